Source: an optimization exercise on an open RTL-to-GDS flow (aim: small area, a short achievable clock period and few clock cycles). Production flows keep margins and buffers that such runs may drop. Function was checked by simulation only, so behaviour that the tests miss may differ from the original. The runs stand in the order in which they began. Some may have run side by side, so a run need not build on the results above it, and the first need not be the original design. The series may have gaps, and a smaller design here may also do less where the tests do not look. Power figures rest on the tool's default switching activity, not on a simulated workload.

==> flow/run.sh <==
#!/bin/bash
# synth_recipe.tcl (not shown) runs the flow's synth.tcl, then flattens the netlist and writes it again
# the make line also repeats each setting of config.mk as NAME=value (left out here)
make -C /OpenROAD-flow-scripts/flow DESIGN_CONFIG=/design/flow/config.mk WORK_HOME=/design/flow/orfs CLKGATE_MAP_FILE= SYNTH_SCRIPT=/design/flow/synth_recipe.tcl finish
==> flow/config.mk <==
export PLATFORM = sky130hd
export DESIGN_NAME = cache_engine
export DESIGN_NICKNAME = cache_engine
export VERILOG_FILES = /design/flow/design.v
export SDC_FILE = /design/flow/constraint.sdc
export NUM_CORES = 4
export LEC_CHECK = 0
export CAP_MARGIN = 20
export CORE_MARGIN = 2
export CORE_UTILIZATION = 40
export SLEW_MARGIN = 20
==> flow/constraint.sdc <==
create_clock -name core_clock -period 10.0 [get_ports {clk}]
set_input_delay 2.0000 -clock core_clock [delete_from_list [all_inputs] [get_ports {clk}]]
set_output_delay 2.0000 -clock core_clock [all_outputs]
set_load 0.01 [all_outputs]
==> flow/design.v <==
module cache_array #(
    parameter IDXW = 2,                  
    parameter TAGW = 13 - IDXW           
) (
    input  wire            clk,
    input  wire            rst,
    input  wire [IDXW-1:0] set,
    input  wire [TAGW-1:0] tag,
    output wire            hit,
    output wire            hit_way,
    output wire            hit_m,
    output wire [63:0]     hit_data,
    output wire            vic_way,
    output wire            vic_m,
    output wire [TAGW-1:0] vic_tag,
    output wire [63:0]     vic_data,
    input  wire            cmd_way,
    input  wire            cmd_st_we,    
    input  wire [1:0]      cmd_st,
    input  wire            cmd_dat_we,   
    input  wire            cmd_mru_we,   
    input  wire [63:0]     cmd_data
);
    localparam SETS = 1 << IDXW;
    localparam ST_I = 2'd0, ST_M = 2'd2;
    reg [1:0]      st0_q  [0:SETS-1];
    reg [1:0]      st1_q  [0:SETS-1];
    reg [TAGW-1:0] tag0_q [0:SETS-1];
    reg [TAGW-1:0] tag1_q [0:SETS-1];
    reg [63:0]     dat0_q [0:SETS-1];
    reg [63:0]     dat1_q [0:SETS-1];
    reg            mru_q  [0:SETS-1];
    wire [1:0]      s0 = st0_q[set];
    wire [1:0]      s1 = st1_q[set];
    wire [TAGW-1:0] t0 = tag0_q[set];
    wire [TAGW-1:0] t1 = tag1_q[set];
    wire [63:0]     d0 = dat0_q[set];
    wire [63:0]     d1 = dat1_q[set];
    wire v0 = s0 != ST_I;
    wire v1 = s1 != ST_I;
    wire h1 = v1 && t1 == tag;
    wire h0 = v0 && t0 == tag;
    assign hit      = h0 | h1;
    assign hit_way  = h1;
    assign hit_m    = h1 ? s1[1] : s0[1];
    assign hit_data = h1 ? d1 : d0;
    assign vic_way  = !v0 ? 1'b0 : !v1 ? 1'b1 : !mru_q[set];
    assign vic_m    = vic_way ? s1[1] : s0[1];
    assign vic_tag  = vic_way ? t1 : t0;
    assign vic_data = vic_way ? d1 : d0;
    integer i;
    always @(posedge clk) begin
        if (rst) begin
            for (i = 0; i < SETS; i = i + 1) begin
                st0_q[i] <= ST_I;
                st1_q[i] <= ST_I;
            end
        end else if (cmd_st_we) begin
            if (cmd_way) st1_q[set] <= cmd_st;
            else         st0_q[set] <= cmd_st;
        end
        if (cmd_dat_we) begin
            if (cmd_way) begin
                tag1_q[set] <= tag;
                dat1_q[set] <= cmd_data;
            end else begin
                tag0_q[set] <= tag;
                dat0_q[set] <= cmd_data;
            end
        end
        if (cmd_mru_we)
            mru_q[set] <= cmd_way;
    end
endmodule
module cache_engine (
    input  wire        clk,
    input  wire        rst,
    input  wire        req_valid,
    output wire        req_ready,
    input  wire [31:0] req_word,
    input  wire [15:0] req_addr,
    input  wire [63:0] req_data,     
    output reg         resp_valid,
    output reg         resp_fault,
    output reg  [63:0] resp_data,    
    output reg         mem_req,
    output reg         mem_we,
    output reg  [12:0] mem_addr,
    output reg  [63:0] mem_wdata,
    input  wire        mem_ack,
    input  wire [63:0] mem_rdata,
    output reg         dev_we,
    output reg  [15:0] dev_addr,
    output reg  [7:0]  dev_data,
    output reg         fault_valid,
    output reg  [3:0]  fault_code,
    output reg  [3:0]  fault_cache,
    output reg  [1:0]  fault_level,
    output reg  [15:0] fault_addr
);
    localparam OP_GET = 2'd0, OP_PUT = 2'd1, OP_RDLINE = 2'd2, OP_WRLINE = 2'd3;
    localparam ST_I = 2'd0, ST_S = 2'd1, ST_M = 2'd2;
    localparam FC_WRITE_MISS = 4'd2, FC_ILLEGAL = 4'd5;
    wire [1:0] r_op     = req_word[1:0];
    wire [1:0] r_sz     = req_word[5:4];
    wire [3:0] r_cid    = req_word[9:6];
    wire       r_cidbad = r_cid > 4'd2;
    wire       r_ill    = (req_word[31:10] != 22'd0) || (req_word[3:2] != 2'd0) ||
                          (r_op[1] && r_sz != 2'd0) || r_cidbad;
    reg req_ready_q;
    assign req_ready = req_ready_q;
    wire accept = req_valid && req_ready_q;
    reg        b_valid;
    reg [1:0]  b_op, b_sz, b_k;
    reg        b_ill, b_cidbad;
    reg [15:0] b_addr;
    reg [63:0] b_data;
    reg        e_valid;
    reg [1:0]  e_op, e_sz, e_k;
    reg        e_ill, e_cidbad;
    reg [15:0] e_addr;
    reg [63:0] e_data;
    reg [12:0] e_line;       
    reg        e_second;     
    reg [2:0]  e_dj;         
    reg        e_act;        
    reg [1:0]  e_slot;       
    reg [63:0] lb;           
    wire [2:0] off = e_addr[2:0];
    wire [3:0] nm1 = (4'd1 << e_sz) - 4'd1;
    wire [3:0] last_p = {1'b0, off} + nm1;      
    wire       two_lines  = last_p[3];
    wire       is_wr  = e_op == OP_PUT || e_op == OP_WRLINE;
    wire       cl_dev = e_line[12:1] == 12'hF00 && e_op == OP_PUT;
    wire [2:0]  hit, hway, hm, vway, vm;
    wire [63:0] hdata [0:2];
    wire [63:0] vdata [0:2];
    wire [12:0] vline [0:2];
    wire [10:0] vtag0, vtag1;
    wire [9:0]  vtag2;
    reg  [2:0]  c_way, c_st_we, c_dat_we, c_mru_we;
    reg  [1:0]  c_st [0:2];
    wire [63:0] c_data;
    assign vline[0] = {vtag0, e_line[1:0]};
    assign vline[1] = {vtag1, e_line[1:0]};
    assign vline[2] = {vtag2, e_line[2:0]};
    cache_array #(.IDXW(2)) u_l1i (
        .clk(clk), .rst(rst), .set(e_line[1:0]), .tag(e_line[12:2]),
        .hit(hit[0]), .hit_way(hway[0]), .hit_m(hm[0]), .hit_data(hdata[0]),
        .vic_way(vway[0]), .vic_m(vm[0]), .vic_tag(vtag0), .vic_data(vdata[0]),
        .cmd_way(c_way[0]), .cmd_st_we(c_st_we[0]), .cmd_st(c_st[0]),
        .cmd_dat_we(c_dat_we[0]), .cmd_mru_we(c_mru_we[0]), .cmd_data(c_data));
    cache_array #(.IDXW(2)) u_l1d (
        .clk(clk), .rst(rst), .set(e_line[1:0]), .tag(e_line[12:2]),
        .hit(hit[1]), .hit_way(hway[1]), .hit_m(hm[1]), .hit_data(hdata[1]),
        .vic_way(vway[1]), .vic_m(vm[1]), .vic_tag(vtag1), .vic_data(vdata[1]),
        .cmd_way(c_way[1]), .cmd_st_we(c_st_we[1]), .cmd_st(c_st[1]),
        .cmd_dat_we(c_dat_we[1]), .cmd_mru_we(c_mru_we[1]), .cmd_data(c_data));
    cache_array #(.IDXW(3)) u_l2 (
        .clk(clk), .rst(rst), .set(e_line[2:0]), .tag(e_line[12:3]),
        .hit(hit[2]), .hit_way(hway[2]), .hit_m(hm[2]), .hit_data(hdata[2]),
        .vic_way(vway[2]), .vic_m(vm[2]), .vic_tag(vtag2), .vic_data(vdata[2]),
        .cmd_way(c_way[2]), .cmd_st_we(c_st_we[2]), .cmd_st(c_st[2]),
        .cmd_dat_we(c_dat_we[2]), .cmd_mru_we(c_mru_we[2]), .cmd_data(c_data));
    wire [2:0] kdec = (e_k == 2'd0) ? 3'b001 : (e_k == 2'd1) ? 3'b010 : 3'b100;
    wire       hk   = |(hit & kdec);
    wire       vkm  = |(vm & kdec);
    wire [2:0] oth  = hit & ~kdec;
    wire [2:0] sdec = oth[0] ? 3'b001 : oth[1] ? 3'b010 : oth[2] ? 3'b100 : 3'b000;
    wire       sib_found = |oth;
    wire       sm   = |(hm & sdec);
    wire is_sib  = !hk && sib_found;
    wire is_miss = !hk && !sib_found;
    wire [63:0] k_hdata = kdec[0] ? hdata[0] : kdec[1] ? hdata[1] : hdata[2];
    wire [63:0] s_data  = sdec[0] ? hdata[0] : sdec[1] ? hdata[1] : hdata[2];
    wire [63:0] k_vdata = kdec[0] ? vdata[0] : kdec[1] ? vdata[1] : vdata[2];
    wire [12:0] k_vline = kdec[0] ? vline[0] : kdec[1] ? vline[1] : vline[2];
    wire [2:0] en = {!hk && vkm, is_miss && !kdec[2] && vm[2], is_miss || (is_sib && sm)};
    wire [2:0] allowed = !e_act         ? 3'b111 :
                         e_slot == 2'd0 ? 3'b110 :
                         e_slot == 2'd1 ? 3'b100 : 3'b000;
    wire [2:0] cand  = en & allowed;
    wire       nany  = |cand;
    wire [1:0] nslot = cand[0] ? 2'd0 : cand[1] ? 2'd1 : 2'd2;
    wire       step  = !e_act || mem_ack;
    wire [3:0] dev_p    = {1'b0, off} + {1'b0, e_dj};
    wire       dev_last = ({1'b0, e_dj} == nm1) || (!e_second && dev_p[2:0] == 3'd7);
    wire run      = e_valid && !e_ill;
    wire f_ill    = e_valid && e_ill;
    wire f_wmiss  = run && e_op == OP_WRLINE && !hk;
    wire e_fault  = f_ill || f_wmiss;
    wire wr_done  = run && e_op == OP_WRLINE && hk;
    wire dev_op   = run && cl_dev;
    wire norm_op  = run && !cl_dev && e_op != OP_WRLINE;
    wire norm_done = norm_op && step && (hk || !nany);
    wire xfer_start = norm_op && step && !hk && nany;
    wire line_done = norm_done || (dev_op && dev_last);
    wire advance  = line_done && two_lines && !e_second;
    wire e_final  = (line_done && !advance) || wr_done;
    wire e_fin    = e_fault || e_final;
    wire e_free   = !e_valid || e_fin;
    wire [63:0] line_src = hk ? k_hdata :
                           is_sib ? s_data :
                           (e_act && e_slot == 2'd0) ? mem_rdata : lb;
    reg [63:0] put_rot, put_mask, get_rot, get_mask;
    integer b;
    always @(*) begin
        for (b = 0; b < 8; b = b + 1) begin
            put_rot[8*b +: 8] = e_data[8*((b - off) & 7) +: 8];
            put_mask[8*b +: 8] = (({e_second, 3'd0} + b) >= {1'b0, off} &&
                                  ({e_second, 3'd0} + b - {1'b0, off}) <= nm1) ? 8'hFF : 8'h00;
            get_rot[8*b +: 8] = line_src[8*((b + off) & 7) +: 8];
            get_mask[8*b +: 8] = (b <= nm1 && ((({1'b0, off} + b) >= 8) == e_second)) ? 8'hFF : 8'h00;
        end
    end
    wire [63:0] merged = (put_rot & put_mask) | (line_src & ~put_mask);
    assign c_data = (e_op == OP_WRLINE) ? e_data :
                    (e_op == OP_PUT)    ? merged : line_src;
    wire upd = norm_done || wr_done;
    integer c;
    always @(*) begin
        for (c = 0; c < 3; c = c + 1) begin
            c_way[c] = 1'b0; c_st_we[c] = 1'b0; c_st[c] = ST_I;
            c_dat_we[c] = 1'b0; c_mru_we[c] = 1'b0;
            if (upd) begin
                if (kdec[c]) begin
                    c_mru_we[c] = 1'b1;
                    if (hk) begin
                        c_way[c]    = hway[c];
                        c_st_we[c]  = is_wr;
                        c_st[c]     = ST_M;
                        c_dat_we[c] = is_wr;
                    end else begin
                        c_way[c]    = vway[c];
                        c_st_we[c]  = 1'b1;
                        c_st[c]     = is_wr ? ST_M : ST_S;
                        c_dat_we[c] = 1'b1;
                    end
                end else if (is_wr && hit[c]) begin
                    c_way[c]   = hway[c];
                    c_st_we[c] = 1'b1;
                    c_st[c]    = ST_I;
                end else if (!is_wr && is_sib && sdec[c] && sm) begin
                    c_way[c]   = hway[c];
                    c_st_we[c] = 1'b1;
                    c_st[c]    = ST_S;
                end else if (is_miss && c == 2) begin
                    c_way[c]    = vway[c];
                    c_st_we[c]  = 1'b1;
                    c_st[c]     = is_wr ? ST_I : ST_S;
                    c_dat_we[c] = 1'b1;
                    c_mru_we[c] = 1'b1;
                end
            end
        end
    end
    always @(posedge clk) begin
        resp_valid <= 1'b0;
        dev_we     <= 1'b0;
        if (rst) begin
            req_ready_q <= 1'b1;
            b_valid     <= 1'b0;
            e_valid     <= 1'b0;
            e_act       <= 1'b0;
            mem_req     <= 1'b0;
            fault_valid <= 1'b0;
            fault_code  <= 4'd0;
            fault_cache <= 4'hF;
            fault_level <= 2'd0;
            fault_addr  <= 16'd0;
        end else begin
            if (dev_op) begin
                dev_we   <= 1'b1;
                dev_addr <= e_addr + {13'd0, e_dj};
                dev_data <= e_data[8*e_dj +: 8];
                e_dj     <= e_dj + 3'd1;
            end
            if (xfer_start) begin
                e_act     <= 1'b1;
                e_slot    <= nslot;
                mem_req   <= 1'b1;
                mem_we    <= !(nslot == 2'd0 && is_miss);
                mem_addr  <= (nslot == 2'd0) ? e_line :
                             (nslot == 2'd1) ? vline[2] : k_vline;
                mem_wdata <= (nslot == 2'd0) ? s_data :
                             (nslot == 2'd1) ? vdata[2] : k_vdata;
            end
            if (e_act && e_slot == 2'd0 && mem_ack)
                lb <= mem_rdata;
            if (norm_done) begin
                e_act   <= 1'b0;
                mem_req <= 1'b0;
            end
            if (line_done && (e_op == OP_GET)) begin
                resp_data <= (e_second ? resp_data : 64'd0) | (get_rot & get_mask);
            end
            if (advance) begin
                e_line   <= e_line + 13'd1;
                e_second <= 1'b1;
                e_dj     <= 3'd0 - off;
            end
            if (e_final) begin
                resp_valid <= 1'b1;
                resp_fault <= 1'b0;
                if (e_op == OP_RDLINE)
                    resp_data <= line_src;
                else if (e_op != OP_GET)
                    resp_data <= 64'd0;
            end
            if (e_fault) begin
                resp_valid  <= 1'b1;
                resp_fault  <= 1'b1;
                fault_valid <= 1'b1;
                fault_addr  <= e_addr;
                if (f_ill) begin
                    fault_code  <= FC_ILLEGAL;
                    fault_cache <= e_cidbad ? 4'hF : {2'd0, e_k};
                    fault_level <= e_cidbad ? 2'd0 : (e_k == 2'd2) ? 2'd2 : 2'd1;
                end else begin
                    fault_code  <= FC_WRITE_MISS;
                    fault_cache <= {2'd0, e_k};
                    fault_level <= (e_k == 2'd2) ? 2'd2 : 2'd1;
                end
            end
            if (e_fault || fault_valid) begin
                e_valid     <= 1'b0;
                b_valid     <= 1'b0;
                req_ready_q <= 1'b0;
            end else begin
                if (e_free) begin
                    if (b_valid) begin
                        e_valid  <= 1'b1;
                        e_op     <= b_op;
                        e_sz     <= b_sz;
                        e_k      <= b_k;
                        e_ill    <= b_ill;
                        e_cidbad <= b_cidbad;
                        e_addr   <= b_addr;
                        e_data   <= b_data;
                        e_line   <= b_addr[15:3];
                    end else if (accept) begin
                        e_valid  <= 1'b1;
                        e_op     <= r_op;
                        e_sz     <= r_sz;
                        e_k      <= r_cid[1:0];
                        e_ill    <= r_ill;
                        e_cidbad <= r_cidbad;
                        e_addr   <= req_addr;
                        e_data   <= req_data;
                        e_line   <= req_addr[15:3];
                    end else begin
                        e_valid  <= 1'b0;
                    end
                    e_second <= 1'b0;
                    e_dj     <= 3'd0;
                    e_act    <= 1'b0;
                    b_valid  <= 1'b0;
                end else if (accept) begin
                    b_valid  <= 1'b1;
                    b_op     <= r_op;
                    b_sz     <= r_sz;
                    b_k      <= r_cid[1:0];
                    b_ill    <= r_ill;
                    b_cidbad <= r_cidbad;
                    b_addr   <= req_addr;
                    b_data   <= req_data;
                end
                req_ready_q <= e_free || !(b_valid || accept);
            end
        end
    end
endmodule
==> summary.txt, run 1 <==
Run status -> complete, no violations
Logic pwr share -> 0.161
Sw frac -> 0.272
# rows -> 210
Hold Crit Class -> reg -> reg
CP Data Arrival Time -> 8300 ps
Power Total -> 30.1 mW
Worst-path fanout max -> 47
Clock transition at path regs -> 60 ps
Final wirelength -> 488000 um
Synth cell types -> 110
Max_slew headroom -> 0.125
DRT Pass-1 Iters -> 8
Post-CTS Hold Fix Bufs -> 0
Sequential Power Share -> 0.458
Fillers -> 28000
Clock Path Buffers -> 4
Fmax -> 129 MHz
Area Overhead vs Synth -> 16.0%
Post-DR wirelength/cell -> 36.8 um
Clock Skew -> 100 ps
R2R Path End -> u_l2.dat0_q[1][36]
Final slew viol count -> 0
I/O Pins -> 378
Hold Startpoint -> fault_addr[10]
Place WS -> 2430 ps
CP Class -> reg -> reg
Area of the multi-input gates -> 42500 um2
CTS Buf Count -> 309
Die Width -> 578 um
Remaining antenna violation count -> 0
Max-Cap Viols -> 0
Worst-skew pair later-pin latency -> 960 ps
Final net count -> 8873
Net switching power figure -> 8.20 mW
Setup TNS -> 0 ps
H-tree Lvls -> 5
Unrepaired setup endpoints after global routing -> no
Pleak -> 49.2 nW
PnR worst setup slack -> 2260 ps
Warnings from Yosys -> 5
Total track usage -> 0.286
Post-route DRC violation count -> 0
Storage element area -> 87500 um2
Final setup viols -> 0
Max IR drop VDD -> 155 uV
Initial antenna violation count -> 43
Postcts setup bufs -> 0
Effective utilization at floorplan -> 0.402
Core Box Area -> 327000 um2
DR vias/cell -> 6.41
TritonCTS clock tree -> built
Most frequent cells in the layout -> edfxtp_1 (2890), nand2_1 (918), mux4_2 (724), clkdlybuf4s50_1 (375), nor2_1 (357)
Hold Path Sink -> fault_addr[10]
Post-synth EDFFs -> 2890
Synth Net Count -> 8444
Endpoints failing hold -> 0
Cts repair resizes -> 0
Routed vias -> 85100
CP endpoint kind -> register
Leading cell type in the layout, fill and taps excluded -> edfxtp_1
Vias in the first global route -> 81900
P per Cell Area -> 197 nW/um2
Die ar. -> 334000 um2
Port Buf Inserts -> 376
Flops & latches, synth -> 2924
Period utilization -> 0.774
Cell area after technology mapping -> 132000 um2
Syn Area/Cell -> 16.0 um2
First-pass GRT wire length -> 667000 um
Least-Margin Pin Slew -> 1310 ps
Clock power share -> 0.381
Worst Reg-to-Reg Cells -> 18
Worst hold path depth -> 2
Post-synthesis cell count -> 8222
Final Critical Period -> 7740 ps
CP Launch Type -> register
CTS sink count -> 2924
Pin count of the biggest net entering global routing -> 126
Asr flop ratio synth -> 0
Share of layout cells above drive strength 1 -> 0.227
Post-DP HPWL -> 331000 um
FF-to-FF setup slack -> 2260 ps
Internal power -> 21.9 mW
Iteration-0 DRC Markers -> 12800
GP Congestion -> 0.970
Sequential-to-total area share from yosys stat -> 0.664
Root buffer cell -> clkbuf_16
Worst Path Required -> 10560 ps
Ys flop type -> edfxtp_1
Total gr overflow -> 0
Die Y -> 578 um
## state kept, by name (all words and copies together), names as in the netlist, 44 cells and up, named ones only
| register | flops |
|---|---|
| u_l2.dat0_q | 512 |
| u_l2.dat1_q | 512 |
| u_l1d.dat0_q | 256 |
| u_l1d.dat1_q | 256 |
| u_l1i.dat0_q | 256 |
| u_l1i.dat1_q | 256 |
| u_l2.tag0_q | 80 |
| u_l2.tag1_q | 80 |
| b_data | 64 |
| e_data | 64 |
| lb | 64 |
| mem_wdata | 64 |
| resp_data | 64 |
| u_l1d.tag0_q | 44 |
| u_l1d.tag1_q | 44 |
| u_l1i.tag0_q | 44 |
| u_l1i.tag1_q | 44 |
## routing by layer
layer	up-vias	part of all wire	wire, um	global-route usage
met5	-	0.00038	187	0.00468
met4	14	0.065	31600	0.155
met3	1163	0.11	51900	0.0666
met2	5772	0.46	223000	0.444
met1	44200	0.37	181000	0.373
li1	33900	-	-	-
## stage by stage
step | utilization | instances | instance area, um2 | hold WS (ps)
after global routing | 0.466 | 13300 | 153000 | 480
final | 0.467 | 13300 | 153000 | 454
after floorplan | - | 8222 | 132000 | 479
after global placement | 0.435 | 12700 | 142000 | 449
after CTS | 0.465 | 13200 | 152000 | 457
after detailed placement | 0.435 | 12700 | 142000 | 448
## cell families after synthesis
group | Yosys count | synth area share
flops | 2924 | 0.664
simple gates | 1868 | 0.0625
compound gates | 1361 | 0.0698
mux | 1304 | 0.171
buf+inv | 632 | 0.0222
xor+xnor | 90 | 0.00599
fa+ha+maj | 42 | 0.00405
other cells | 1 | 0.0000285
## worst max-delay path: stages, from the launching register on
cell	delay (ps)
dfxtp_4	660
buf_4	730
mux4_2	620
or2_1	330
and4_1	250
nand3_2	90
buf_4	540
o41ai_4	180
buf_4	260
nor3_2	320
a311oi_1	170
o21ai_1	110
buf_4	230
nand2_1	250
nand2_1	190
inv_2	100
or4_1	870
nor2_4	1020
buf_12	300
## power groups by stage
stage	Clock, mW	Sequential [mW]	Combinational, mW
after floorplan	0	14.0	2.90
after global placement	0	14.0	4.73
after detailed placement	0	14.0	4.76
after CTS	11.6	13.8	4.78
after global routing	12.0	13.8	5.03
final	11.5	13.8	4.86
## worst max path at each step
| stage | start | endpoint | cells after the start |
|---|---|---|---|
| floorplan | register | e_slot[0] | 17 |
| global placement | register | u_l2.dat1_q[2][61] | 18 |
| detailed placement | register | u_l2.dat0_q[2][5] | 14 |
| CTS | register | u_l2.dat1_q[6][14] | 17 |
| global route | register | u_l1d.dat0_q[1][4] | 16 |
| finish | register | u_l2.dat0_q[1][36] | 18 |
## synthesized netlist by cell type, drive strengths merged, types with 17 or more instances
cell	number	area, um2
nand2b	21	131
ha	41	513
nor4	20	146
nand4	49	307
o221ai	31	278
mux2i	278	2800
a22o	20	175
o22ai	31	200
a31o	26	228
edfxtp	2890	86800
or3	21	136
a21o	36	270
and2	32	200
nor3	90	455
o31ai	34	260
nor2	400	1510
inv	61	229
a22oi	85	643
o211a	19	190
clkbuf	331	1250
o21ai	260	1300
nand2	927	3480
a221oi	23	201
xnor2	71	622
and3	121	762
o211ai	62	465
o21a	30	225
a21oi	263	1320
buf	239	1440
or2	17	106
a31oi	143	913
dfxtp	34	681
mux4	724	16300
mux2	302	3400
nand3	114	571
xor2	19	166
a211oi	151	1160
nor2b	23	146
## final cells by class
cell class	instances	share of cell area
clock buffer	373	0.0535
antenna	30	0.000492
inverter	62	0.00156
multi-input combinational	4666	0.278
tap	4346	0.0356
sequential	2924	0.573
clock inverter	179	0.0115
timing repair buffer	688	0.0463
Testbench counts, summed over its fixed seeds: cycles 7,198.
==> run 2, diff against run 1 <==
==> flow/design.v (replaced) <==
module cache_array #(
    parameter IDXW = 2,                  
    parameter TAGW = 13 - IDXW           
) (
    input  wire            clk,
    input  wire            rst,
    input  wire [IDXW-1:0] l_set,
    input  wire [TAGW-1:0] l_tag,
    input  wire            byp,          
    input  wire            same_line,    
    output wire            hit,
    output wire            hit_way,
    output wire            hit_m,
    output wire            vic_way,      
    output wire            vic_m,
    input  wire [IDXW-1:0] b_set,
    input  wire [TAGW-1:0] b_tag,
    input  wire            rd_way,
    output wire [63:0]     rd_data,
    output wire [TAGW-1:0] rd_tag,
    input  wire            u_way,
    input  wire            u_st_we,      
    input  wire [1:0]      u_st,
    input  wire            u_dat_we,     
    input  wire            u_mru_we,     
    input  wire            fire,
    input  wire [63:0]     cmd_data
);
    localparam SETS = 1 << IDXW;
    localparam ST_I = 2'd0, ST_M = 2'd2;
    reg [1:0]      st0_q  [0:SETS-1];
    reg [1:0]      st1_q  [0:SETS-1];
    reg [TAGW-1:0] tag0_q [0:SETS-1];
    reg [TAGW-1:0] tag1_q [0:SETS-1];
    reg [63:0]     dat0_q [0:SETS-1];
    reg [63:0]     dat1_q [0:SETS-1];
    reg            mru_q  [0:SETS-1];
    reg [SETS-1:0] tm0, tm1;
    integer j;
    always @(*) begin
        for (j = 0; j < SETS; j = j + 1) begin
            tm0[j] = tag0_q[j] == l_tag;
            tm1[j] = tag1_q[j] == l_tag;
        end
    end
    wire b0 = byp && !u_way;
    wire b1 = byp &&  u_way;
    wire [1:0] s0  = (b0 && u_st_we) ? u_st : st0_q[l_set];
    wire [1:0] s1  = (b1 && u_st_we) ? u_st : st1_q[l_set];
    wire       t0  = (b0 && u_dat_we) ? same_line : tm0[l_set];
    wire       t1  = (b1 && u_dat_we) ? same_line : tm1[l_set];
    wire       mru = (byp && u_mru_we) ? u_way : mru_q[l_set];
    wire v0 = s0 != ST_I;
    wire v1 = s1 != ST_I;
    wire h0 = v0 && t0;
    wire h1 = v1 && t1;
    assign hit      = h0 | h1;
    assign hit_way  = h1;
    assign hit_m    = h1 ? s1[1] : s0[1];
    assign vic_way  = !v0 ? 1'b0 : !v1 ? 1'b1 : !mru;
    assign vic_m    = vic_way ? s1[1] : s0[1];
    assign rd_data = rd_way ? dat1_q[b_set] : dat0_q[b_set];
    assign rd_tag  = rd_way ? tag1_q[b_set] : tag0_q[b_set];
    integer i;
    always @(posedge clk) begin
        if (rst) begin
            for (i = 0; i < SETS; i = i + 1) begin
                st0_q[i] <= ST_I;
                st1_q[i] <= ST_I;
            end
        end else if (fire && u_st_we) begin
            if (u_way) st1_q[b_set] <= u_st;
            else       st0_q[b_set] <= u_st;
        end
        if (fire && u_dat_we) begin
            if (u_way) begin
                tag1_q[b_set] <= b_tag;
                dat1_q[b_set] <= cmd_data;
            end else begin
                tag0_q[b_set] <= b_tag;
                dat0_q[b_set] <= cmd_data;
            end
        end
        if (fire && u_mru_we)
            mru_q[b_set] <= u_way;
    end
endmodule
module cache_engine (
    input  wire        clk,
    input  wire        rst,
    input  wire        req_valid,
    output wire        req_ready,
    input  wire [31:0] req_word,
    input  wire [15:0] req_addr,
    input  wire [63:0] req_data,     
    output reg         resp_valid,
    output reg         resp_fault,
    output reg  [63:0] resp_data,    
    output wire        mem_req,
    output reg         mem_we,
    output reg  [12:0] mem_addr,
    output reg  [63:0] mem_wdata,
    input  wire        mem_ack,
    input  wire [63:0] mem_rdata,
    output reg         dev_we,
    output reg  [15:0] dev_addr,
    output reg  [7:0]  dev_data,
    output reg         fault_valid,
    output reg  [3:0]  fault_code,
    output reg  [3:0]  fault_cache,
    output reg  [1:0]  fault_level,
    output reg  [15:0] fault_addr
);
    localparam OP_GET = 2'd0, OP_PUT = 2'd1, OP_RDLINE = 2'd2, OP_WRLINE = 2'd3;
    localparam ST_I = 2'd0, ST_S = 2'd1, ST_M = 2'd2;
    localparam FC_WRITE_MISS = 4'd2, FC_ILLEGAL = 4'd5;
    wire [1:0] r_op     = req_word[1:0];
    wire [1:0] r_sz     = req_word[5:4];
    wire [3:0] r_cid    = req_word[9:6];
    wire       r_cidbad = r_cid > 4'd2;
    wire       r_ill    = (req_word[31:10] != 22'd0) || (req_word[3:2] != 2'd0) ||
                          (r_op[1] && r_sz != 2'd0) || r_cidbad;
    reg req_ready_q;
    assign req_ready = req_ready_q;
    wire accept = req_valid && req_ready_q;
    reg        s_valid;
    reg [1:0]  s_op, s_sz, s_k;
    reg        s_ill, s_cidbad;
    reg [15:0] s_addr;
    reg [63:0] s_data;
    reg        a_valid;
    reg [1:0]  a_op, a_sz, a_k;
    reg        a_ill, a_cidbad;
    reg [15:0] a_addr;
    reg [63:0] a_data;
    reg [12:0] a_line;
    reg        a_second;
    reg        b_valid;
    reg [1:0]  b_op, b_sz, b_k;
    reg        b_cidbad;
    reg [15:0] b_addr;
    reg [63:0] b_data;
    reg [12:0] b_line;
    reg        b_second;
    reg        b_ill, b_wrmiss, b_wrhit, b_norm, b_dev, b_last_line;
    reg        b_hk, b_sib;
    reg [2:0]  b_kdec, b_en, b_hr_sel;
    reg        b_hr_way, b_vway2, b_vwayk;
    reg [2:0]  b_u_way, b_u_st_we, b_u_dat_we, b_u_mru_we;
    reg [1:0]  b_u_st [0:2];
    reg        b_act;        
    reg [1:0]  b_slot;       
    reg [2:0]  b_dj;         
    reg [63:0] lb;           
    wire [2:0]  hit, hway, hm, vway, vm;
    wire [63:0] rdata [0:2];
    wire [10:0] rtag0, rtag1;
    wire [9:0]  rtag2;
    wire [2:0]  rd_way, rd_sel;
    wire        fire;
    wire [63:0] c_data;
    wire same_line = a_line == b_line;
    wire byp1 = b_valid && a_line[1:0] == b_line[1:0];
    wire byp2 = b_valid && a_line[2:0] == b_line[2:0];
    cache_array #(.IDXW(2)) u_l1i (
        .clk(clk), .rst(rst),
        .l_set(a_line[1:0]), .l_tag(a_line[12:2]), .byp(byp1), .same_line(same_line),
        .hit(hit[0]), .hit_way(hway[0]), .hit_m(hm[0]), .vic_way(vway[0]), .vic_m(vm[0]),
        .b_set(b_line[1:0]), .b_tag(b_line[12:2]), .rd_way(rd_way[0]),
        .rd_data(rdata[0]), .rd_tag(rtag0),
        .u_way(b_u_way[0]), .u_st_we(b_u_st_we[0]), .u_st(b_u_st[0]),
        .u_dat_we(b_u_dat_we[0]), .u_mru_we(b_u_mru_we[0]), .fire(fire), .cmd_data(c_data));
    cache_array #(.IDXW(2)) u_l1d (
        .clk(clk), .rst(rst),
        .l_set(a_line[1:0]), .l_tag(a_line[12:2]), .byp(byp1), .same_line(same_line),
        .hit(hit[1]), .hit_way(hway[1]), .hit_m(hm[1]), .vic_way(vway[1]), .vic_m(vm[1]),
        .b_set(b_line[1:0]), .b_tag(b_line[12:2]), .rd_way(rd_way[1]),
        .rd_data(rdata[1]), .rd_tag(rtag1),
        .u_way(b_u_way[1]), .u_st_we(b_u_st_we[1]), .u_st(b_u_st[1]),
        .u_dat_we(b_u_dat_we[1]), .u_mru_we(b_u_mru_we[1]), .fire(fire), .cmd_data(c_data));
    cache_array #(.IDXW(3)) u_l2 (
        .clk(clk), .rst(rst),
        .l_set(a_line[2:0]), .l_tag(a_line[12:3]), .byp(byp2), .same_line(same_line),
        .hit(hit[2]), .hit_way(hway[2]), .hit_m(hm[2]), .vic_way(vway[2]), .vic_m(vm[2]),
        .b_set(b_line[2:0]), .b_tag(b_line[12:3]), .rd_way(rd_way[2]),
        .rd_data(rdata[2]), .rd_tag(rtag2),
        .u_way(b_u_way[2]), .u_st_we(b_u_st_we[2]), .u_st(b_u_st[2]),
        .u_dat_we(b_u_dat_we[2]), .u_mru_we(b_u_mru_we[2]), .fire(fire), .cmd_data(c_data));
    wire [2:0] a_off  = a_addr[2:0];
    wire [3:0] a_nm1  = (4'd1 << a_sz) - 4'd1;
    wire [3:0] a_lastp = {1'b0, a_off} + a_nm1;
    wire       a_two  = a_lastp[3] && !a_op[1];       
    wire       a_is_wr = a_op == OP_PUT || a_op == OP_WRLINE;
    wire       a_dev  = a_line[12:1] == 12'hF00 && a_op == OP_PUT;
    wire [2:0] kdec = (a_k == 2'd0) ? 3'b001 : (a_k == 2'd1) ? 3'b010 : 3'b100;
    wire       hk   = |(hit & kdec);
    wire       vkm  = |(vm & kdec);
    wire [2:0] oth  = hit & ~kdec;
    wire [2:0] sdec = oth[0] ? 3'b001 : oth[1] ? 3'b010 : oth[2] ? 3'b100 : 3'b000;
    wire       sib_found = |oth;
    wire       sm   = |(hm & sdec);
    wire       is_sib  = !hk && sib_found;
    wire       is_miss = !hk && !sib_found;
    wire a_norm  = !a_ill && !a_dev && a_op != OP_WRLINE;
    wire a_wrhit = !a_ill && a_op == OP_WRLINE && hk;
    wire a_upd   = a_norm || a_wrhit;
    wire [2:0] a_en = a_norm ? {!hk && vkm, is_miss && !kdec[2] && vm[2],
                                is_miss || (is_sib && sm)} : 3'b000;
    reg [2:0] u_way, u_st_we, u_dat_we, u_mru_we;
    reg [1:0] u_st [0:2];
    integer c;
    always @(*) begin
        for (c = 0; c < 3; c = c + 1) begin
            u_way[c] = 1'b0; u_st_we[c] = 1'b0; u_st[c] = ST_I;
            u_dat_we[c] = 1'b0; u_mru_we[c] = 1'b0;
            if (a_upd) begin
                if (kdec[c]) begin
                    u_mru_we[c] = 1'b1;
                    if (hk) begin
                        u_way[c]    = hway[c];
                        u_st_we[c]  = a_is_wr;
                        u_st[c]     = ST_M;
                        u_dat_we[c] = a_is_wr;
                    end else begin
                        u_way[c]    = vway[c];
                        u_st_we[c]  = 1'b1;
                        u_st[c]     = a_is_wr ? ST_M : ST_S;
                        u_dat_we[c] = 1'b1;
                    end
                end else if (a_is_wr && hit[c]) begin
                    u_way[c]   = hway[c];
                    u_st_we[c] = 1'b1;
                    u_st[c]    = ST_I;
                end else if (!a_is_wr && is_sib && sdec[c] && sm) begin
                    u_way[c]   = hway[c];
                    u_st_we[c] = 1'b1;
                    u_st[c]    = ST_S;
                end else if (is_miss && c == 2) begin
                    u_way[c]    = vway[c];
                    u_st_we[c]  = 1'b1;
                    u_st[c]     = a_is_wr ? ST_I : ST_S;
                    u_dat_we[c] = 1'b1;
                    u_mru_we[c] = 1'b1;
                end
            end
        end
    end
    wire [2:0] hr_sel = hk ? kdec : sdec;
    wire [2:0] b_off = b_addr[2:0];
    wire [3:0] b_nm1 = (4'd1 << b_sz) - 4'd1;
    reg        mem_req_q;
    wire       rd_now   = b_valid && b_norm && !b_act && !b_hk && !b_sib;
    assign     mem_req  = mem_req_q || rd_now;
    wire       cur_act  = b_act || rd_now;
    wire [1:0] cur_slot = b_act ? b_slot : 2'd0;
    wire [2:0] allowed = !cur_act         ? 3'b111 :
                         cur_slot == 2'd0 ? 3'b110 :
                         cur_slot == 2'd1 ? 3'b100 : 3'b000;
    wire [2:0] cand  = b_en & allowed;
    wire       nany  = |cand;
    wire [1:0] nslot = cand[0] ? 2'd0 : cand[1] ? 2'd1 : 2'd2;
    wire       rd_hold = rd_now && !mem_ack;
    wire [3:0] dev_p    = {1'b0, b_off} + {1'b0, b_dj};
    wire       dev_last = ({1'b0, b_dj} == b_nm1) || (!b_second && dev_p[2:0] == 3'd7);
    wire f_ill      = b_valid && b_ill;
    wire f_wmiss    = b_valid && b_wrmiss;
    wire b_fault    = f_ill || f_wmiss;
    wire wr_done    = b_valid && b_wrhit;
    wire dev_op     = b_valid && b_dev;
    wire b_nrm      = b_valid && b_norm;
    wire done_n     = b_nrm && !cur_act && (b_hk || !nany);
    wire start_n    = b_nrm && !cur_act && !b_hk && nany;
    wire done_a     = b_nrm && cur_act && !nany;
    wire start_a    = b_nrm && cur_act && nany;
    wire norm_done  = done_n || (mem_ack && done_a);
    wire xfer_start = start_n || (mem_ack && start_a);
    wire line_done  = norm_done || (dev_op && dev_last);
    wire b_end_n    = b_fault || wr_done || (dev_op && dev_last) || done_n;
    wire b_end      = b_end_n || (mem_ack && done_a);
    wire b_final    = (line_done && b_last_line) || wr_done;
    wire b_free     = !b_valid || b_end;
    assign fire     = norm_done || wr_done;
    wire       vic_rd = nany && !cand[0];
    assign rd_sel = vic_rd ? (cand[1] ? 3'b100 : b_kdec) : b_hr_sel;
    assign rd_way = {3{vic_rd ? (cand[1] ? b_vway2 : b_vwayk) : b_hr_way}};
    wire [63:0] rb = ({64{rd_sel[0]}} & rdata[0]) |
                     ({64{rd_sel[1]}} & rdata[1]) |
                     ({64{rd_sel[2]}} & rdata[2]);
    wire [12:0] rline = ({13{rd_sel[0]}} & {rtag0, b_line[1:0]}) |
                        ({13{rd_sel[1]}} & {rtag1, b_line[1:0]}) |
                        ({13{rd_sel[2]}} & {rtag2, b_line[2:0]});
    wire [63:0] line_src = (b_hk || b_sib) ? rb :
                           (cur_act && cur_slot == 2'd0) ? mem_rdata : lb;
    reg [63:0] put_rot, put_mask, get_rot, get_mask;
    integer b;
    always @(*) begin
        for (b = 0; b < 8; b = b + 1) begin
            put_rot[8*b +: 8] = b_data[8*((b - b_off) & 7) +: 8];
            put_mask[8*b +: 8] = (({b_second, 3'd0} + b) >= {1'b0, b_off} &&
                                  ({b_second, 3'd0} + b - {1'b0, b_off}) <= b_nm1) ? 8'hFF : 8'h00;
            get_rot[8*b +: 8] = line_src[8*((b + b_off) & 7) +: 8];
            get_mask[8*b +: 8] = (b <= b_nm1 && ((({1'b0, b_off} + b) >= 8) == b_second)) ? 8'hFF : 8'h00;
        end
    end
    wire [63:0] merged = (put_rot & put_mask) | (line_src & ~put_mask);
    assign c_data = (b_op == OP_WRLINE) ? b_data :
                    (b_op == OP_PUT)    ? merged : line_src;
    wire a_move  = a_valid && b_free;
    wire a_stay  = a_two && !a_second && !a_ill;     
    wire a_take  = !a_valid || (a_move && !a_stay);
    integer q;
    always @(posedge clk) begin
        resp_valid <= 1'b0;
        dev_we     <= 1'b0;
        if (rst) begin
            req_ready_q <= 1'b1;
            s_valid     <= 1'b0;
            a_valid     <= 1'b0;
            b_valid     <= 1'b0;
            b_act       <= 1'b0;
            mem_req_q   <= 1'b0;
            mem_we      <= 1'b0;
            fault_valid <= 1'b0;
            fault_code  <= 4'd0;
            fault_cache <= 4'hF;
            fault_level <= 2'd0;
            fault_addr  <= 16'd0;
        end else begin
            if (dev_op) begin
                dev_we   <= 1'b1;
                dev_addr <= b_addr + {13'd0, b_dj};
                dev_data <= b_data[8*b_dj +: 8];
                b_dj     <= b_dj + 3'd1;
            end
            if (rd_hold) begin
                b_act     <= 1'b1;
                b_slot    <= 2'd0;
                mem_req_q <= 1'b1;
            end
            if (xfer_start) begin
                b_act     <= 1'b1;
                b_slot    <= nslot;
                mem_req_q <= 1'b1;
                mem_we    <= !(nslot == 2'd0 && !b_sib);
                mem_addr  <= (nslot == 2'd0) ? b_line : rline;
                mem_wdata <= rb;
            end
            if (cur_act && cur_slot == 2'd0)
                lb <= mem_rdata;
            if (norm_done) begin
                b_act     <= 1'b0;
                mem_req_q <= 1'b0;
                mem_we    <= 1'b0;
            end
            if (b_valid) begin
                if (b_op == OP_GET)
                    resp_data <= (b_second ? resp_data & ~get_mask : 64'd0) | (get_rot & get_mask);
                else if (b_op == OP_RDLINE)
                    resp_data <= line_src;
                else
                    resp_data <= 64'd0;
            end
            if (b_final) begin
                resp_valid <= 1'b1;
                resp_fault <= 1'b0;
            end
            if (b_fault) begin
                resp_valid  <= 1'b1;
                resp_fault  <= 1'b1;
                fault_valid <= 1'b1;
                fault_addr  <= b_addr;
                if (f_ill) begin
                    fault_code  <= FC_ILLEGAL;
                    fault_cache <= b_cidbad ? 4'hF : {2'd0, b_k};
                    fault_level <= b_cidbad ? 2'd0 : (b_k == 2'd2) ? 2'd2 : 2'd1;
                end else begin
                    fault_code  <= FC_WRITE_MISS;
                    fault_cache <= {2'd0, b_k};
                    fault_level <= (b_k == 2'd2) ? 2'd2 : 2'd1;
                end
            end
            if (b_fault || fault_valid) begin
                s_valid     <= 1'b0;
                a_valid     <= 1'b0;
                b_valid     <= 1'b0;
                req_ready_q <= 1'b0;
            end else begin
                if (b_free) begin
                    b_valid <= a_valid;
                    b_act   <= 1'b0;
                    if (a_valid) begin
                        b_op        <= a_op;
                        b_sz        <= a_sz;
                        b_k         <= a_k;
                        b_cidbad    <= a_cidbad;
                        b_addr      <= a_addr;
                        b_data      <= a_data;
                        b_line      <= a_line;
                        b_second    <= a_second;
                        b_ill       <= a_ill;
                        b_wrmiss    <= !a_ill && a_op == OP_WRLINE && !hk;
                        b_wrhit     <= a_wrhit;
                        b_norm      <= a_norm;
                        b_dev       <= !a_ill && a_dev;
                        b_last_line <= !a_two || a_second;
                        b_hk        <= hk;
                        b_sib       <= is_sib;
                        b_kdec      <= kdec;
                        b_en        <= a_en;
                        b_hr_sel    <= hr_sel;
                        b_hr_way    <= |(hr_sel & hway);
                        b_vway2     <= vway[2];
                        b_vwayk     <= |(kdec & vway);
                        b_u_way     <= u_way;
                        b_u_st_we   <= u_st_we;
                        b_u_dat_we  <= u_dat_we;
                        b_u_mru_we  <= u_mru_we;
                        for (q = 0; q < 3; q = q + 1)
                            b_u_st[q] <= u_st[q];
                        b_dj        <= a_second ? 3'd0 - a_off : 3'd0;
                        mem_addr    <= a_line;
                    end
                end
                if (a_move && a_stay) begin
                    a_line   <= a_line + 13'd1;
                    a_second <= 1'b1;
                end
                if (a_take) begin
                    a_second <= 1'b0;
                    if (s_valid) begin
                        a_valid  <= 1'b1;
                        a_op     <= s_op;
                        a_sz     <= s_sz;
                        a_k      <= s_k;
                        a_ill    <= s_ill;
                        a_cidbad <= s_cidbad;
                        a_addr   <= s_addr;
                        a_data   <= s_data;
                        a_line   <= s_addr[15:3];
                    end else if (accept) begin
                        a_valid  <= 1'b1;
                        a_op     <= r_op;
                        a_sz     <= r_sz;
                        a_k      <= r_cid[1:0];
                        a_ill    <= r_ill;
                        a_cidbad <= r_cidbad;
                        a_addr   <= req_addr;
                        a_data   <= req_data;
                        a_line   <= req_addr[15:3];
                    end else begin
                        a_valid  <= 1'b0;
                    end
                    s_valid <= 1'b0;
                end else if (accept) begin
                    s_valid  <= 1'b1;
                    s_op     <= r_op;
                    s_sz     <= r_sz;
                    s_k      <= r_cid[1:0];
                    s_ill    <= r_ill;
                    s_cidbad <= r_cidbad;
                    s_addr   <= req_addr;
                    s_data   <= req_data;
                end
                req_ready_q <= a_take || !(s_valid || accept);
            end
        end
    end
endmodule
--- a/flow/config.mk
+++ b/flow/config.mk
@@ -8,4 +8,5 @@
 export CAP_MARGIN = 20
 export CORE_MARGIN = 2
 export CORE_UTILIZATION = 40
+export SETUP_SLACK_MARGIN = 5
 export SLEW_MARGIN = 20
==> run 2 against run 1 <==
  * Still clean
  * Non-clock buffer count increased by 52
  * Combinational power decreased by 28%
  * Clock skew decreased by 15 ps
  * Sequential share of layout area increased by 1.8 points
  * Via count decreased by 3.5%
  * Highest routed layer unchanged
  * Wire length increased by 0.16%
  * First-iteration DRC count decreased by 6.3%
  * Utilization increased by 0.43 points
  * Largest cell class unchanged
==> summary.txt, run 2 <==
Run status -> complete, no violations
Post-route DRC violation count -> 0
Main area contributors after synthesis -> edfxtp_1 (69%), mux4_2 (12%), xnor2_1 (1.7%)
Cell class contributing the biggest share of worst-path delay -> compound AO/OA/AOI/OAI gates
Final wirelength -> 489000 um
Synth Net Count -> 7933
Synth top cells by count -> edfxtp_1 (3028), mux4_2 (727), nand2_1 (417)
Routed vias -> 82100
Flops & latches, synth -> 3067
Final slew viol count -> 0
Count leader, synth -> edfxtp_1
Post-synth top area share -> 0.687
Post-CTS Hold Fix Bufs -> 0
Non-Filler Instances -> 12900
Total gr overflow -> 0
Clock transition at path regs -> 70 ps
Syn Area/Cell -> 17.2 um2
P per Cell Area -> 193 nW/um2
GP Congestion -> 0.993
Clock Skew -> 85.2 ps
Pleak -> 49.6 nW
Final setup viols -> 0
H-tree Lvls -> 5
CP bufs+invs -> 2
DRT Pass-1 Iters -> 6
Final Critical Period -> 5080 ps
DR vias/cell -> 6.35
CTS Buf Count -> 321
Placed insts -> 12200
Effective utilization at floorplan -> 0.401
First-pass GRT wire length -> 654000 um
CP endpoint kind -> register
Least-Margin Pin Slew -> 1190 ps
Biggest registers after layout -> u_l2.dat0_q (512), u_l2.dat1_q (512)
Warnings from Yosys -> 7
Hold Crit Class -> reg -> reg
Leading cell type in the layout, fill and taps excluded -> edfxtp_1
Post-synth EDFFs -> 3028
Setup TNS -> 0 ps
Port Buf Inserts -> 376
Final net count -> 8514
Pin count of the biggest net entering global routing -> 123
Period utilization -> 0.508
Fmax -> 197 MHz
Root buffer cell -> clkbuf_16
Sequential-to-total area share from yosys stat -> 0.693
Endpoints failing hold -> 0
Iteration-0 DRC Markers -> 12000
Post-DR wirelength/cell -> 37.8 um
Cell area after technology mapping -> 132000 um2
Clock Path Buffers -> 4
Die Y -> 579 um
CP max stage cell -> nor4_4
Worst-path fanout max -> 89
Area leader, netlist -> edfxtp_1
CP Launch Type -> register
Vias in the first global route -> 78600
Worst-skew pair later-pin latency -> 910 ps
Core Box Area -> 330000 um2
Post-synthesis cell count -> 7713
Synth cell types -> 103
Unrepaired setup endpoints after global routing -> yes
Max-Cap Viols -> 0
Crit-path cells -> nand4bb_4, nand2_8, o2111ai_4, buf_12, buf_12, a221oi_1, a211oi_2, nor4_4, a21oi_1, a21oi_4, o21ai_4
Remaining antenna violation count -> 0
Asr flop ratio synth -> 0
Post-DP HPWL -> 295000 um
TritonCTS clock tree -> built
Initial antenna violation count -> 38
I/O Pins -> 378
Worst Path Required -> 10470 ps
Core Util, Final -> 0.471
Die Width -> 579 um
Ys flop type -> edfxtp_1
Total track usage -> 0.282
Crit-path most repeated cell -> buf_12
# rows -> 211
Worst stage delay on the critical path -> 660 ps
Area Overhead vs Synth -> 17.3%
CP Data Arrival Time -> 5550 ps
CTS sink count -> 3067
Max IR drop VDD -> 131 uV
CP Class -> reg -> reg
Max_slew headroom -> 0.204
Die ar. -> 336000 um2
Share of layout cells above drive strength 1 -> 0.237
Most frequent cells in the layout -> edfxtp_1 (3028), mux4_2 (727), nand2_1 (412), clkdlybuf4s50_1 (375)
[run 2: power breakdown]
group | internal, mW | switching, mW
logic | 1.17 | 2.34
clock network | 6.72 | 5.08
registers | 14.5 | 0.121
[run 2: worst paths after layout]
| kind | start | to | slack (ps) | cells after the start |
|---|---|---|---|---|
| hold reg to reg | a_data[57] | b_data[57] | 410 | 0 |
| setup / recovery | b_sib | u_l2.dat0_q[5][25] | 4920 | 11 |
| hold / removal | a_data[57] | b_data[57] | 410 | 0 |
| setup reg to reg | b_sib | u_l2.dat0_q[5][25] | 4920 | 11 |
[run 2: through the flow]
stage               setup slack (ps)  instance area, um2  hold WS, ps  total power, mW
finish                          4920              155000          409             29.9
floorplan                       3820              133000          400             16.6
global route                    4890              155000          413             30.6
CTS                             4710              154000          414             29.9
detailed placement              3450              143000          405             18.1
global placement                3510              143000          403             18.0
[run 2: cell type report]
class | count | area [um2]
flip-flops and latches | 3067 | 91700
repair buffers | 740 | 7570
clock inverters | 178 | 1600
well taps | 4366 | 5460
inverters | 133 | 504
fillers | 27700 | 175000
clock buffers | 390 | 8530
diodes | 22 | 55.1
multi-input cells | 4031 | 39900
[run 2: logic make-up after synthesis]
family / share of synthesized area
flip-flops: 0.693
AND/OR/NAND/NOR: 0.0506
AO/OA/AOI/OAI: 0.0547
multiplexers: 0.151
buffers and inverters: 0.0220
XOR/XNOR: 0.0258
adder cells (fa/ha/maj): 0.00384
other: 0.0000283
[run 2: repair_timing]
item                                    CTS  global route
setup buffers                            42            34
gates cloned                             19            15
pin swaps                                29            21
setup endpoints to repair              3576          1796
resized for setup                        91            62
endpoints found under the hold margin     0             0
[run 2: layer usage]
layer,up-vias,GRT usage,part of all wire
met2,5382,0.436,0.46
met5,-,0,0.00024
li1,32300,-,-
met1,43300,0.377,0.38
met3,996,0.0590,0.11
met4,18,0.144,0.057
Testbench counts for the RTL of run 2, summed over its fixed seeds: cycles 5,608.
==> run 3, diff against run 2 <==
--- a/flow/design.v
+++ b/flow/design.v
@@ -250,7 +250,7 @@
     wire [3:0] b_nm1 = (4'd1 << b_sz) - 4'd1;
     reg        mem_req_q;
     wire       rd_now   = b_valid && b_norm && !b_act && !b_hk && !b_sib;
-    assign     mem_req  = mem_req_q || rd_now;
+    assign     mem_req  = mem_req_q;
     wire       cur_act  = b_act || rd_now;
     wire [1:0] cur_slot = b_act ? b_slot : 2'd0;
     wire [2:0] allowed = !cur_act         ? 3'b111 :
@@ -280,29 +280,41 @@
     wire b_final    = (line_done && b_last_line) || wr_done;
     wire b_free     = !b_valid || b_end;
     assign fire     = norm_done || wr_done;
-    wire       vic_rd = nany && !cand[0];
-    assign rd_sel = vic_rd ? (cand[1] ? 3'b100 : b_kdec) : b_hr_sel;
-    assign rd_way = {3{vic_rd ? (cand[1] ? b_vway2 : b_vwayk) : b_hr_way}};
+    reg  [2:0] rd_sel_q;
+    reg        rd_way_q;
+    reg        b_src_rb;     
+    reg        b_lbsel;      
+    assign rd_sel = rd_sel_q;
+    assign rd_way = {3{rd_way_q}};
+    wire [2:0] l_cand = a_en & ((a_norm && is_miss) ? 3'b110 : 3'b111);
+    wire       l_vic  = |l_cand && !l_cand[0];
+    wire [2:0] l_sel  = l_vic ? (l_cand[1] ? 3'b100 : kdec) : hr_sel;
+    wire       l_way  = l_vic ? (l_cand[1] ? vway[2] : |(kdec & vway)) : |(hr_sel & hway);
+    wire [2:0] x_cand = b_en & ((nslot == 2'd0) ? 3'b110 : (nslot == 2'd1) ? 3'b100 : 3'b000);
+    wire       x_vic  = |x_cand && !x_cand[0];
+    wire [2:0] x_sel  = x_vic ? (x_cand[1] ? 3'b100 : b_kdec) : b_hr_sel;
+    wire       x_way  = x_vic ? (x_cand[1] ? b_vway2 : b_vwayk) : b_hr_way;
     wire [63:0] rb = ({64{rd_sel[0]}} & rdata[0]) |
                      ({64{rd_sel[1]}} & rdata[1]) |
                      ({64{rd_sel[2]}} & rdata[2]);
     wire [12:0] rline = ({13{rd_sel[0]}} & {rtag0, b_line[1:0]}) |
                         ({13{rd_sel[1]}} & {rtag1, b_line[1:0]}) |
                         ({13{rd_sel[2]}} & {rtag2, b_line[2:0]});
-    wire [63:0] line_src = (b_hk || b_sib) ? rb :
-                           (cur_act && cur_slot == 2'd0) ? mem_rdata : lb;
-    reg [63:0] put_rot, put_mask, get_rot, get_mask;
+    wire [63:0] line_src = b_src_rb ? rb : b_lbsel ? lb : mem_rdata;
+    wire [63:0] rot_in  = (b_op == OP_PUT) ? b_data : line_src;
+    wire [2:0]  rot_amt = (b_op == OP_PUT) ? 3'd0 - b_off : (b_op == OP_GET) ? b_off : 3'd0;
+    reg  [63:0] rot;
+    reg [63:0] put_mask, get_mask;
     integer b;
     always @(*) begin
         for (b = 0; b < 8; b = b + 1) begin
-            put_rot[8*b +: 8] = b_data[8*((b - b_off) & 7) +: 8];
+            rot[8*b +: 8] = rot_in[8*((b + rot_amt) & 7) +: 8];
             put_mask[8*b +: 8] = (({b_second, 3'd0} + b) >= {1'b0, b_off} &&
                                   ({b_second, 3'd0} + b - {1'b0, b_off}) <= b_nm1) ? 8'hFF : 8'h00;
-            get_rot[8*b +: 8] = line_src[8*((b + b_off) & 7) +: 8];
             get_mask[8*b +: 8] = (b <= b_nm1 && ((({1'b0, b_off} + b) >= 8) == b_second)) ? 8'hFF : 8'h00;
         end
     end
-    wire [63:0] merged = (put_rot & put_mask) | (line_src & ~put_mask);
+    wire [63:0] merged = (rot & put_mask) | (line_src & ~put_mask);
     assign c_data = (b_op == OP_WRLINE) ? b_data :
                     (b_op == OP_PUT)    ? merged : line_src;
     wire a_move  = a_valid && b_free;
@@ -344,6 +356,9 @@
                 mem_we    <= !(nslot == 2'd0 && !b_sib);
                 mem_addr  <= (nslot == 2'd0) ? b_line : rline;
                 mem_wdata <= rb;
+                rd_sel_q  <= x_sel;
+                rd_way_q  <= x_way;
+                b_lbsel   <= nslot != 2'd0;
             end
             if (cur_act && cur_slot == 2'd0)
                 lb <= mem_rdata;
@@ -354,9 +369,9 @@
             end
             if (b_valid) begin
                 if (b_op == OP_GET)
-                    resp_data <= (b_second ? resp_data & ~get_mask : 64'd0) | (get_rot & get_mask);
+                    resp_data <= (b_second ? resp_data & ~get_mask : 64'd0) | (rot & get_mask);
                 else if (b_op == OP_RDLINE)
-                    resp_data <= line_src;
+                    resp_data <= rot;
                 else
                     resp_data <= 64'd0;
             end
@@ -418,7 +433,13 @@
                         for (q = 0; q < 3; q = q + 1)
                             b_u_st[q] <= u_st[q];
                         b_dj        <= a_second ? 3'd0 - a_off : 3'd0;
+                        rd_sel_q    <= l_sel;
+                        rd_way_q    <= l_way;
+                        b_src_rb    <= hk || is_sib;
+                        b_lbsel     <= 1'b0;
                         mem_addr    <= a_line;
+                        mem_req_q   <= a_norm && is_miss;
+                        mem_we      <= 1'b0;
                     end
                 end
                 if (a_move && a_stay) begin
==> flow/flow/run.sh (new file) <==
#!/bin/bash
# Own layout flow: the standard layout (standard.sh, the standard synthesis
# included) with these changes to how the layout is made:
# - the resizer may change a cell to any cell of the same function, not only
#   to one of the same footprint, and aims for 6 ns of setup slack;
# - the ports get plain buf_2 buffers instead of clkdlybuf4s50_1;
# - the clock tree is built from clkbuf_8, without dummy loads.
# make's full output goes to standard_finish.log in this folder.
set -euo pipefail
bash standard.sh \
  MATCH_CELL_FOOTPRINT=0 \
  SETUP_SLACK_MARGIN=6 \
  "BUFFER_PORTS_ARGS=-buffer_cell sky130_fd_sc_hd__buf_2" \
  "CTS_ARGS=-sink_clustering_enable -repair_clock_nets -buf_list sky130_fd_sc_hd__clkbuf_8 -dont_use_dummy_load" \
  finish > standard_finish.log 2>&1
==> flow/standard.sh (new file) <==
#!/bin/bash
# synth_recipe.tcl (not shown) runs the flow's synth.tcl, then flattens the netlist and writes it again
# the make line also repeats each setting of config.mk as NAME=value (left out here)
make -C /OpenROAD-flow-scripts/flow DESIGN_CONFIG=/design/flow/config.mk WORK_HOME=/design/flow/orfs CLKGATE_MAP_FILE= SYNTH_SCRIPT=/design/flow/synth_recipe.tcl "${@:-finish}"
removed: flow/run.sh
==> run 3 against run 2 <==
  * Critical endpoint is now mem_wdata[20]
  * Flip-flop and latch count increased by 6
  * Wire length grew 6.5%
  * Die area down 1.5%
  * Register-to-register slack gained 470 ps
  * Sequential power barely moved
  * Synthesized cell count fell by 6.5%
  * Hold slack got worse by 35 ps
  * Via count grew 3.9%
  * Count of clock-buffer cells in the layout up 138
  * Non-clock buffer count is 640 higher
  * Utilization increased by 2.9 points
  * Largest power group unchanged
  * Largest cell class unchanged
  * Critical path type unchanged
  * Global-route usage rose by 2.2 points
==> summary.txt, run 3 <==
CTS Buf Count -> 528
Vias in the first global route -> 82200
Worst-path fanout max -> 6
Biggest registers after layout -> u_l2.dat0_q (512), u_l2.dat1_q (512)
Cell area after technology mapping -> 130000 um2
DR vias/cell -> 6.47
Clock transition at path regs -> 50 ps
Routed vias -> 85200
Worst Reg-to-Reg Cells -> 26
Fillers -> 26500
Least-Margin Pin Slew -> 1250 ps
CP endpoint kind -> register
Asr flop ratio synth -> 0
Area leader, netlist -> edfxtp_1
H-tree Lvls -> 6
CP Launch Type -> register
Clock Skew -> 203 ps
Place WS -> 3390 ps
Worst hold path depth -> 0
DRT Pass-1 Iters -> 12
Run status -> complete, no violations
I/O Pins -> 378
Hold Startpoint -> a_addr[15]
Syn Area/Cell -> 18.1 um2
# rows -> 209
Warnings from Yosys -> 7
Final wirelength -> 520000 um
Post-CTS Hold Fix Bufs -> 0
GP Congestion -> 1.00
Endpoints failing hold -> 0
Hold Path Sink -> b_addr[15]
Post-DP HPWL -> 273000 um
Area of the multi-input gates -> 42500 um2
Post-synth top area share -> 0.698
Remaining antenna violation count -> 0
FF-to-FF setup slack -> 5390 ps
Final setup viols -> 0
Synth Net Count -> 7432
Root buffer cell -> clkbuf_8
Iteration-0 DRC Markers -> 13700
Synth cell types -> 86
Max_slew headroom -> 0.163
CTS sink count -> 3073
CP Class -> reg -> reg
Clock Path Buffers -> 4
Worst Path Required -> 10900 ps
Cell area after layout -> 162000 um2
Sequential-to-total area share from yosys stat -> 0.704
R2R Path End -> mem_wdata[20]
Share of layout cells above drive strength 1 -> 0.414
Pin count of the biggest net entering global routing -> 98
Count leader, synth -> edfxtp_1
Max IR drop VDD -> 122 uV
Post-DR wirelength/cell -> 39.5 um
Period utilization -> 0.461
CP Data Arrival Time -> 5510 ps
Post-route DRC violation count -> 0
Port Buf Inserts -> 376
Total gr overflow -> 0
First-pass GRT wire length -> 689000 um
Unrepaired setup endpoints after global routing -> yes
Final net count -> 9053
Die Width -> 575 um
Post-synthesis cell count -> 7211
Post-synth EDFFs -> 3034
P per Cell Area -> 179 nW/um2
Hold Crit Class -> reg -> reg
Synth top cells by count -> edfxtp_1 (3034), mux4_2 (705), nor2_1 (384)
Leading cell type in the layout, fill and taps excluded -> edfxtp_1
Pleak -> 53.3 nW
Total track usage -> 0.303
Main area contributors after synthesis -> edfxtp_1 (70%), mux4_2 (12%), mux2_2 (2.8%)
Die Y -> 575 um
Die ar. -> 331000 um2
Final slew viol count -> 0
Storage element area -> 91900 um2
Initial antenna violation count -> 46
Placed Area -> 139000 um2
Setup TNS -> 0 ps
Ys flop type -> edfxtp_1
Max-Cap Viols -> 0
Core Box Area -> 324000 um2
TritonCTS clock tree -> built
PnR worst setup slack -> 5390 ps
Flops & latches, synth -> 3073
Most frequent cells in the layout -> edfxtp_1 (3034), mux4_2 (705), clkbuf_8 (531), buf_4 (525), buf_2 (375)
Worst-skew pair later-pin latency -> 1240 ps
Fmax -> 217 MHz
Effective utilization at floorplan -> 0.402
Area Overhead vs Synth -> 24.2%
Final Critical Period -> 4610 ps
[run 3: changes by cell type in the layout (fill, tap and decap cells not counted), moves of 95 or more]
cell             delta
buf_4             +260
mux2i_1            -95
clkdlybuf4s50_1   -375
clkbuf_8          +528
o21ai_0           -145
buf_2             +374
a21oi_1           -244
buf_6             +140
clkbuf_16         -261
buf_12            +108
nand3_1           -118
nand2_1           -135
[run 3: cells by family (layout without fill, tap and decap cells)]
logic type / Yosys count / count (layout) / synth area share
compound gates: 880 / 924 / 0.0482
simple gates: 1154 / 1240 / 0.0411
buf+inv: 542 / 2031 / 0.0189
other cells: 1 / 25 / 0.0000287
mux: 1126 / 1126 / 0.157
xor+xnor: 394 / 394 / 0.0264
fa+ha+maj: 41 / 41 / 0.00399
flops: 3073 / 3073 / 0.704
[run 3: how the worst max path moves through the flow]
| stage | start | endpoint | slack [ps] |
|---|---|---|---|
| 2_1_floorplan | mem_ack | register | 4460 |
| 3_3_place_gp | register | u_l2.dat0_q[0][11] | 3410 |
| 3_5_place_dp | register | u_l2.dat0_q[0][11] | 3390 |
| 4_1_cts | register | u_l1i.dat0_q[0][25] | 5500 |
| 5_1_grt | register | mem_wdata[20] | 5310 |
| 6_report | register | mem_wdata[20] | 5390 |
[run 3: cell type report]
class	instances	area share
multi-input combinational	3726	0.262
timing repair buffer	1380	0.0895
inverter	122	0.00294
clock buffer	528	0.0448
sequential	3073	0.567
antenna	24	0.000370
tap	4325	0.0334
timing repair inverter	1	0.0000309
[run 3: layer usage]
layer,track usage,part of all wire,vias to the layer above
li1,-,-,32600
met1,0.391,0.35,44600
met2,0.462,0.45,6473
met3,0.0789,0.13,1504
met4,0.181,0.073,20
met5,0,0.00028,-
[run 3: critical path: stages, from the launching register on]
cell and delay [ps]:
dfxtp_4 400, buf_16 180, buf_16 210, buf_12 160, clkbuf_16 180, mux4_2 520
mux4_2 460, a222oi_1 400, buf_4 190, buf_4 100, buf_4 100, buf_4 90
buf_4 90, buf_4 90, buf_4 90, buf_4 100, buf_4 100, buf_4 100
buf_4 90, buf_4 90, buf_4 90, buf_4 90, buf_4 90, buf_4 80
buf_4 80, buf_4 90, inv_2 50
[run 3: power by group]
part           internal, mW  leakage (nW)  switching [mW]
logic                  2.09          21.8            2.98
clock network          4.64          3.80            4.71
registers              14.6          27.7          0.0960
total                  21.3          53.3            7.78
[run 3: stage by stage]
step | instances | util | hold slack, ps | power [mW]
after global placement | 11700 | 0.428 | 403 | 18.2
after CTS | 13000 | 0.489 | 376 | 28.7
after global routing | 13200 | 0.500 | 371 | 29.8
after floorplan | 7211 | - | 400 | 16.9
after detailed placement | 11700 | 0.429 | 405 | 18.3
final | 13200 | 0.500 | 373 | 29.1
[run 3: what timing repair did]
item / 4_1_cts / 5_1_grt
endpoints found under the setup margin: 4156 / 3625
pin swaps: 273 / 158
setup buffers: 496 / 155
cloned: 188 / 47
resized for setup: 1029 / 278
Testbench counts for the RTL of run 3, summed over its fixed seeds: cycles 5,608.
==> run 4, diff against run 3 <==
==> flow/run.sh (new file) <==
#!/bin/bash
# synth_recipe.tcl (not shown) runs the flow's synth.tcl, then flattens the netlist and writes it again
# the make line also repeats each setting of config.mk as NAME=value (left out here)
make -C /OpenROAD-flow-scripts/flow DESIGN_CONFIG=/design/flow/config.mk WORK_HOME=/design/flow/orfs CLKGATE_MAP_FILE= SYNTH_SCRIPT=/design/flow/synth_recipe.tcl finish
removed: flow/flow/run.sh
removed: flow/standard.sh
==> run 4 against run 3 <==
  * Count of clock-buffer cells in the layout is 120 lower
  * Final area down 5.3%
  * Non-clock buffer count fell by 619
  * Critical path depth fell by 13
  * Register-to-register slack worse by 380 ps
  * Clock skew is 130 ps lower
  * Via count shrank 9.4%
  * Utilization decreased by 2.7 points
  * Combinational power shrank 28%
  * First-iteration DRC count shrank 19%
  * Critical endpoint is now u_l1i.dat1_q[0][21]
==> summary.txt, run 4 <==
Run status -> complete, no violations
Max IR drop VDD -> 156 uV
Fmax -> 201 MHz
Asr flop ratio synth -> 0
# rows -> 209
Area of the multi-input gates -> 37500 um2
Max-Cap Viols -> 0
Area leader, netlist -> edfxtp_1
CTS Buf Count -> 326
Area Overhead vs Synth -> 17.6%
Synth top cells by count -> edfxtp_1 (3034), mux4_2 (705), nor2_1 (384)
Flops & latches, synth -> 3073
Count leader, synth -> edfxtp_1
Routed vias -> 77300
Ys flop type -> edfxtp_1
Warnings from Yosys -> 7
Grt met3 use -> 0.0454
Final net count -> 8111
H-tree Lvls -> 5
FF-to-FF setup slack -> 5010 ps
Worst-path fanout max -> 32
Post-CTS Hold Fix Bufs -> 0
Sequential-to-total area share from yosys stat -> 0.704
P per Cell Area -> 198 nW/um2
Storage element area -> 91900 um2
Period utilization -> 0.499
Net switching power figure -> 7.63 mW
Post-DR wirelength/cell -> 36.0 um
Post-synth top area share -> 0.698
Endpoints failing hold -> 0
Hold_ws -> 410 ps
Pleak -> 48.9 nW
Biggest registers after layout -> u_l2.dat0_q (512), u_l2.dat1_q (512)
Logic pwr share -> 0.120
Syn Area/Cell -> 18.1 um2
Total gr overflow -> 0
CP Launch Type -> register
Gr busiest metal -> met2
Worst-skew pair later-pin latency -> 950 ps
Remaining antenna violation count -> 0
Synth cell types -> 86
Initial antenna violation count -> 30
Clock Path Buffers -> 4
Die ar. -> 331000 um2
Setup TNS -> 0 ps
Power Total -> 30.4 mW
Iteration-0 DRC Markers -> 11100
Vias in the first global route -> 75300
CTS sink count -> 3073
Internal power -> 22.7 mW
Final setup viols -> 0
Total track usage -> 0.265
CP Data Arrival Time -> 5550 ps
Core Box Area -> 324000 um2
Clock power share -> 0.396
Post-synth EDFFs -> 3034
First-pass GRT wire length -> 612000 um
Worst Path Required -> 10560 ps
Sw frac -> 0.251
Post-synthesis cell count -> 7211
Max_slew headroom -> 0.147
GP Congestion -> 0.979
Cell area after technology mapping -> 130000 um2
Final slew viol count -> 0
Effective utilization at floorplan -> 0.402
Main area contributors after synthesis -> edfxtp_1 (70%), mux4_2 (12%), mux2_2 (2.8%)
Pin count of the biggest net entering global routing -> 142
DRT Pass-1 Iters -> 9
Post-route DRC violation count -> 0
Most frequent cells in the layout -> edfxtp_1 (3034), mux4_2 (705), clkdlybuf4s50_1 (375), clkbuf_16 (337), nor2_1 (329)
Port Buf Inserts -> 376
Hold Crit Class -> reg -> reg
Clock transition at path regs -> 60 ps
DR vias/cell -> 6.19
Leading cell type in the layout, fill and taps excluded -> edfxtp_1
CP Class -> reg -> reg
Post-DP HPWL -> 276000 um
Unrepaired setup endpoints after global routing -> yes
Met2 usage -> 0.419
Die Width -> 575 um
Least-Margin Pin Slew -> 1280 ps
Root buffer cell -> clkbuf_16
Die Y -> 575 um
TritonCTS clock tree -> built
Share of layout cells above drive strength 1 -> 0.257
Synth Net Count -> 7432
Final Critical Period -> 4990 ps
Met1 Usage GRT -> 0.361
I/O Pins -> 378
Fillers -> 27100
Final wirelength -> 450000 um
Sequential Power Share -> 0.484
CP endpoint kind -> register
Clock Skew -> 71.5 ps
==> run 4: cell counts after synthesis <==
No cell type changed its count.
==> run 4: critical path, cell delays in order, from the launching register on <==
cell	delay, ps
dfxtp_4	370
buf_12	170
buf_12	200
buf_16	200
mux4_2	520
mux4_2	490
a222oi_1	610
mux2_2	400
o21a_1	450
a22o_1	250
nor2_1	40
mux2_2	310
mux2i_1	270
a21oi_4	250
==> run 4: what timing repair did <==
| action | 4_1_cts | 5_1_grt |
|---|---|---|
| cloned | 14 | 8 |
| pin swaps | 29 | 25 |
| resized for setup | 118 | 78 |
| setup buffers | 62 | 25 |
| setup endpoints to repair | 2608 | 1658 |
==> run 4: kinds of logic (layout without fill, tap and decap cells) <==
family                     after synthesis  count (layout)  share of synthesized area
AOI/OAI and AO/OA                      880             881                     0.0482
xor gates and xnor gates               394             394                     0.0264
adders and majority gates               41              41                    0.00399
buffers and inverters                  542            1473                     0.0189
DFF                                   3073            3073                      0.704
muxes                                 1126            1126                      0.157
other                                    1              14                  0.0000287
and+or+nand+nor                       1154            1163                     0.0411
==> run 4: cell type report <==
type                       instances  share of cell area
sequential                      3073               0.599
clock inverter                   182              0.0117
timing repair buffer             761              0.0499
clock buffer                     408              0.0565
antenna                           13            0.000212
tap                             4325              0.0353
inverter                         122             0.00305
multi-input combinational       3606               0.244
==> run 4: final timing paths <==
path / cells past startpoint / to / start
worst max-delay path: 13 / u_l1i.dat1_q[0][21] / register
worst min-delay path: 0 / b_data[18] / a_data[18]
worst max register to register: 13 / u_l1i.dat1_q[0][21] / register
worst min register to register: 0 / b_data[18] / a_data[18]
==> run 4: power groups by stage <==
stage	registers, mW	clock network (mW)	logic [mW]
global placement	15.0	0	3.33
detailed placement	15.0	0	3.37
finish	14.7	12.0	3.66
CTS	14.7	12.2	3.54
global route	14.7	12.7	3.81
floorplan	14.9	0	1.98
==> run 4: stage by stage <==
step           std cells  cell area [um2]   util  setup slack (ps)
4_1_cts            12400           153000  0.471              4780
3_3_place_gp       11800           141000  0.434              3470
5_1_grt            12500           153000  0.473              4970
2_1_floorplan       7211           131000      -              4080
6_report           12500           153000  0.473              5010
3_5_place_dp       11800           141000  0.434              3480
==> run 4: per-layer routing <==
layer / vias to the layer above / part of all wire
met2: 4398 / 0.47
li1: 30800 / -
met5: - / 0.00031
met4: 20 / 0.050
met1: 41200 / 0.39
met3: 811 / 0.088
==> run 5, diff against run 4 <==
==> flow/flow/run.sh (new file) <==
#!/bin/bash
# Own layout flow: the standard layout (standard.sh, the standard synthesis
# included) with these changes to how the layout is made:
# - the resizer may change a cell to any cell of the same function, not only
#   to one of the same footprint, and aims for 5.5 ns of setup slack;
# - the ports get plain buf_2 buffers instead of clkdlybuf4s50_1.
# make's full output goes to standard_finish.log in this folder.
set -euo pipefail
bash standard.sh \
  MATCH_CELL_FOOTPRINT=0 \
  SETUP_SLACK_MARGIN=5.5 \
  "BUFFER_PORTS_ARGS=-buffer_cell sky130_fd_sc_hd__buf_2" \
  finish > standard_finish.log 2>&1
==> flow/standard.sh (new file) <==
#!/bin/bash
# synth_recipe.tcl (not shown) runs the flow's synth.tcl, then flattens the netlist and writes it again
# the make line also repeats each setting of config.mk as NAME=value (left out here)
make -C /OpenROAD-flow-scripts/flow DESIGN_CONFIG=/design/flow/config.mk WORK_HOME=/design/flow/orfs CLKGATE_MAP_FILE= SYNTH_SCRIPT=/design/flow/synth_recipe.tcl "${@:-finish}"
removed: flow/run.sh
==> run 5 against run 4 <==
  * Worst setup slack better by 240 ps
  * First-iteration DRC count up 8.2%
  * Wire length up 5.5%
  * Sequential power about the same
  * Critical path depth up 2
  * Critical path type unchanged
  * Largest cell class unchanged
==> summary.txt, run 5 <==
Final slew viol count -> 0
Flops & latches, synth -> 3073
Initial antenna violation count -> 41
Final wirelength -> 475000 um
PnR worst setup slack -> 5250 ps
Core Box Area -> 324000 um2
Pleak -> 51.5 nW
Fmax -> 211 MHz
Endpoints failing hold -> 0
Unrepaired setup endpoints after global routing -> yes
R2R Path End -> u_l2.dat0_q[6][19]
DR vias/cell -> 6.26
Worst-path fanout max -> 29
TritonCTS clock tree -> built
Port Buf Inserts -> 376
Total track usage -> 0.275
Effective utilization at floorplan -> 0.402
Most frequent cells in the layout -> edfxtp_1 (3034), mux4_2 (705), buf_4 (400), buf_2 (376), clkbuf_16 (371)
Final setup viols -> 0
Die ar. -> 331000 um2
Leading cell type in the layout, fill and taps excluded -> edfxtp_1
Hold_ws -> 401 ps
Synth Net Count -> 7432
Count leader, synth -> edfxtp_1
Cell class contributing the biggest share of worst-path delay -> multiplexers
I/O Pins -> 378
GP Congestion -> 0.996
Asr flop ratio synth -> 0
Ys flop type -> edfxtp_1
Clock Path Buffers -> 4
Period utilization -> 0.475
Max IR drop VDD -> 123 uV
Worst-skew pair later-pin latency -> 980 ps
Post-synth top area share -> 0.698
Share of layout cells above drive strength 1 -> 0.352
CTS sink count -> 3073
Root buffer cell -> clkbuf_16
Total gr overflow -> 0
Post-synth EDFFs -> 3034
Final Critical Period -> 4750 ps
Run status -> complete, no violations
Worst Path Required -> 10630 ps
Max-Cap Viols -> 0
DRT Pass-1 Iters -> 8
Post-DP HPWL -> 267000 um
Synth cell types -> 86
Pin count of the biggest net entering global routing -> 113
First-pass GRT wire length -> 633000 um
Power Total -> 30.9 mW
P per Cell Area -> 196 nW/um2
Max_slew headroom -> 0.192
CP max stage cell -> a222oi_1
CP Class -> reg -> reg
FF-to-FF setup slack -> 5250 ps
Worst Setup EP -> u_l2.dat0_q[6][19]
Non-Filler Instances -> 12800
Cell area after technology mapping -> 130000 um2
Clock Skew -> 63.0 ps
Area leader, netlist -> edfxtp_1
Main area contributors after synthesis -> edfxtp_1 (70%), mux4_2 (12%), mux2_2 (2.8%)
Sequential-to-total area share from yosys stat -> 0.704
Post-route DRC violation count -> 0
Final net count -> 8439
Crit-path cells -> buf_16, buf_16, mux4_2, mux4_2, a222oi_1, buf_4, a21oi_4, mux2i_1, buf_4, a22o_1, nor2_1, mux2_4, mux2i_4, buf_6, a21oi_4
Die Width -> 575 um
Routed vias -> 80300
Remaining antenna violation count -> 0
Clock transition at path regs -> 60 ps
Synth top cells by count -> edfxtp_1 (3034), mux4_2 (705), nor2_1 (384)
Worst stage delay on the critical path -> 680 ps
Place WS -> 3470 ps
# rows -> 209
Least-Margin Pin Slew -> 1210 ps
CP bufs+invs -> 5
Iteration-0 DRC Markers -> 12000
Post-DR wirelength/cell -> 37.0 um
Biggest registers after layout -> u_l2.dat0_q (512), u_l2.dat1_q (512)
Die Y -> 575 um
CTS Buf Count -> 326
Stages on worst setup path -> 15
CP endpoint kind -> register
Warnings from Yosys -> 7
Worst Reg-to-Reg Cells -> 15
Area Overhead vs Synth -> 21.0%
H-tree Lvls -> 5
Setup TNS -> 0 ps
CP Launch Type -> register
Post-synthesis cell count -> 7211
Vias in the first global route -> 77200
Syn Area/Cell -> 18.1 um2
Hold Crit Class -> reg -> reg
Placed insts -> 11700
CP Data Arrival Time -> 5380 ps
-- run 5: cell counts after synthesis --
No cell type changed its count.
-- run 5: how the worst min path moves through the flow --
stage                           from    endpoint  slack [ps]  depth (start not counted)
final                     a_data[33]  b_data[33]         400                          0
after global routing      a_data[33]  b_data[33]         410                          0
after CTS                 a_data[33]  b_data[33]         410                          0
after detailed placement    a_cidbad    b_cidbad         400                          0
after global placement    a_data[58]  b_data[58]         400                          0
after floorplan           a_addr[10]  b_addr[10]         400                          0
-- run 5: cell families after synthesis --
group / Yosys count / share of synthesized area
fa+ha+maj: 41 / 0.00399
mux: 1126 / 0.157
flops: 3073 / 0.704
buf+inv: 542 / 0.0189
compound gates: 880 / 0.0482
simple gates: 1154 / 0.0411
xor+xnor: 394 / 0.0264
other cells: 1 / 0.0000287
-- run 5: repair_timing --
item / 4_1_cts / 5_1_grt
resized for setup: 477 / 241
pin swaps: 97 / 129
setup buffers: 178 / 182
endpoints found under the setup margin: 2758 / 2574
gates cloned: 59 / 53
hold buffers: 0 / 0
-- run 5: worst register-to-register path: stages, from the launching register on --
cell and delay [ps]:
dfxtp_4 500, buf_16 270, buf_16 290, mux4_2 380, mux4_2 510, a222oi_1 680
buf_4 290, a21oi_4 110, mux2i_1 180, buf_4 190, a22o_1 160, nor2_1 50
mux2_4 310, mux2i_4 270, buf_6 150, a21oi_4 90
-- run 5: power breakdown --
| group | total [mW] | internal, mW | switching [mW] |
|---|---|---|---|
| clock network | 11.9 | 6.84 | 5.10 |
| logic | 4.32 | 1.66 | 2.66 |
| registers | 14.7 | 14.6 | 0.104 |
| total | 30.9 | 23.1 | 7.86 |
-- run 5: per-layer routing --
| layer | up-vias | share of wire | track usage |
|---|---|---|---|
| li1 | 31500 | - | - |
| met1 | 42600 | 0.38 | 0.371 |
| met2 | 5148 | 0.47 | 0.433 |
| met3 | 954 | 0.10 | 0.0506 |
| met4 | 6 | 0.054 | 0.131 |
| met5 | - | 0.000084 | 0 |
-- run 5: area by class of cell --
cell class                 count  area [um2]
fill                       26800      166000
sequential                  3073       91900
multi-input combinational   3662       39900
timing repair buffer        1032        9710
clock buffer                 403        8640
tap                         4325        5410
clock inverter               181        1710
inverter                     122         474
antenna                       26        65.1
timing repair inverter         1        5.00
-- run 5: stage by stage --
stage / area [um2] / util
floorplan: 131000 / -
global placement: 139000 / 0.428
detailed placement: 139000 / 0.428
CTS: 154000 / 0.475
global route: 158000 / 0.487
finish: 158000 / 0.487
==> run 6, diff against run 5 <==
==> flow/flow/run.sh (replaced) <==
#!/bin/bash
# Own layout flow: the standard layout (standard.sh, the standard synthesis
# included) with these changes to how the layout is made:
# - the resizer may change a cell to any cell of the same function, not only
#   to one of the same footprint, and aims for 5.5 ns of setup slack, repairing the worst 30% of the endpoints that miss it;
# - the ports get plain buf_2 buffers instead of clkdlybuf4s50_1.
# make's full output goes to standard_finish.log in this folder.
set -euo pipefail
bash standard.sh \
  MATCH_CELL_FOOTPRINT=0 \
  SETUP_SLACK_MARGIN=5.5 \
  TNS_END_PERCENT=30 \
  "BUFFER_PORTS_ARGS=-buffer_cell sky130_fd_sc_hd__buf_2" \
  finish > standard_finish.log 2>&1
==> run 6 against run 5 <==
  * Still clean
  * Utilization is essentially flat
  * Critical path depth is 6 lower
  * Critical path type unchanged
  * Global-route usage grew 0.62 points
  * Synthesized cell count stayed put
  * Combinational power is 1% lower
  * Clock power increased by 3%
  * Final area about the same
  * Hold slack improved by 10 ps
  * Clock skew is 5.0 ps higher
  * Flip-flop and latch count stayed put
==> summary.txt, run 6 <==
Run status -> complete, no violations
Period utilization -> 0.491
Routed vias -> 81300
P per Cell Area -> 198 nW/um2
Post-DP HPWL -> 275000 um
R2r startpoint -> b_sib
Post-synth EDFFs -> 3034
Crit-path cells -> nand4bb_1, a32o_1, a21oi_1, o2111a_2, a21o_1, buf_4, nand3b_1, nor2_4, buf_4
Final wirelength -> 486000 um
Fmax -> 204 MHz
Fillers -> 26800
Worst stage delay on the critical path -> 870 ps
CTS Buf Count -> 331
Vias in the first global route -> 76900
Iteration-0 DRC Markers -> 12000
Core Util, Final -> 0.487
Max_slew headroom -> 0.141
Flops & latches, synth -> 3073
Storage element area -> 91900 um2
Worst-path fanout max -> 36
Pin count of the biggest net entering global routing -> 88
Effective utilization at floorplan -> 0.402
Count leader, synth -> edfxtp_1
Unrepaired setup endpoints after global routing -> yes
Root buffer cell -> clkbuf_16
Sequential-to-total area share from yosys stat -> 0.704
CP Data Arrival Time -> 5440 ps
Cell area after technology mapping -> 130000 um2
Crit-path most repeated cell -> buf_4
CP endpoint kind -> register
Area leader, netlist -> edfxtp_1
Final slew viol count -> 0
Ys flop type -> edfxtp_1
CP Class -> reg -> reg
Area Overhead vs Synth -> 21.1%
Final net count -> 8492
Post-DR wirelength/cell -> 37.7 um
Syn Area/Cell -> 18.1 um2
Setup TNS -> 0 ps
Initial antenna violation count -> 35
Asr flop ratio synth -> 0
Hold Startpoint -> a_data[2]
Main area contributors after synthesis -> edfxtp_1 (70%), mux4_2 (12%), mux2_2 (2.8%)
Worst-skew pair later-pin latency -> 950 ps
Leading cell type in the layout, fill and taps excluded -> edfxtp_1
Crit path launch -> b_sib
Biggest registers after layout -> u_l2.dat0_q (512), u_l2.dat1_q (512)
Worst Path Required -> 10520 ps
Most frequent cells in the layout -> edfxtp_1 (3034), mux4_2 (705), buf_4 (459), clkbuf_16 (378), buf_2 (377)
Die Width -> 575 um
Top layer in use -> met5
CTS sink count -> 3073
Core Box Area -> 324000 um2
Post-synth top area share -> 0.698
CP Launch Type -> register
Die ar. -> 331000 um2
Post-route DRC violation count -> 0
Total gr overflow -> 0
Max IR drop VDD -> 141 uV
Routed wl met2 -> 223000 um
H-tree Lvls -> 5
Clock Path Buffers -> 4
Least-Margin Pin Slew -> 1250 ps
DR vias/cell -> 6.31
CP max stage cell -> buf_4
Final setup viols -> 0
Max-Cap Viols -> 0
TritonCTS clock tree -> built
Endpoints failing hold -> 0
Final Critical Period -> 4910 ps
GP Congestion -> 1.00
Clock transition at path regs -> 60 ps
Warnings from Yosys -> 7
Synth Net Count -> 7432
# rows -> 209
Synth top cells by count -> edfxtp_1 (3034), mux4_2 (705), nor2_1 (384)
Die Y -> 575 um
M1 wire length -> 184000 um
Remaining antenna violation count -> 0
Clock Skew -> 68.0 ps
Total track usage -> 0.281
First-pass GRT wire length -> 645000 um
Pleak -> 51.8 nW
Synth cell types -> 86
Share of layout cells above drive strength 1 -> 0.351
I/O Pins -> 378
Port Buf Inserts -> 376
Metal3 WL -> 50300 um
Hold Crit Class -> reg -> reg
Post-synthesis cell count -> 7211
DRT Pass-1 Iters -> 9
Area of the multi-input gates -> 39300 um2
## run 6: cell counts after synthesis
Identical to the previous run, type by type.
## run 6: through the flow
step	cells	power, mW	cell area, um2	hold slack, ps	setup slack (ps)
3_5_place_dp	11700	18.3	139000	405	3360
6_report	12900	31.3	158000	411	5090
2_1_floorplan	7211	16.9	131000	400	4460
5_1_grt	12900	32.0	158000	422	5000
3_3_place_gp	11700	18.2	139000	404	3340
4_1_cts	12600	30.8	153000	410	4900
## run 6: kinds of logic after synthesis
family,Yosys count,synth area share
DFF,3073,0.704
buffers and inverters,542,0.0189
and+or+nand+nor,1154,0.0411
xor gates and xnor gates,394,0.0264
adders and majority gates,41,0.00399
other,1,0.0000287
AOI/OAI and AO/OA,880,0.0482
muxes,1126,0.157
## run 6: report_power, final
group	internal [mW]	switching (mW)
registers	14.6	0.111
clock network	7.04	5.26
logic	1.65	2.63
## run 6: path summary, 6_finish.rpt
kind	slack (ps)	cells past startpoint	end
setup / recovery	5090	9	u_l1i.dat0_q[2][39]
setup reg to reg	5090	9	u_l1i.dat0_q[2][39]
hold / removal	410	0	b_data[2]
hold reg to reg	410	0	b_data[2]
## run 6: critical path, delay by kind of cell, from the launching register on
kind	cells	cell delay, ps
AO/OA/AOI/OAI	4	1140
buffers and inverters	2	1120
flip-flops	1	420
AND/OR/NAND/NOR	3	1640
## run 6: per-layer routing
metal	vias to the layer above	track usage
li1	31700	-
met1	43200	0.381
met2	5361	0.437
met3	997	0.0536
met4	8	0.140
met5	-	0
## run 6: layout make-up
type | count | area share
Antenna cell | 22 | 0.000349
Tap cell | 4325 | 0.0343
Inverter | 122 | 0.00292
Multi-Input combinational cell | 3647 | 0.249
Clock inverter | 190 | 0.0128
Timing Repair Buffer | 1096 | 0.0639
Clock buffer | 412 | 0.0550
Sequential cell | 3073 | 0.582
## run 6: timing repair
action | 4_1_cts | 5_1_grt
hold buffers | 0 | 0
setup buffers | 163 | 238
setup endpoints to repair | 3108 | 3423
pin swaps | 72 | 112
resized for setup | 272 | 360
cloned | 54 | 66

[static timing again, ports no longer ideal]
How much do the figures lean on ideal ports? The routed layouts below were timed once more, with nothing changed but the port constraints.
Step 1: set_driving_cell puts a clkbuf_16 on clk and a buf_2 on each other input, an assumption about the parent block.
Step 2 adds t to the input delays and takes it off the output delays; t is the mean of the earliest and latest rising clock arrival at the registers after step 1. Input paths then give back, and output paths get back, about the clock's delay inside the block.
Slacks: ideal ports / drivers / drivers and shift; pairs: ideal ports / drivers.
| run | t, ns | slack for setup (ns) | clock arrival spread, ns | slew at the worst register clock pin (ns) |
|---|---|---|---|---|
| run 1 | 1.014 | 2.260 / 2.260 / 2.260 | 0.100 / 0.100 | 0.07 / 0.07 |
| run 2 | 0.979 | 4.924 / 4.924 / 4.300 | 0.093 / 0.094 | 0.07 / 0.07 |
| run 3 | 1.254 | 5.393 / 5.393 / 4.791 | 0.217 / 0.217 | 0.07 / 0.07 |
| run 4 | 1.013 | 5.013 / 5.013 / 4.108 | 0.074 / 0.074 | 0.08 / 0.08 |
| run 5 | 1.032 | 5.250 / 5.250 / 4.717 | 0.063 / 0.064 | 0.07 / 0.07 |
| run 6 | 1.038 | 5.087 / 5.087 / 4.255 | 0.076 / 0.076 | 0.07 / 0.07 |
After both steps setup and hold are still met in every run listed. The setup slack of run 4, which loses most, moves by 0.000 ns with the drivers and by -0.905 ns with both steps.
